Context: an optimization exercise on an open-source flow, tuned for small area and few clock cycles. The choices shown serve that exercise and are no tape-out recipe.
At most, simulation tests tie the RTL to the original design; equivalence was not proved.
The runs stand in the order in which they began. Some may have run side by side, so a run need not build on the results above it, and the first need not be the original design.
Not every run is shown, and edits may drop behaviour that the tests do not exercise.
Function not checked in runs 3 and 12: the RTL went through the layout flow alone.

**design.v**
```verilog
module uhf_core (
    input  wire        clk,
    input  wire        rst,
    input  wire        op_valid,
    output wire        op_ready,
    input  wire [7:0]  op_code,
    input  wire [7:0]  op_adr,
    input  wire [7:0]  op_cmd,
    input  wire [7:0]  op_len,
    input  wire [7:0]  op_rxlen,
    input  wire        in_valid,
    output reg         in_ready,
    input  wire [7:0]  in_data,
    output reg         out_valid,
    input  wire        out_ready,
    output reg  [7:0]  out_data,
    output reg         done,
    output reg  [2:0]  err,
    output reg  [7:0]  erroff,
    output reg  [7:0]  erridx,
    output reg  [15:0] crc,
    output reg  [7:0]  radr,
    output reg  [7:0]  rcmd,
    output reg  [7:0]  rplen,
    output reg  [19:0] lowkhz,
    output reg  [19:0] highkhz,
    output reg  [7:0]  power,
    output reg  [7:0]  scan,
    output reg  [1:0]  mode,
    output reg         proto,
    output reg         buzz,
    output reg         awidth,
    output reg  [1:0]  iface,
    output reg  [2:0]  bank,
    output reg  [7:0]  offs,
    output reg  [7:0]  wlen,
    output reg  [7:0]  filt,
    output reg  [7:0]  eas,
    output reg  [7:0]  offt,
    output reg         wgord,
    output reg         wgfmt,
    output reg  [7:0]  wgivl,
    output reg  [7:0]  wgpw,
    output reg  [7:0]  wgpp
);
    localparam [7:0] OP_CRC16  = 8'h01;
    localparam [7:0] OP_ENCODE = 8'h02;
    localparam [7:0] OP_DECODE = 8'h03;
    localparam [7:0] OP_DACK   = 8'h04;
    localparam [7:0] OP_DINFO  = 8'h05;
    localparam [7:0] OP_DWMODE = 8'h06;
    localparam [2:0] E_NONE  = 3'd0;
    localparam [2:0] E_CSUM  = 3'd1;
    localparam [2:0] E_TRUNC = 3'd2;
    localparam [2:0] E_RANGE = 3'd3;
    localparam [2:0] E_FSHRT = 3'd5;
    localparam [2:0] E_RSHRT = 3'd6;
    localparam [2:0] E_ILLEG = 3'd7;
    localparam [2:0] S_IDLE = 3'd0;
    localparam [2:0] S_HDR  = 3'd1;    
    localparam [2:0] S_PAY  = 3'd2;    
    localparam [2:0] S_TRL  = 3'd3;    
    localparam [2:0] S_RECV = 3'd4;    
    localparam [2:0] S_FIN  = 3'd5;    
    function [15:0] crc_step;
        input [15:0] c_in;
        input [7:0]  b;
        integer k;
        reg [15:0] c;
        begin
            c = c_in ^ {8'h00, b};
            for (k = 0; k < 8; k = k + 1)
                c = c[0] ? ((c >> 1) ^ 16'h8408) : (c >> 1);
            crc_step = c;
        end
    endfunction
    reg [2:0]  state;
    reg [7:0]  op_r;
    reg [7:0]  adr_r;
    reg [7:0]  cmd_r;
    reg [7:0]  len_r;
    reg [7:0]  rxlen_r;
    reg [7:0]  cnt;
    reg [1:0]  hcnt;
    reg [15:0] crc_r;
    reg [15:0] kr;
    reg [7:0]  rxb [0:14];
    wire is_decode = (op_r == OP_DECODE) || (op_r == OP_DACK) ||
                     (op_r == OP_DINFO)  || (op_r == OP_DWMODE);
    wire op_legal  = (op_code >= OP_CRC16) && (op_code <= OP_DWMODE) &&
                     !((op_code == OP_ENCODE) && (op_len > 8'd251));
    wire op_dec_in = (op_code >= OP_DECODE) && (op_code <= OP_DWMODE);
    assign op_ready = (state == S_IDLE);
    wire accept = op_valid && op_ready;
    wire [7:0] frame_len = len_r + 8'd4;
    always @(*) begin
        in_ready  = 1'b0;
        out_valid = 1'b0;
        out_data  = 8'h00;
        case (state)
            S_HDR: begin
                out_valid = 1'b1;
                case (hcnt)
                    2'd0:    out_data = frame_len;
                    2'd1:    out_data = adr_r;
                    default: out_data = cmd_r;
                endcase
            end
            S_PAY: begin
                out_valid = in_valid;
                in_ready  = out_ready;
                out_data  = in_data;
            end
            S_TRL: begin
                out_valid = 1'b1;
                out_data  = hcnt[0] ? crc_r[15:8] : crc_r[7:0];
            end
            S_RECV: in_ready = 1'b1;
            default: ;
        endcase
    end
    wire in_fire  = in_valid && in_ready;
    wire out_fire = out_valid && out_ready;
    wire [7:0] m_b = rxb[7];
    wire [7:0] c_b = rxb[8];
    wire [7:0] s_b = rxb[9];
    wire [7:0] w_b = rxb[3];
    wire [1:0] if_idx = {c_b[4], c_b[1]};
    reg [2:0] fin_err;
    reg [7:0] fin_off;
    reg [7:0] fin_idx;
    always @(*) begin
        fin_err = E_NONE;
        fin_off = 8'h00;
        fin_idx = 8'h00;
        if (!((op_r >= OP_CRC16) && (op_r <= OP_DWMODE)))
            fin_err = E_ILLEG;
        else if (op_r == OP_ENCODE && len_r > 8'd251)
            fin_err = E_ILLEG;
        else if (is_decode) begin
            if (len_r != rxlen_r)
                fin_err = E_TRUNC;
            else if (rxlen_r < 8'd4)
                fin_err = E_FSHRT;
            else if (crc_r != kr)
                fin_err = E_CSUM;
            else if (op_r == OP_DINFO && rxlen_r < 8'd13)
                fin_err = E_RSHRT;
            else if (op_r == OP_DWMODE) begin
                if (rxlen_r < 8'd17)
                    fin_err = E_RSHRT;
                else if (m_b > 8'd3) begin
                    fin_err = E_RANGE; fin_off = 8'd7; fin_idx = m_b;
                end else if (if_idx == 2'd3) begin
                    fin_err = E_RANGE; fin_off = 8'd8; fin_idx = 8'd3;
                end else if (s_b > 8'd6) begin
                    fin_err = E_RANGE; fin_off = 8'd9; fin_idx = s_b;
                end
            end
        end
    end
    integer i;
    always @(posedge clk) begin
        if (rst) begin
            state <= S_IDLE;
            done  <= 1'b0;
            err   <= E_NONE;
            erroff <= 8'h00;
            erridx <= 8'h00;
        end else begin
            done <= 1'b0;
            case (state)
                S_IDLE: begin
                    if (accept) begin
                        op_r    <= op_code;
                        adr_r   <= op_adr;
                        cmd_r   <= op_cmd;
                        len_r   <= op_len;
                        rxlen_r <= op_rxlen;
                        cnt     <= 8'd0;
                        hcnt    <= 2'd0;
                        if (op_dec_in)
                            crc_r <= crc_step(16'hFFFF, op_rxlen);
                        else
                            crc_r <= 16'hFFFF;
                        if (!op_legal)
                            state <= S_FIN;
                        else if (op_code == OP_ENCODE)
                            state <= S_HDR;
                        else if (op_len == 8'd0)
                            state <= S_FIN;
                        else
                            state <= S_RECV;
                    end
                end
                S_HDR: begin
                    if (out_fire) begin
                        crc_r <= crc_step(crc_r, out_data);
                        hcnt  <= hcnt + 2'd1;
                        if (hcnt == 2'd2) begin
                            hcnt  <= 2'd0;
                            state <= (len_r == 8'd0) ? S_TRL : S_PAY;
                        end
                    end
                end
                S_PAY: begin
                    if (out_fire) begin
                        crc_r <= crc_step(crc_r, in_data);
                        cnt   <= cnt + 8'd1;
                        if (cnt == len_r - 8'd1)
                            state <= S_TRL;
                    end
                end
                S_TRL: begin
                    if (out_fire) begin
                        hcnt <= hcnt + 2'd1;
                        if (hcnt[0])
                            state <= S_FIN;
                    end
                end
                S_RECV: begin
                    if (in_fire) begin
                        if (!is_decode || ({1'b0, cnt} + 9'd2 < {1'b0, rxlen_r}))
                            crc_r <= crc_step(crc_r, in_data);
                        if (cnt < 8'd15)
                            rxb[cnt[3:0]] <= in_data;
                        if ({1'b0, cnt} == {1'b0, rxlen_r} - 9'd2)
                            kr[7:0] <= in_data;
                        if ({1'b0, cnt} == {1'b0, rxlen_r} - 9'd1)
                            kr[15:8] <= in_data;
                        cnt <= cnt + 8'd1;
                        if (cnt == len_r - 8'd1)
                            state <= S_FIN;
                    end
                end
                S_FIN: begin
                    state  <= S_IDLE;
                    done   <= 1'b1;
                    err    <= fin_err;
                    erroff <= fin_off;
                    erridx <= fin_idx;
                    crc    <= crc_r;
                    radr   <= rxb[0];
                    rcmd   <= rxb[1];
                    rplen  <= rxlen_r - 8'd4;
                    highkhz <= 20'd902600 + 20'd400 * {12'd0, rxb[7]};
                    lowkhz  <= 20'd902600 + 20'd400 * {12'd0, rxb[8]};
                    power   <= rxb[9];
                    scan    <= rxb[10];
                    mode   <= m_b[1:0];
                    proto  <= c_b[0];
                    buzz   <= c_b[2];
                    awidth <= c_b[3];
                    iface  <= if_idx;
                    bank   <= s_b[2:0];
                    offs   <= rxb[10];
                    wlen   <= rxb[11];
                    filt   <= rxb[12];
                    eas    <= rxb[13];
                    offt   <= rxb[14];
                    wgord  <= w_b[1];
                    wgfmt  <= w_b[0];
                    wgivl  <= rxb[4];
                    wgpw   <= rxb[5];
                    wgpp   <= rxb[6];
                end
                default: state <= S_IDLE;
            endcase
        end
    end
endmodule
```
**run.sh**
```bash
#!/bin/bash
# synth_recipe.tcl (not shown) runs the flow's synth.tcl, then flattens the netlist and writes it again
# the make line also repeats each setting of config.mk as NAME=value (left out here)
make -C /OpenROAD-flow-scripts/flow DESIGN_CONFIG=/design/flow/config.mk WORK_HOME=/design/flow/orfs CLKGATE_MAP_FILE= SYNTH_SCRIPT=/design/flow/synth_recipe.tcl finish
```
**config.mk**
```make
export PLATFORM = sky130hd
export DESIGN_NAME = uhf_core
export DESIGN_NICKNAME = uhf_core
export VERILOG_FILES = /design/flow/design.v
export SDC_FILE = /design/flow/constraint.sdc
export NUM_CORES = 4
export LEC_CHECK = 0
export CAP_MARGIN = 20
export CORE_MARGIN = 2
export CORE_UTILIZATION = 40
export SLEW_MARGIN = 20
```
**constraint.sdc**
```tcl
create_clock -name core_clock -period 10.0 [get_ports {clk}]
set_input_delay 2.0000 -clock core_clock [delete_from_list [all_inputs] [get_ports {clk}]]
set_output_delay 2.0000 -clock core_clock [all_outputs]
set_load 0.01 [all_outputs]
```
==> flow_summary.json, run 1 <==
{
  "multi_input_area_um2": 5510,
  "path_clk_slew_ps": 60,
  "ios": 256,
  "routabilityCongestion": 0.864,
  "maxSlewViolCount": 0,
  "ctsHoldBuffers": 0,
  "fmax_mhz": 162,
  "worstHoldStart": "rxb[10][1]$_DFFE_PP_",
  "syn_inst": 1215,
  "cp_common_cell": "clkdlybuf4s50_1",
  "finalCritPeriodShare": 0.619,
  "yosysTopAreaCell": "edfxtp_1",
  "drt_iter0_markers": 628,
  "whs_ps": 413,
  "fin_ws_ps": 3810,
  "hold_depth": 0,
  "grt_pass1_vias": 9964,
  "hold_end": "offs[1]$_DFFE_PP_",
  "grt_antenna_before_repair": 0,
  "drtPass1Iterations": 5,
  "finalSetupViolCount": 0,
  "cp_data_required_time_ps": 8000,
  "drcViolationCount": 0,
  "min_period_ps": 6190,
  "clk_latency_ps": 550,
  "cts-root-buf": "clkbuf_16",
  "drive_gt1_frac": 0.0637,
  "wl_per_cell_um": 19.5,
  "use_met3": 0.0306,
  "maxCapViolCount": 0,
  "dieArea_um2": 42600,
  "synth_flop_cell": "edfxtp_1",
  "cpPeakStageDelay_ps": 1070,
  "path_class": "input port to output pin",
  "setup_tns_ps": 0,
  "grt_pass1_wl_mm": 58.5,
  "cts_sinks": 351,
  "hold_path.class": "flip-flop to flip-flop",
  "grt-busiest-layer": "met2",
  "place_ws_ps": 3810,
  "slowest_stage": "clkdlybuf4s50_1",
  "cts_made_buffers": 38,
  "fin_skew_ps": 25.6,
  "reg2regPathDepth": 9,
  "synth_seq_cells": 351,
  "die_h_um": 206,
  "rsz0062_at_grt": "no",
  "r2r_end": "crc_r[9]$_DFFE_PP_",
  "netlist.area_leader.share": 0.610,
  "status": "finished clean",
  "coreArea_um2": 40600,
  "cp_cell_sequence": "clkdlybuf4s50_1 > nand2_1 > a21oi_4 > clkdlybuf4s50_1",
  "critPathArrivalTime_ps": 4190,
  "ctsResizeCount": 0,
  "rows": 74,
  "gr-usage-met1": 0.252,
  "yosys.cell_types.count": 70,
  "ant_nets": 0,
  "area_growth_pct": 24.7,
  "r2r_slack_ps": 6350,
  "drt-total-wl_mm": 39.1,
  "async_flop_share": 0,
  "fill_cells": 3520,
  "use_met2": 0.288,
  "yosys-top-cells-area": "edfxtp_1 61%, ha_1 7.2%, xnor2_1 4.0%",
  "antennaDiodeCount": 0,
  "dieWidth_um": 206,
  "r2r_start": "hcnt[0]$_DFFE_PP_",
  "io_buffers": 239,
  "ys_seq_area_frac": 0.632,
  "vias": 10300,
  "h-tree-depth": 2,
  "gr-total-overflow": 0,
  "fin_area_um2": 20500,
  "synth_warnings": 1,
  "grt_util_all_layers": 0.182,
  "path_max_fanout": 19,
  "syn_avg_cell_area_um2": 13.5,
  "cts_tree": "done",
  "grt_max_degree": 146,
  "regArea_um2": 10400,
  "viasPerCell": 5.13,
  "cts_buffer_depth": 3,
  "nNetsFinal": 1599,
  "endpoint_kind": "output pin",
  "initial_core_util": 0.404,
  "placed_area_um2": 19200,
  "synth_edf_count": 333,
  "syn_area_um2": 16400,
  "worstMarginPinSlew_ps": 1030,
  "post_cts_buffers": 0,
  "start_kind": "input port",
  "finalHoldViolCount": 0,
  "max_slew_margin": 0.311,
  "dp_hpwl_mm": 27.6
}
-- sequential cells by signal, indices dropped and copies added, names as in the netlist, 12 cells and up --
signal,count
crc,16
highkhz,14
crc_r,16
kr,16
lowkhz,12
rxb,106
-- how the worst max path moves through the flow --
stage | from | end | slack (ps) | depth (start not counted)
after floorplan | rst | awidth$_DFFE_PP_ | 950 | 3
after global placement | in_data[2] | out_data[2] | 3790 | 4
after detailed placement | in_data[2] | out_data[2] | 3810 | 4
after CTS | in_data[2] | out_data[2] | 3790 | 4
after global routing | in_data[2] | out_data[2] | 3700 | 4
final | in_data[2] | out_data[2] | 3810 | 4
-- cell usage in the layout (no fill, tap or decap), types with 16 or more instances in the layout --
| cell type | n |
|---|---|
| a211oi_1 | 16 |
| a21oi_1 | 54 |
| clkbuf_16 | 38 |
| clkdlybuf4s50_1 | 239 |
| conb_1 | 16 |
| dfxtp_1 | 18 |
| edfxtp_1 | 333 |
| ha_1 | 94 |
| inv_1 | 49 |
| nand2_1 | 64 |
| nand3_1 | 24 |
| nor2_1 | 87 |
| nor3_1 | 21 |
| o21ai_0 | 29 |
| xnor2_1 | 75 |
| xor2_1 | 70 |
-- stage by stage --
step           cells   util
3_5_place_dp    1938  0.473
4_1_cts         2008  0.503
6_report        2008  0.503
2_1_floorplan   1229      -
5_1_grt         2008  0.503
3_3_place_gp    1938  0.473
-- routing by layer --
layer / up-vias / wire length (um)
met5: - / 0
li1: 4883 / -
met4: 0 / 1170
met3: 66 / 2420
met2: 366 / 17900
met1: 4990 / 17600
-- worst max-delay path, delay by kind of cell --
family	cells	cell delay (ps)
AO/OA/AOI/OAI	1	310
buffers and inverters	2	1650
AND/OR/NAND/NOR	1	210
-- cell type report --
type / instances / share of cell area
inverter: 49 / 0.00899
sequential: 351 / 0.506
clock buffer: 49 / 0.0490
clock inverter: 21 / 0.0106
timing repair buffer: 254 / 0.123
tap: 532 / 0.0325
multi-input combinational: 752 / 0.269
-- cell families after synthesis --
| group | Yosys count | share of synthesized area |
|---|---|---|
| and+or+nand+nor | 286 | 0.0851 |
| DFF | 351 | 0.632 |
| muxes | 9 | 0.00557 |
| buffers and inverters | 126 | 0.0375 |
| adders and majority gates | 100 | 0.0790 |
| xor gates and xnor gates | 148 | 0.0808 |
| other | 2 | 0.000458 |
| AOI/OAI and AO/OA | 193 | 0.0799 |
-- synth_stat cells, types with 3 or more instances --
cell      instances
edfxtp_1        333
ha_1             94
nor2_1           88
xnor2_1          75
xor2_1           70
nand2_1          64
a21oi_1          54
inv_1            49
buf_4            32
clkbuf_1         30
o21ai_0          29
nor3_1           25
nand3_1          24
dfxtp_1          18
a211oi_1         16
nand2b_1         13
a21o_1           11
nand4_1          11
nor4_1           11
or3_1            11
a31oi_1          10
o221ai_1          9
and3_1            8
mux2i_1           8
o211ai_1          8
o21a_1            8
buf_1             7
a21boi_0          6
a22o_1            6
buf_2             6
fa_1              6
nor2b_1           6
a211o_1           4
and2_1            4
nand3b_1          4
o22ai_1           4
a22oi_1           3
a311oi_1          3
nor3b_1           3
o21bai_1          3
or4_1             3
Testbench counts, summed over its fixed seeds: cycles 41,004.
Power of run 1 is not shown: the default activity estimate is doubtful for this run.
==> run 2: changes to the inputs <==
==> design.v (replaced) <==
module uhf_core (
    input  wire        clk,
    input  wire        rst,
    input  wire        op_valid,
    output wire        op_ready,
    input  wire [7:0]  op_code,
    input  wire [7:0]  op_adr,
    input  wire [7:0]  op_cmd,
    input  wire [7:0]  op_len,
    input  wire [7:0]  op_rxlen,
    input  wire        in_valid,
    output reg         in_ready,
    input  wire [7:0]  in_data,
    output reg         out_valid,
    input  wire        out_ready,
    output reg  [7:0]  out_data,
    output reg         done,
    output reg  [2:0]  err,
    output reg  [7:0]  erroff,
    output reg  [7:0]  erridx,
    output wire [15:0] crc,
    output wire [7:0]  radr,
    output wire [7:0]  rcmd,
    output wire [7:0]  rplen,
    output wire [19:0] lowkhz,
    output wire [19:0] highkhz,
    output wire [7:0]  power,
    output wire [7:0]  scan,
    output wire [1:0]  mode,
    output wire        proto,
    output wire        buzz,
    output wire        awidth,
    output wire [1:0]  iface,
    output wire [2:0]  bank,
    output wire [7:0]  offs,
    output wire [7:0]  wlen,
    output wire [7:0]  filt,
    output wire [7:0]  eas,
    output wire [7:0]  offt,
    output wire        wgord,
    output wire        wgfmt,
    output wire [7:0]  wgivl,
    output wire [7:0]  wgpw,
    output wire [7:0]  wgpp
);
    localparam [2:0] E_NONE  = 3'd0;
    localparam [2:0] E_CSUM  = 3'd1;
    localparam [2:0] E_TRUNC = 3'd2;
    localparam [2:0] E_RANGE = 3'd3;
    localparam [2:0] E_FSHRT = 3'd5;
    localparam [2:0] E_RSHRT = 3'd6;
    localparam [2:0] E_ILLEG = 3'd7;
    localparam [2:0] S_IDLE = 3'd0;
    localparam [2:0] S_FIN  = 3'd1;    
    localparam [2:0] S_RECV = 3'd2;    
    localparam [2:0] S_HDR  = 3'd4;    
    localparam [2:0] S_PAY  = 3'd5;    
    localparam [2:0] S_TRL  = 3'd6;    
    function [15:0] crc_step;
        input [15:0] c_in;
        input [7:0]  b;
        integer k;
        reg [15:0] c;
        begin
            c = c_in ^ {8'h00, b};
            for (k = 0; k < 8; k = k + 1)
                c = c[0] ? ((c >> 1) ^ 16'h8408) : (c >> 1);
            crc_step = c;
        end
    endfunction
    reg [2:0]  state;
    reg [2:0]  op_r;      
    reg [7:0]  rem;       
    reg [7:0]  cnt;       
    reg        trunc;     
    reg        bad_lo;    
    reg [15:0] crc_r;
    reg [7:0]  b0, b1, b4, b5, b6, b7, b8, b9, b10, b11, b12, b13, b14;
    reg [1:0]  b3;
    wire is_dec = op_r[2] ? (op_r != 3'd7) : (op_r == 3'd3);
    wire last   = (rem == 8'd1);
    wire tail   = (rem == 8'd2) || last;
    wire s_idle = (state == S_IDLE);
    wire s_fin  = (state == S_FIN);
    wire s_recv = (state == S_RECV);
    wire s_hdr  = (state == S_HDR);
    wire s_pay  = (state == S_PAY);
    wire s_trl  = (state == S_TRL);
    wire can_acc = s_idle || s_fin || (s_recv && is_dec && last) || (s_trl && cnt[0]);
    assign op_ready = s_idle || s_fin || (s_recv && is_dec && last && in_valid) ||
                      (s_trl && cnt[0] && out_ready);
    wire accept = op_valid && op_ready;
    wire op_ok  = (op_code >= 8'd1) && (op_code <= 8'd6) &&
                  !((op_code == 8'd2) && (op_len > 8'd251));
    wire op_dec = (op_code >= 8'd3) && (op_code <= 8'd6);
    wire [7:0] hdr_byte = cnt[1] ? b1 : (cnt[0] ? b0 : rem + 8'd4);
    always @(*) begin
        in_ready  = s_recv || (s_pay && out_ready);
        out_valid = s_hdr || s_trl || (s_pay && in_valid);
        case (state)
            S_HDR:   out_data = hdr_byte;
            S_TRL:   out_data = cnt[0] ? crc_r[15:8] : crc_r[7:0];
            default: out_data = in_data;
        endcase
    end
    wire in_fire  = in_valid && in_ready;
    wire out_fire = out_valid && out_ready;
    wire        crc_sel = op_valid && can_acc;
    wire [15:0] crc_nx  = crc_step(crc_sel ? 16'hFFFF : crc_r,
                                   crc_sel ? op_rxlen : (s_hdr ? hdr_byte : in_data));
    always @(posedge clk) begin
        if (rst) begin
            state <= S_IDLE;
        end else if (accept) begin
            op_r   <= op_ok ? op_code[2:0] : 3'd0;
            rem    <= op_len;
            cnt    <= 8'd0;
            trunc  <= (op_len != op_rxlen);
            bad_lo <= 1'b0;
            crc_r  <= op_dec ? crc_nx : 16'hFFFF;
            if (!op_ok)
                state <= S_FIN;
            else if (op_code == 8'd2)
                state <= S_HDR;
            else if (op_len == 8'd0)
                state <= S_FIN;
            else
                state <= S_RECV;
        end else begin
            case (state)
                S_FIN: state <= S_IDLE;
                S_RECV: if (in_fire) begin
                    rem <= rem - 8'd1;
                    cnt <= cnt + 8'd1;
                    if (!is_dec || !tail)
                        crc_r <= crc_nx;
                    if (rem == 8'd2)
                        bad_lo <= (in_data != crc_r[7:0]);
                    if (last)
                        state <= is_dec ? S_IDLE : S_FIN;
                end
                S_HDR: if (out_fire) begin
                    crc_r <= crc_nx;
                    cnt   <= cnt + 8'd1;
                    if (cnt[1]) begin
                        cnt   <= 8'd0;
                        state <= (rem == 8'd0) ? S_TRL : S_PAY;
                    end
                end
                S_PAY: if (out_fire) begin
                    crc_r <= crc_nx;
                    rem   <= rem - 8'd1;
                    if (last)
                        state <= S_TRL;
                end
                S_TRL: if (out_fire) begin
                    cnt <= cnt + 8'd1;
                    if (cnt[0])
                        state <= S_IDLE;
                end
                default: state <= S_IDLE;
            endcase
        end
    end
    always @(posedge clk) begin
        if (accept && op_code == 8'd2) begin
            b0 <= op_adr;
            b1 <= op_cmd;
        end else if (s_recv && in_fire && cnt[7:4] == 4'd0) begin
            case (cnt[3:0])
                4'd0:  b0  <= in_data;
                4'd1:  b1  <= in_data;
                4'd3:  b3  <= in_data[1:0];
                4'd4:  b4  <= in_data;
                4'd5:  b5  <= in_data;
                4'd6:  b6  <= in_data;
                4'd7:  b7  <= in_data;
                4'd8:  b8  <= in_data;
                4'd9:  b9  <= in_data;
                4'd10: b10 <= in_data;
                4'd11: b11 <= in_data;
                4'd12: b12 <= in_data;
                4'd13: b13 <= in_data;
                4'd14: b14 <= in_data;
                default: ;
            endcase
        end
    end
    always @(*) begin
        done = s_fin || (s_recv && is_dec && last && in_valid) ||
               (s_trl && cnt[0] && out_ready);
    end
    wire csum_bad = bad_lo || (in_data != crc_r[15:8]);
    always @(*) begin
        err    = E_NONE;
        erroff = 8'h00;
        erridx = 8'h00;
        if (op_r == 3'd0)
            err = E_ILLEG;
        else if (is_dec) begin
            if (trunc)
                err = E_TRUNC;
            else if (cnt < 8'd3)
                err = E_FSHRT;
            else if (csum_bad)
                err = E_CSUM;
            else if (op_r == 3'd5 && cnt < 8'd12)
                err = E_RSHRT;
            else if (op_r == 3'd6) begin
                if (cnt < 8'd16)
                    err = E_RSHRT;
                else if (b7 > 8'd3) begin
                    err = E_RANGE; erroff = 8'd7; erridx = b7;
                end else if (b8[4] && b8[1]) begin
                    err = E_RANGE; erroff = 8'd8; erridx = 8'd3;
                end else if (b9 > 8'd6) begin
                    err = E_RANGE; erroff = 8'd9; erridx = b9;
                end
            end
        end
    end
    assign crc     = crc_r;
    assign radr    = b0;
    assign rcmd    = b1;
    assign rplen   = cnt - 8'd3;
    assign highkhz = 20'd902600 + 20'd400 * {12'd0, b7};
    assign lowkhz  = 20'd902600 + 20'd400 * {12'd0, b8};
    assign power   = b9;
    assign scan    = b10;
    assign mode    = b7[1:0];
    assign proto   = b8[0];
    assign buzz    = b8[2];
    assign awidth  = b8[3];
    assign iface   = {b8[4], b8[1]};
    assign bank    = b9[2:0];
    assign offs    = b10;
    assign wlen    = b11;
    assign filt    = b12;
    assign eas     = b13;
    assign offt    = b14;
    assign wgord   = b3[1];
    assign wgfmt   = b3[0];
    assign wgivl   = b4;
    assign wgpw    = b5;
    assign wgpp    = b6;
endmodule
==> flow_summary.json, run 2 <==
{
  "fin_area_um2": 12600,
  "start_kind": "input port",
  "cts_buffer_depth": 2,
  "maxSlewViolCount": 0,
  "synth_edf_count": 143,
  "fin_skew_ps": 9.41,
  "rows": 56,
  "yosys-top-cells-area": "edfxtp_1 45%, ha_1 9.7%, nand2_1 4.9%",
  "worstMarginPinSlew_ps": 994,
  "cp_cell_sequence": "clkdlybuf4s50_1 > xnor2_1 > nand4_1 > or4_1 > or4_1 > a211oi_1 > clkdlybuf4s50_1",
  "coreArea_um2": 23500,
  "grt_pass1_wl_mm": 42.1,
  "dieArea_um2": 25200,
  "yosys-top-cells-count": "143 x edfxtp_1, 125 x nand2_1, 74 x ha_1",
  "drcViolationCount": 0,
  "yosysTopAreaCell": "edfxtp_1",
  "drive_gt1_frac": 0.0485,
  "syn_area_um2": 9560,
  "synth_seq_cells": 146,
  "path_class": "input port to output pin",
  "die_h_um": 159,
  "post_cts_buffers": 0,
  "cp_data_required_time_ps": 8000,
  "syn_inst": 931,
  "vias": 7766,
  "synth.most_common_cell": "edfxtp_1",
  "synth_warnings": 1,
  "grt_max_degree": 38,
  "dp_hpwl_mm": 21.6,
  "dieWidth_um": 159,
  "drtPass1Iterations": 5,
  "gr-total-overflow": 0,
  "grt_pass1_vias": 7596,
  "drt-total-wl_mm": 28.0,
  "setup_tns_ps": 0,
  "initial_core_util": 0.407,
  "drt_iter0_markers": 472,
  "area_growth_pct": 32.2,
  "async_flop_share": 0,
  "ctsHoldBuffers": 0,
  "ant_nets": 0,
  "r2r_start": "state[1]$_SDFFE_PP0P_",
  "layout_commonest_cell": "clkdlybuf4s50_1",
  "placed_area_um2": 12100,
  "ys_seq_area_frac": 0.455,
  "ctsResizeCount": 0,
  "cts_tree": "done",
  "endpoint_kind": "output pin",
  "ios": 256,
  "status": "finished clean",
  "crit_start": "in_data[5]",
  "routabilityCongestion": 0.883,
  "maxCapViolCount": 0,
  "finalHoldViolCount": 0,
  "finalSetupViolCount": 0,
  "whs_ps": 685,
  "fmax_mhz": 136,
  "layout_common_cells": "239 x clkdlybuf4s50_1, 143 x edfxtp_1, 125 x nand2_1, 74 x ha_1, 65 x nor2_1",
  "netlist.area_leader.share": 0.449,
  "wl_per_cell_um": 19.0,
  "antennaDiodeCount": 0,
  "finalCritPeriodShare": 0.736,
  "synth_flop_cell": "edfxtp_1",
  "grt_antenna_before_repair": 0,
  "cts_sinks": 146,
  "largest_register_ffs": 16,
  "path_clk_slew_ps": 70,
  "max_slew_margin": 0.338,
  "io_buffers": 239,
  "syn_avg_cell_area_um2": 10.3,
  "path_max_fanout": 16,
  "critPathArrivalTime_ps": 5360,
  "grt_util_all_layers": 0.224,
  "clk_latency_ps": 430,
  "viasPerCell": 5.27,
  "cpPeakStageDelay_ps": 850,
  "rsz0062_at_grt": "no",
  "nNetsFinal": 1274,
  "hold_path.class": "flip-flop to flip-flop",
  "cts-root-buf": "clkbuf_16",
  "cts_made_buffers": 17,
  "slowest_stage": "clkdlybuf4s50_1",
  "h-tree-depth": 4,
  "yosys.cell_types.count": 73,
  "worstHoldStart": "rem[0]$_DFFE_PP_",
  "min_period_ps": 7360
}
==> run 2: cell families after synthesis <==
| group | share of synthesized area |
|---|---|
| AOI/OAI and AO/OA | 0.111 |
| and+or+nand+nor | 0.160 |
| buffers and inverters | 0.0599 |
| adders and majority gates | 0.109 |
| muxes | 0.0139 |
| other | 0.000785 |
| DFF | 0.455 |
| xor gates and xnor gates | 0.0899 |
==> run 2: stage by stage <==
stage / setup slack, ps / util / instances
5_1_grt: 2420 / 0.539 / 1473
3_5_place_dp: 2660 / 0.514 / 1441
3_3_place_gp: 2740 / 0.514 / 1441
4_1_cts: 2650 / 0.539 / 1473
6_report: 2640 / 0.539 / 1473
2_1_floorplan: 4280 / - / 945
==> run 2: per-layer routing <==
metal | track usage | up-vias | part of all wire
met5 | 0 | - | 0
met4 | 0.0674 | 0 | 0.023
met3 | 0.0389 | 44 | 0.059
met2 | 0.395 | 299 | 0.50
met1 | 0.280 | 3723 | 0.42
li1 | - | 3700 | -
==> run 2: cell type report <==
cell class / count / area (um2)
tap: 319 / 399
timing repair buffer: 246 / 2440
inverter: 42 / 158
multi-input combinational: 688 / 4700
clock inverter: 15 / 160
sequential: 146 / 4350
clock buffer: 17 / 425
fill: 2106 / 10800
==> run 2: path summary, 6_finish.rpt <==
path / to / slack [ps] / cells after the start
worst min-delay path: rem[0]$_DFFE_PP_ / 690 / 1
worst min register to register: rem[0]$_DFFE_PP_ / 690 / 1
worst max register to register: b6[1]$_DFFE_PP_ / 6400 / 8
worst max-delay path: erridx[0] / 2640 / 7
==> run 2: critical path: cells and delay by family <==
kind	cells	cell delay, ps
AO/OA/AOI/OAI	1	250
XOR/XNOR	1	360
buffers and inverters	2	1430
AND/OR/NAND/NOR	3	1300
Testbench counts for the RTL of run 2, summed over its fixed seeds: cycles 34,925.
Power of run 2 is not shown: the default activity estimate is doubtful for this run.
==> run 3: changes to the inputs <==
--- a/design.v
+++ b/design.v
@@ -70,2 +70,44 @@
     endfunction
+    function [7:0] inc8;
+        input [7:0] a;
+        integer i;
+        reg c;
+        begin
+            c = 1'b1;
+            for (i = 0; i < 8; i = i + 1) begin
+                inc8[i] = a[i] ^ c;
+                c = c & a[i];
+            end
+        end
+    endfunction
+    function [7:0] dec8;
+        input [7:0] a;
+        integer i;
+        reg c;
+        begin
+            c = 1'b1;
+            for (i = 0; i < 8; i = i + 1) begin
+                dec8[i] = a[i] ^ c;
+                c = c & ~a[i];
+            end
+        end
+    endfunction
+    function [15:0] add16;
+        input [15:0] a, b;
+        integer i;
+        reg c;
+        begin
+            c = 1'b0;
+            for (i = 0; i < 16; i = i + 1) begin
+                add16[i] = a[i] ^ b[i] ^ c;
+                c = (a[i] & b[i]) | (a[i] & c) | (b[i] & c);
+            end
+        end
+    endfunction
+    function [19:0] khz;
+        input [7:0] x;
+        begin
+            khz = {add16(add16({8'd0, x}, 16'hDC5C), add16({5'd0, x, 3'd0}, {4'd0, x, 4'd0})), 4'b1000};
+        end
+    endfunction
     reg [2:0]  state;
@@ -92,6 +134,7 @@
     wire accept = op_valid && op_ready;
-    wire op_ok  = (op_code >= 8'd1) && (op_code <= 8'd6) &&
-                  !((op_code == 8'd2) && (op_len > 8'd251));
-    wire op_dec = (op_code >= 8'd3) && (op_code <= 8'd6);
-    wire [7:0] hdr_byte = cnt[1] ? b1 : (cnt[0] ? b0 : rem + 8'd4);
+    wire op_hi0 = (op_code[7:3] == 5'd0);
+    wire op_ok  = op_hi0 && (op_code[2:0] != 3'd0) && (op_code[2:0] != 3'd7) &&
+                  !((op_code[2:0] == 3'd2) && (op_len[7:2] == 6'h3F));
+    wire op_dec = op_hi0 && (op_code[2] ? !(op_code[1] && op_code[0]) : (op_code[1] && op_code[0]));
+    wire [7:0] hdr_byte = cnt[1] ? b1 : (cnt[0] ? b0 : {inc8({2'b00, rem[7:2]}), rem[1:0]});
     always @(*) begin
@@ -132,4 +175,4 @@
                 S_RECV: if (in_fire) begin
-                    rem <= rem - 8'd1;
-                    cnt <= cnt + 8'd1;
+                    rem <= dec8(rem);
+                    cnt <= inc8(cnt);
                     if (!is_dec || !tail)
@@ -143,3 +186,3 @@
                     crc_r <= crc_nx;
-                    cnt   <= cnt + 8'd1;
+                    cnt   <= inc8(cnt);
                     if (cnt[1]) begin
@@ -151,3 +194,3 @@
                     crc_r <= crc_nx;
-                    rem   <= rem - 8'd1;
+                    rem   <= dec8(rem);
                     if (last)
@@ -156,3 +199,3 @@
                 S_TRL: if (out_fire) begin
-                    cnt <= cnt + 8'd1;
+                    cnt <= inc8(cnt);
                     if (cnt[0])
@@ -202,3 +245,3 @@
                 err = E_TRUNC;
-            else if (cnt < 8'd3)
+            else if ((cnt[7:2] == 6'd0 && !(cnt[1] && cnt[0])))
                 err = E_FSHRT;
@@ -206,8 +249,8 @@
                 err = E_CSUM;
-            else if (op_r == 3'd5 && cnt < 8'd12)
+            else if (op_r == 3'd5 && (cnt[7:4] == 4'd0 && !(cnt[3] && cnt[2])))
                 err = E_RSHRT;
             else if (op_r == 3'd6) begin
-                if (cnt < 8'd16)
+                if ((cnt[7:4] == 4'd0))
                     err = E_RSHRT;
-                else if (b7 > 8'd3) begin
+                else if ((b7[7:2] != 6'd0)) begin
                     err = E_RANGE; erroff = 8'd7; erridx = b7;
@@ -215,3 +258,3 @@
                     err = E_RANGE; erroff = 8'd8; erridx = 8'd3;
-                end else if (b9 > 8'd6) begin
+                end else if ((b9[7:3] != 5'd0 || b9[2:0] == 3'd7)) begin
                     err = E_RANGE; erroff = 8'd9; erridx = b9;
@@ -224,5 +267,5 @@
     assign rcmd    = b1;
-    assign rplen   = cnt - 8'd3;
-    assign highkhz = 20'd902600 + 20'd400 * {12'd0, b7};
-    assign lowkhz  = 20'd902600 + 20'd400 * {12'd0, b8};
+    assign rplen   = dec8(dec8(dec8(cnt)));
+    assign highkhz = khz(b7);
+    assign lowkhz  = khz(b8);
     assign power   = b9;
==> flow/run.sh (new file) <==
#!/bin/bash
# The standard ORFS layout (standard.sh), with two changes: every port
# still gets its own buffer, but of the smallest buffer cell, and the clock
# tree is built without dummy loads.
set -euo pipefail
bash standard.sh \
    "BUFFER_PORTS_ARGS=-buffer_cell sky130_fd_sc_hd__buf_1" \
    "CTS_ARGS=-sink_clustering_enable -repair_clock_nets -dont_use_dummy_load -buf_list sky130_fd_sc_hd__clkbuf_2 sky130_fd_sc_hd__clkbuf_4" \
    finish > make.log 2>&1
==> standard.sh (new file) <==
#!/bin/bash
# synth_recipe.tcl (not shown) runs the flow's synth.tcl, then flattens the netlist and writes it again
# the make line also repeats each setting of config.mk as NAME=value (left out here)
make -C /OpenROAD-flow-scripts/flow DESIGN_CONFIG=/design/flow/config.mk WORK_HOME=/design/flow/orfs CLKGATE_MAP_FILE= SYNTH_SCRIPT=/design/flow/synth_recipe.tcl "${@:-finish}"
--- a/config.mk
+++ b/config.mk
@@ -10,2 +10,3 @@
 export CORE_UTILIZATION = 40
+export CTS_BUF_LIST = sky130_fd_sc_hd__clkbuf_2 sky130_fd_sc_hd__clkbuf_4
 export SLEW_MARGIN = 20
removed: run.sh
==> flow_summary.json, run 3 <==
{
  "routabilityCongestion": 0.872,
  "stop_error": "[ERROR STA-0564] clock_tree_synthesis positional arguments not supported.",
  "yosys-top-cells-area": "edfxtp_1 46%, ha_1 9.4%, fa_1 4.1%",
  "dp_hpwl_mm": 19.8,
  "ios": 256,
  "synth_edf_count": 143,
  "yosysTopAreaCell": "edfxtp_1",
  "syn_area_um2": 9330,
  "syn_avg_cell_area_um2": 11.3,
  "rows": 55,
  "status": "aborted with a tool error",
  "yosys-top-cells-count": "143 x edfxtp_1, 87 x inv_1, 70 x ha_1",
  "die_h_um": 157,
  "syn_inst": 827,
  "async_flop_share": 0,
  "netlist.area_leader.share": 0.460,
  "synth_warnings": 1,
  "yosys.cell_types.count": 80,
  "synth_seq_cells": 146,
  "haltStage": "4_1_cts",
  "dieWidth_um": 157,
  "synth.most_common_cell": "edfxtp_1",
  "io_buffers": 239,
  "synth_flop_cell": "edfxtp_1",
  "ys_seq_area_frac": 0.467,
  "initial_core_util": 0.410
}
## run 3: worst min path at each step
stage | start | endpoint
detailed placement | rem[0]$_DFFE_PP_ | rem[0]$_DFFE_PP_
global placement | rem[0]$_DFFE_PP_ | rem[0]$_DFFE_PP_
floorplan | rem[0]$_DFFE_PP_ | rem[0]$_DFFE_PP_
## run 3: through the flow
stage / hold slack, ps / area (um2) / setup slack (ps) / instances / utilization
2_1_floorplan: 593 / 9380 / 4340 / 841 / -
3_3_place_gp: 631 / 10300 / 3710 / 1346 / 0.454
3_5_place_dp: 656 / 10300 / 3650 / 1346 / 0.454
## run 3: logic make-up after synthesis
family / synth area share
other: 0.000805
DFF: 0.467
xor gates and xnor gates: 0.0467
AOI/OAI and AO/OA: 0.123
muxes: 0.0215
adders and majority gates: 0.135
and+or+nand+nor: 0.124
buffers and inverters: 0.0822
==> run 4: changes to the inputs <==
--- a/design.v
+++ b/design.v
@@ -108,4 +108,10 @@
         input [7:0] x;
-        begin
-            khz = {add16(add16({8'd0, x}, 16'hDC5C), add16({5'd0, x, 3'd0}, {4'd0, x, 4'd0})), 4'b1000};
+        reg [15:0] a, b, k, s, cy;
+        begin
+            a  = {8'd0, x};
+            b  = {5'd0, x, 3'd0};
+            k  = 16'hDC5C;
+            s  = a ^ b ^ k;
+            cy = ((a & b) | (a & k) | (b & k)) << 1;
+            khz = {add16(add16(s, cy), {4'd0, x, 4'd0}), 4'b1000};
         end
@@ -138,3 +144,3 @@
     wire op_dec = op_hi0 && (op_code[2] ? !(op_code[1] && op_code[0]) : (op_code[1] && op_code[0]));
-    wire [7:0] hdr_byte = cnt[1] ? b1 : (cnt[0] ? b0 : {inc8({2'b00, rem[7:2]}), rem[1:0]});
+    wire [7:0] hdr_byte = cnt[0] ? (cnt[1] ? b1 : {inc8({2'b00, rem[7:2]}), rem[1:0]}) : b0;
     always @(*) begin
@@ -159,3 +165,3 @@
             rem    <= op_len;
-            cnt    <= 8'd0;
+            cnt    <= 8'hFD;
             trunc  <= (op_len != op_rxlen);
@@ -187,4 +193,3 @@
                     cnt   <= inc8(cnt);
-                    if (cnt[1]) begin
-                        cnt   <= 8'd0;
+                    if (cnt[1] && cnt[0]) begin
                         state <= (rem == 8'd0) ? S_TRL : S_PAY;
@@ -211,18 +216,18 @@
             b1 <= op_cmd;
-        end else if (s_recv && in_fire && cnt[7:4] == 4'd0) begin
-            case (cnt[3:0])
-                4'd0:  b0  <= in_data;
-                4'd1:  b1  <= in_data;
-                4'd3:  b3  <= in_data[1:0];
-                4'd4:  b4  <= in_data;
-                4'd5:  b5  <= in_data;
-                4'd6:  b6  <= in_data;
-                4'd7:  b7  <= in_data;
-                4'd8:  b8  <= in_data;
-                4'd9:  b9  <= in_data;
-                4'd10: b10 <= in_data;
-                4'd11: b11 <= in_data;
-                4'd12: b12 <= in_data;
-                4'd13: b13 <= in_data;
-                4'd14: b14 <= in_data;
+        end else if (s_recv && in_fire) begin
+            case (cnt)
+                8'hFD: b0  <= in_data;
+                8'hFE: b1  <= in_data;
+                8'h00: b3  <= in_data[1:0];
+                8'h01: b4  <= in_data;
+                8'h02: b5  <= in_data;
+                8'h03: b6  <= in_data;
+                8'h04: b7  <= in_data;
+                8'h05: b8  <= in_data;
+                8'h06: b9  <= in_data;
+                8'h07: b10 <= in_data;
+                8'h08: b11 <= in_data;
+                8'h09: b12 <= in_data;
+                8'h0A: b13 <= in_data;
+                8'h0B: b14 <= in_data;
                 default: ;
@@ -245,3 +250,3 @@
                 err = E_TRUNC;
-            else if ((cnt[7:2] == 6'd0 && !(cnt[1] && cnt[0])))
+            else if ((cnt[7:2] == 6'h3F))
                 err = E_FSHRT;
@@ -249,6 +254,6 @@
                 err = E_CSUM;
-            else if (op_r == 3'd5 && (cnt[7:4] == 4'd0 && !(cnt[3] && cnt[2])))
+            else if (op_r == 3'd5 && (cnt[7:4] == 4'd0 && !(cnt[3] && (cnt[2] || cnt[1] || cnt[0]))))
                 err = E_RSHRT;
             else if (op_r == 3'd6) begin
-                if ((cnt[7:4] == 4'd0))
+                if (cnt[7:4] == 4'd0 && !(cnt[3] && cnt[2] && (cnt[1] || cnt[0])))
                     err = E_RSHRT;
@@ -267,3 +272,3 @@
     assign rcmd    = b1;
-    assign rplen   = dec8(dec8(dec8(cnt)));
+    assign rplen   = cnt;
     assign highkhz = khz(b7);
==> flow/run.sh (replaced) <==
#!/bin/bash
# The standard ORFS layout (standard.sh), with two changes: every port
# still gets its own buffer, but of the smallest buffer cell, and the clock
# tree is built from small clock buffers without dummy loads.
set -euo pipefail
bash standard.sh \
    "BUFFER_PORTS_ARGS=-buffer_cell sky130_fd_sc_hd__buf_1" \
    "CTS_ARGS=-sink_clustering_enable -repair_clock_nets -dont_use_dummy_load -buf_list {sky130_fd_sc_hd__clkbuf_2 sky130_fd_sc_hd__clkbuf_4 sky130_fd_sc_hd__clkbuf_8}" \
    finish > make.log 2>&1
--- a/config.mk
+++ b/config.mk
@@ -10,3 +10,2 @@
 export CORE_UTILIZATION = 40
-export CTS_BUF_LIST = sky130_fd_sc_hd__clkbuf_2 sky130_fd_sc_hd__clkbuf_4
 export SLEW_MARGIN = 20
==> flow_summary.json, run 4 <==
{
  "yosys-top-cells-area": "edfxtp_1 49%, ha_1 6.9%, fa_1 5.0%",
  "post_cts_buffers": 0,
  "setup_tns_ps": 0,
  "ys_seq_area_frac": 0.497,
  "viasPerCell": 5.21,
  "start_kind": "flip-flop",
  "hold_path.class": "flip-flop to flip-flop",
  "gr-total-overflow": 0,
  "grt_max_degree": 48,
  "dieWidth_um": 152,
  "io_buffers": 243,
  "rows": 54,
  "initial_core_util": 0.405,
  "rsz0062_at_grt": "no",
  "syn_inst": 782,
  "crit_end": "lowkhz[17]",
  "dp_hpwl_mm": 18.4,
  "layout_common_cells": "243 x buf_1, 143 x edfxtp_1, 82 x inv_1, 49 x nor2_1, 48 x ha_1",
  "coreArea_um2": 21600,
  "largest_register_ffs": 16,
  "maxCapViolCount": 0,
  "synth_flop_cell": "edfxtp_1",
  "drive_gt1_frac": 0.0421,
  "cts_tree": "done",
  "finalHoldViolCount": 0,
  "min_period_ps": 7420,
  "cpPeakStageDelay_ps": 470,
  "clk_latency_ps": 460,
  "netlist.area_leader.share": 0.491,
  "fin_skew_ps": 51.4,
  "worstMarginPinSlew_ps": 1120,
  "synth.most_common_cell": "edfxtp_1",
  "routabilityCongestion": 0.875,
  "reg2regPathDepth": 6,
  "ant_nets": 0,
  "yosysTopAreaCell": "edfxtp_1",
  "wl_per_cell_um": 19.1,
  "nNetsFinal": 1123,
  "yosys.cell_types.count": 65,
  "grt_util_all_layers": 0.210,
  "drt_iter0_markers": 414,
  "grt_antenna_before_repair": 1,
  "slowest_stage": "fa_1",
  "synth_seq_cells": 146,
  "cp_data_required_time_ps": 8000,
  "r2r_start": "state[1]$_SDFFE_PP0P_",
  "ios": 256,
  "syn_avg_cell_area_um2": 11.2,
  "cp_cell_sequence": "inv_1 > ha_1 > inv_1 > ha_1 > inv_1 > fa_1 > fa_1 > fa_1 > fa_1 > fa_1 > fa_1 > fa_1 > fa_1 > mux2i_1 > inv_1 > ha_1 > inv_1 > buf_1",
  "critPathArrivalTime_ps": 5420,
  "finalCritPeriodShare": 0.742,
  "syn_area_um2": 8750,
  "maxSlewViolCount": 0,
  "synth_edf_count": 143,
  "cts-root-buf": "clkbuf_8",
  "ctsHoldBuffers": 0,
  "layout_commonest_cell": "buf_1",
  "drtPass1Iterations": 5,
  "area_growth_pct": 14.2,
  "grt_pass1_wl_mm": 37.6,
  "die_h_um": 152,
  "path_class": "flip-flop to output pin",
  "vias": 6654,
  "r2r_end": "cnt[7]$_SDFFCE_PP1P_",
  "synth_warnings": 1,
  "status": "finished clean",
  "cts_made_buffers": 17,
  "async_flop_share": 0,
  "crit_start": "b8[3]$_DFFE_PP_",
  "grt_pass1_vias": 6497,
  "cts_buffer_depth": 2,
  "cp_common_cell": "fa_1",
  "finalSetupViolCount": 0,
  "drcViolationCount": 0,
  "ctsResizeCount": 0,
  "drt-total-wl_mm": 24.4,
  "dieArea_um2": 23100,
  "max_slew_margin": 0.256,
  "r2r_slack_ps": 5870,
  "cts_sinks": 146,
  "yosys-top-cells-count": "143 x edfxtp_1, 82 x inv_1, 49 x nor2_1",
  "fmax_mhz": 135,
  "antennaDiodeCount": 0,
  "h-tree-depth": 4,
  "endpoint_kind": "output pin",
  "path_max_fanout": 3,
  "path_clk_slew_ps": 100
}
run 4: layer usage:
metal	routed length, um	GRT usage	share of wire	vias to the layer above
li1	-	-	-	3152
met4	413	0.0623	0.017	2
met1	10200	0.263	0.42	3180
met2	12100	0.365	0.50	296
met5	13	0	0.00053	-
met3	1610	0.0473	0.066	24
run 4: worst min path at each step:
stage | start | to | slack (ps) | cells after the start
after floorplan | rem[0]$_DFFE_PP_ | rem[0]$_DFFE_PP_ | 600 | 1
after global placement | cnt[7]$_SDFFCE_PP1P_ | cnt[7]$_SDFFCE_PP1P_ | 640 | 2
after detailed placement | rem[0]$_DFFE_PP_ | rem[0]$_DFFE_PP_ | 640 | 1
after CTS | rem[0]$_DFFE_PP_ | rem[0]$_DFFE_PP_ | 660 | 1
after global routing | cnt[7]$_SDFFCE_PP1P_ | cnt[7]$_SDFFCE_PP1P_ | 690 | 2
final | cnt[7]$_SDFFCE_PP1P_ | cnt[7]$_SDFFCE_PP1P_ | 660 | 2
run 4: cell families after synthesis:
kind of cell | Yosys count | synth area share
other | 2 | 0.000858
AND/OR/NAND/NOR | 199 | 0.121
buffers and inverters | 148 | 0.0799
multiplexers | 21 | 0.0247
XOR/XNOR | 44 | 0.0449
flip-flops | 146 | 0.497
AO/OA/AOI/OAI | 152 | 0.112
adder cells (fa/ha/maj) | 70 | 0.119
run 4: cell type report:
class                      instances  area [um2]
timing repair buffer             255        1000
clock buffer                      17         234
inverter                          82         308
multi-input combinational        498        3750
sequential                       146        4350
tap                              280         350
fill                            2088       11600
run 4: per-stage QoR:
stage / std cells / hold WS [ps] / util / setup slack (ps) / cell area (um2)
2_1_floorplan: 792 / 596 / - / 3260 / 8790
3_3_place_gp: 1261 / 636 / 0.452 / 3170 / 9760
3_5_place_dp: 1261 / 641 / 0.452 / 3040 / 9760
4_1_cts: 1278 / 655 / 0.462 / 2550 / 10000
5_1_grt: 1278 / 687 / 0.462 / 2240 / 10000
6_report: 1278 / 664 / 0.462 / 2580 / 10000
run 4: critical path, delay by kind of cell, from the launching register on:
family	cells	cell delay, ps
adder cells (fa/ha/maj)	11	3840
buffers and inverters	6	510
flip-flops	1	410
multiplexers	1	190
Testbench counts for the RTL of run 4, summed over its fixed seeds: cycles 34,925.
Power of run 4 is not shown: the default activity estimate is doubtful for this run.
==> run 5: changes to the inputs <==
==> flow/run.sh (replaced) <==
#!/bin/bash
# The standard layout (standard.sh) with these changes:
#  - synthesis: the standard flow's synthesis script, with an area-oriented final ABC
#    mapping and without the separate half/full-adder cell mapping;
#  - every port still gets its own buffer, of the smallest buffer cell;
#  - the clock tree is built from small clock buffers, without dummy loads.
set -euo pipefail
here=$(pwd)
export FLOW_SYNTH_TCL="$here/synth_recipe.tcl"
export AREA_ABC_SCRIPT="$here/flow/area.abc"
bash standard.sh \
    "SYNTH_SCRIPT=$here/flow/synth.tcl" \
    "ADDER_MAP_FILE=" \
    "BUFFER_PORTS_ARGS=-buffer_cell sky130_fd_sc_hd__buf_1" \
    "CTS_ARGS=-sink_clustering_enable -repair_clock_nets -dont_use_dummy_load -buf_list {sky130_fd_sc_hd__clkbuf_2 sky130_fd_sc_hd__clkbuf_4 sky130_fd_sc_hd__clkbuf_8}" \
    finish > make.log 2>&1
==> flow/area.abc (new file) <==
&get -n
&st
&dch
&nf -R 1000
&put
==> flow/synth.tcl (new file) <==
# The standard synthesis (synth_recipe.tcl, sourced unchanged), with one
# change: the final technology mapping uses an area-oriented ABC script
# (flow/area.abc) and no delay target. Registers, their names and cell types
# are untouched.
proc abc {args} {
  set i [lsearch -exact $args -script]
  if {$i >= 0} { set args [lreplace $args $i [expr {$i + 1}] -script $::env(AREA_ABC_SCRIPT)] }
  set j [lsearch -exact $args -D]
  if {$j >= 0} { set args [lreplace $args $j [expr {$j + 1}]] }
  yosys abc {*}$args
}
source $::env(FLOW_SYNTH_TCL)
==> flow_summary.json, run 5 <==
{
  "status": "finished clean",
  "dp_hpwl_mm": 17.6,
  "coreArea_um2": 19400,
  "path_max_fanout": 17,
  "worstMarginPinSlew_ps": 983,
  "synth_seq_cells": 146,
  "largest_register_ffs": 16,
  "met3_length_mm": 1.77,
  "wl_met2_mm": 11.2,
  "synth_edf_count": 143,
  "whs_ps": 569,
  "antennaDiodeCount": 0,
  "synth.most_common_cell": "edfxtp_1",
  "yosys.cell_types.count": 47,
  "grt_pass1_vias": 5898,
  "critPathArrivalTime_ps": 4700,
  "yosys-top-cells-count": "143 x edfxtp_1, 132 x nand2_1, 91 x nor2_1",
  "hold_path.class": "flip-flop to flip-flop",
  "vias": 6566,
  "die_h_um": 144,
  "cp_data_required_time_ps": 8000,
  "ios": 256,
  "finalHoldViolCount": 0,
  "cts-root-buf": "clkbuf_8",
  "grt_util_all_layers": 0.219,
  "synth_warnings": 1,
  "cts_sinks": 146,
  "syn_inst": 753,
  "ant_nets": 0,
  "h-tree-depth": 4,
  "syn_area_um2": 7890,
  "cts_tree": "done",
  "rsz0062_at_grt": "no",
  "path_clk_slew_ps": 60,
  "dieArea_um2": 20900,
  "ctsResizeCount": 0,
  "async_flop_share": 0,
  "layout_common_cells": "239 x buf_1, 143 x edfxtp_1, 132 x nand2_1, 91 x nor2_1, 68 x xnor2_1",
  "finalCritPeriodShare": 0.670,
  "maxCapViolCount": 0,
  "ctsHoldBuffers": 0,
  "min_period_ps": 6700,
  "io_buffers": 239,
  "fin_area_um2": 9280,
  "grt_max_degree": 25,
  "post_cts_buffers": 0,
  "finalSetupViolCount": 0,
  "grt_pass1_wl_mm": 33.8,
  "path_class": "input port to output pin",
  "rows": 51,
  "layout_commonest_cell": "buf_1",
  "drcViolationCount": 0,
  "area_growth_pct": 17.6,
  "cts_made_buffers": 17,
  "syn_avg_cell_area_um2": 10.5,
  "wl_per_cell_um": 18.2,
  "placed_area_um2": 9030,
  "routabilityCongestion": 0.875,
  "clk_latency_ps": 460,
  "fmax_mhz": 149,
  "setup_tns_ps": 0,
  "max_slew_margin": 0.345,
  "initial_core_util": 0.407,
  "endpoint_kind": "output pin",
  "drtPass1Iterations": 5,
  "yosysTopAreaCell": "edfxtp_1",
  "netlist.area_leader.share": 0.545,
  "drt-total-wl_mm": 23.1,
  "ys_seq_area_frac": 0.552,
  "maxSlewViolCount": 0,
  "drive_gt1_frac": 0.0379,
  "nNetsFinal": 1058,
  "start_kind": "input port",
  "fin_skew_ps": 37.3,
  "grt_antenna_before_repair": 0,
  "viasPerCell": 5.18,
  "synth_flop_cell": "edfxtp_1",
  "dieWidth_um": 144,
  "yosys-top-cells-area": "edfxtp_1 54%, xnor2_1 7.6%, nand2_1 6.3%",
  "wl_met1_mm": 9.60,
  "drt_iter0_markers": 565,
  "cts_buffer_depth": 2,
  "gr-total-overflow": 0,
  "top_layer": "met4"
}
run 5: cell types whose count changed after synthesis, sizes merged, moves of 42 or more:
cell / before / now
nand2: 43 / 132
ha: 48 / 0
xnor2: 24 / 68
inv: 82 / 0
nor2: 49 / 91
run 5: cell families after synthesis:
logic type,synth area share
other cells,0.000952
xor+xnor,0.118
simple gates,0.181
buf+inv,0.0409
mux,0.00381
fa+ha+maj,0.0102
flops,0.552
compound gates,0.0933
run 5: metrics by stage:
| step | instances | setup slack [ps] | utilization |
|---|---|---|---|
| after floorplan | 767 | 4250 | - |
| after detailed placement | 1251 | 3260 | 0.465 |
| final | 1268 | 3300 | 0.478 |
| after CTS | 1268 | 3260 | 0.477 |
| after global routing | 1268 | 2910 | 0.478 |
| after global placement | 1251 | 3360 | 0.465 |
run 5: final cells by class:
class                   count  area [um2]
well taps                 265         332
repair buffers            255        1020
clock buffers              17         234
fillers                  1921       10100
inverters                  14        52.6
flip-flops and latches    146        4350
multi-input cells         571        3290
run 5: final timing paths:
check	from	end	slack [ps]	cells after the start
worst max-delay path	in_data[0]	erridx[2]	3300	10
worst min-delay path	state[2]$_SDFFE_PP0P_	state[2]$_SDFFE_PP0P_	570	2
worst max register to register	rem[5]$_DFFE_PP_	crc_r[9]$_DFFE_PP_	5840	9
worst min register to register	state[2]$_SDFFE_PP0P_	state[2]$_SDFFE_PP0P_	570	2
run 5: critical path: stages:
cell	delay [ps]
buf_1	600
xnor2_1	200
nand4_1	110
nor3_1	300
nand2_1	140
or4_1	690
nor2_1	220
nor2_1	130
nor2_1	140
buf_1	160
run 5: metal layers:
layer,vias up,global-route usage
met1,3076,0.284
met4,0,0.0761
met5,-,0
met3,38,0.0487
met2,324,0.361
li1,3128,-
Power of run 5 is not shown: the default activity estimate is doubtful for this run.
==> run 6: changes to the inputs <==
--- a/design.v
+++ b/design.v
@@ -106,3 +106,3 @@
     endfunction
-    function [19:0] khz;
+    function [15:0] khz16;
         input [7:0] x;
@@ -115,3 +115,3 @@
             cy = ((a & b) | (a & k) | (b & k)) << 1;
-            khz = {add16(add16(s, cy), {4'd0, x, 4'd0}), 4'b1000};
+            khz16 = add16(add16(s, cy), {4'd0, x, 4'd0});
         end
@@ -127,2 +127,4 @@
     reg [1:0]  b3;
+    wire is_info = (op_r == 3'd5);
+    wire [15:0] khz_in = khz16(in_data);
     wire is_dec = op_r[2] ? (op_r != 3'd7) : (op_r == 3'd3);
@@ -224,10 +226,16 @@
                 8'h03: b6  <= in_data;
-                8'h04: b7  <= in_data;
-                8'h05: b8  <= in_data;
+                8'h04: begin
+                    b7 <= in_data;
+                    if (is_info) {b12, b11} <= khz_in;
+                end
+                8'h05: begin
+                    b8 <= in_data;
+                    if (is_info) {b14, b13} <= khz_in;
+                end
                 8'h06: b9  <= in_data;
                 8'h07: b10 <= in_data;
-                8'h08: b11 <= in_data;
-                8'h09: b12 <= in_data;
-                8'h0A: b13 <= in_data;
-                8'h0B: b14 <= in_data;
+                8'h08: if (!is_info) b11 <= in_data;
+                8'h09: if (!is_info) b12 <= in_data;
+                8'h0A: if (!is_info) b13 <= in_data;
+                8'h0B: if (!is_info) b14 <= in_data;
                 default: ;
@@ -273,4 +281,4 @@
     assign rplen   = cnt;
-    assign highkhz = khz(b7);
-    assign lowkhz  = khz(b8);
+    assign highkhz = {b12, b11, 4'b1000};
+    assign lowkhz  = {b14, b13, 4'b1000};
     assign power   = b9;
==> flow_summary.json, run 6 <==
{
  "status": "finished clean",
  "path_max_fanout": 23,
  "area_growth_pct": 16.1,
  "cts_made_buffers": 17,
  "dieArea_um2": 20700,
  "syn_area_um2": 7820,
  "met3_length_mm": 1.56,
  "grt_util_all_layers": 0.217,
  "fin_ws_ps": 3500,
  "wl_met1_mm": 10.0,
  "fmax_mhz": 154,
  "post_cts_buffers": 0,
  "ant_nets": 0,
  "viasPerCell": 5.22,
  "drive_gt1_frac": 0.0427,
  "top_layer": "met4",
  "synth_seq_cells": 143,
  "rows": 51,
  "vias": 6514,
  "cp_data_required_time_ps": 8000,
  "grt_max_degree": 25,
  "path_clk_slew_ps": 50,
  "fin_area_um2": 9070,
  "drtPass1Iterations": 4,
  "max_slew_margin": 0.249,
  "multi_input_area_um2": 3150,
  "place_ws_ps": 3470,
  "cts_sinks": 143,
  "netlist.area_leader.share": 0.538,
  "gr-total-overflow": 0,
  "path_class": "input port to output pin",
  "coreArea_um2": 19300,
  "yosys-top-cells-count": "140 x edfxtp_1, 110 x nand2_1, 105 x nor2_1",
  "synth_warnings": 1,
  "maxSlewViolCount": 0,
  "grt_antenna_before_repair": 0,
  "regArea_um2": 4260,
  "drt_iter0_markers": 434,
  "ios": 256,
  "finalSetupViolCount": 0,
  "cts-root-buf": "clkbuf_8",
  "maxCapViolCount": 0,
  "layout_common_cells": "243 x buf_1, 140 x edfxtp_1, 110 x nand2_1, 105 x nor2_1, 52 x a21oi_1",
  "placed_area_um2": 8840,
  "min_period_ps": 6500,
  "largest_register_ffs": 16,
  "synth.most_common_cell": "edfxtp_1",
  "wl_met2_mm": 10.6,
  "synth_flop_cell": "edfxtp_1",
  "grt_pass1_wl_mm": 33.3,
  "setup_tns_ps": 0,
  "worstMarginPinSlew_ps": 1120,
  "syn_inst": 751,
  "wl_per_cell_um": 18.1,
  "yosys-top-cells-area": "edfxtp_1 54%, xnor2_1 5.6%, buf_4 5.6%",
  "finalHoldViolCount": 0,
  "critPathArrivalTime_ps": 4500,
  "syn_avg_cell_area_um2": 10.4,
  "ctsHoldBuffers": 0,
  "antennaDiodeCount": 0,
  "ctsResizeCount": 0,
  "drt-total-wl_mm": 22.6,
  "hold_path.class": "flip-flop to flip-flop",
  "dieWidth_um": 144,
  "finalCritPeriodShare": 0.650,
  "layout_commonest_cell": "buf_1",
  "async_flop_share": 0,
  "cts_buffer_depth": 2,
  "yosys.cell_types.count": 42,
  "dp_hpwl_mm": 16.9,
  "grt_pass1_vias": 5937,
  "initial_core_util": 0.404,
  "drcViolationCount": 0,
  "yosysTopAreaCell": "edfxtp_1",
  "endpoint_kind": "output pin",
  "h-tree-depth": 4,
  "synth_edf_count": 140,
  "rsz0062_at_grt": "no",
  "cts_tree": "done",
  "io_buffers": 243,
  "nNetsFinal": 1039,
  "clk_latency_ps": 450,
  "routabilityCongestion": 0.937,
  "ys_seq_area_frac": 0.545,
  "die_h_um": 144,
  "start_kind": "input port",
  "fill_cells": 1856,
  "fin_skew_ps": 34.2
}
==> run 6: cell count changes after synthesis, sizes merged, moves of 8 or more <==
cell    before  now
a21oi       44   52
buf         36   58
clkinv      14    6
nand2      132  110
nor2        91  105
xnor2       68   50
==> run 6: metal layers <==
layer	vias up	GRT usage
met2	301	0.356
met5	-	0
met1	3089	0.284
met3	30	0.0516
met4	0	0.0743
li1	3094	-
==> run 6: metrics by stage <==
step,util,hold WS [ps],std cells
after floorplan,-,502,761
after global placement,0.457,534,1232
after detailed placement,0.457,535,1232
after CTS,0.469,542,1249
after global routing,0.469,603,1249
final,0.469,546,1249
==> run 6: logic make-up (layout without fill, tap and decap cells) <==
| kind of cell | count (synthesis) | count (layout) | share of synthesized area |
|---|---|---|---|
| simple gates | 313 | 313 | 0.179 |
| fa+ha+maj | 6 | 6 | 0.00768 |
| other cells | 2 | 12 | 0.000961 |
| xor+xnor | 84 | 84 | 0.0941 |
| flops | 143 | 143 | 0.545 |
| buf+inv | 64 | 287 | 0.0586 |
| compound gates | 129 | 129 | 0.101 |
| mux | 10 | 10 | 0.0138 |
==> run 6: layout make-up <==
| type | count | share of cell area |
|---|---|---|
| repair buffers | 264 | 0.118 |
| flip-flops and latches | 143 | 0.470 |
| clock buffers | 17 | 0.0258 |
| well taps | 265 | 0.0365 |
| multi-input cells | 554 | 0.347 |
| inverters | 6 | 0.00248 |
==> run 6: worst max-delay path, cell delays in order <==
cell and delay, ps:
buf_1 80, buf_4 320, xnor2_1 160, nand4_1 100, nor3_1 480, nand4_1 480, or3_1 520, o21ai_0 180
buf_1 170
==> run 6: worst paths after layout <==
check	from	to	slack [ps]	cells after the start
setup / recovery	in_data[4]	erridx[0]	3500	9
hold / removal	state[0]$_SDFFE_PP0P_	state[0]$_SDFFE_PP0P_	550	2
setup reg to reg	rem[5]$_DFFE_PP_	crc_r[10]$_DFFE_PP_	5870	10
hold reg to reg	state[0]$_SDFFE_PP0P_	state[0]$_SDFFE_PP0P_	550	2
Testbench counts for the RTL of run 6, summed over its fixed seeds: cycles 34,925.
Power of run 6 is not shown: the default activity estimate is doubtful for this run.
==> run 7: changes to the inputs <==
--- a/flow/run.sh
+++ b/flow/run.sh
@@ -14,3 +14,3 @@
     "BUFFER_PORTS_ARGS=-buffer_cell sky130_fd_sc_hd__buf_1" \
-    "CTS_ARGS=-sink_clustering_enable -repair_clock_nets -dont_use_dummy_load -buf_list {sky130_fd_sc_hd__clkbuf_2 sky130_fd_sc_hd__clkbuf_4 sky130_fd_sc_hd__clkbuf_8}" \
+    "CTS_ARGS=-sink_clustering_enable -repair_clock_nets -dont_use_dummy_load -sink_clustering_size 30 -sink_clustering_max_diameter 150 -buf_list {sky130_fd_sc_hd__clkbuf_8}" \
     finish > make.log 2>&1
==> flow_summary.json, run 7 <==
{
  "fin_skew_ps": 34.2,
  "setup_tns_ps": 0,
  "grt_pass1_wl_mm": 33.3,
  "critPathArrivalTime_ps": 4500,
  "worstMarginPinSlew_ps": 1120,
  "h-tree-depth": 4,
  "path_class": "input port to output pin",
  "synth_seq_cells": 143,
  "cp_data_required_time_ps": 8000,
  "synth_warnings": 1,
  "wl_per_cell_um": 18.1,
  "drt-total-wl_mm": 22.6,
  "cts_buffer_depth": 2,
  "finalCritPeriodShare": 0.650,
  "r2r_start": "rem[5]$_DFFE_PP_",
  "yosysTopAreaCell": "edfxtp_1",
  "ant_nets": 0,
  "finalSetupViolCount": 0,
  "syn_avg_cell_area_um2": 10.4,
  "status": "finished clean",
  "largest_register_ffs": 16,
  "ios": 256,
  "dieWidth_um": 144,
  "ctsHoldBuffers": 0,
  "maxCapViolCount": 0,
  "dp_hpwl_mm": 16.9,
  "fill_cells": 1856,
  "syn_area_um2": 7820,
  "cts_made_buffers": 17,
  "crit_start": "in_data[4]",
  "path_max_fanout": 23,
  "gr-total-overflow": 0,
  "r2r_slack_ps": 5870,
  "drive_gt1_frac": 0.0427,
  "yosys.cell_types.count": 42,
  "layout_commonest_cell": "buf_1",
  "post_cts_buffers": 0,
  "grt_util_all_layers": 0.217,
  "maxSlewViolCount": 0,
  "yosys-top-cells-area": "edfxtp_1 54%, xnor2_1 5.6%, buf_4 5.6%",
  "start_kind": "input port",
  "reg2regPathDepth": 10,
  "coreArea_um2": 19300,
  "endpoint_kind": "output pin",
  "finalHoldViolCount": 0,
  "drt_iter0_markers": 434,
  "nNetsFinal": 1039,
  "area_growth_pct": 16.1,
  "path_clk_slew_ps": 50,
  "syn_inst": 751,
  "synth_edf_count": 140,
  "dieArea_um2": 20700,
  "drcViolationCount": 0,
  "vias": 6514,
  "r2r_end": "crc_r[10]$_DFFE_PP_",
  "cts-root-buf": "clkbuf_8",
  "synth.most_common_cell": "edfxtp_1",
  "die_h_um": 144,
  "hold_path.class": "flip-flop to flip-flop",
  "rows": 51,
  "ys_seq_area_frac": 0.545,
  "cts_tree": "done",
  "yosys-top-cells-count": "140 x edfxtp_1, 110 x nand2_1, 105 x nor2_1",
  "synth_flop_cell": "edfxtp_1",
  "grt_max_degree": 25,
  "clk_latency_ps": 450,
  "fmax_mhz": 154,
  "cts_sinks": 143,
  "netlist.area_leader.share": 0.538,
  "min_period_ps": 6500,
  "rsz0062_at_grt": "no",
  "max_slew_margin": 0.249,
  "layout_common_cells": "243 x buf_1, 140 x edfxtp_1, 110 x nand2_1, 105 x nor2_1, 52 x a21oi_1",
  "viasPerCell": 5.22,
  "initial_core_util": 0.404,
  "io_buffers": 243,
  "async_flop_share": 0,
  "antennaDiodeCount": 0,
  "ctsResizeCount": 0,
  "drtPass1Iterations": 4,
  "crit_end": "erridx[0]",
  "grt_pass1_vias": 5937,
  "grt_antenna_before_repair": 0,
  "routabilityCongestion": 0.937
}
-- run 7: cell counts after synthesis --
Identical to the previous run, type by type.
-- run 7: area by class of cell --
cell class / count / area, um2 / share of cell area
Tap cell: 265 / 332 / 0.0365
Multi-Input combinational cell: 554 / 3150 / 0.347
Timing Repair Buffer: 264 / 1070 / 0.118
Inverter: 6 / 22.5 / 0.00248
Clock buffer: 17 / 234 / 0.0258
Sequential cell: 143 / 4260 / 0.470
-- run 7: routing by layer --
metal	share of wire	GRT usage
met1	0.44	0.284
met2	0.47	0.356
met3	0.069	0.0516
met4	0.023	0.0743
met5	0	0
-- run 7: per-stage QoR --
stage,instances,utilization,area (um2),setup WS (ps),hold WS [ps]
floorplan,761,-,7860,4480,502
global placement,1232,0.457,8830,3510,534
detailed placement,1232,0.457,8840,3470,535
CTS,1249,0.469,9070,3470,542
global route,1249,0.469,9070,3230,603
finish,1249,0.469,9070,3500,546
-- run 7: logic make-up (layout without fill, tap and decap cells) --
kind of cell,Yosys count,in the layout,share of synthesized area
mux,10,10,0.0138
other cells,2,12,0.000961
buf+inv,64,287,0.0586
simple gates,313,313,0.179
fa+ha+maj,6,6,0.00768
xor+xnor,84,84,0.0941
flops,143,143,0.545
compound gates,129,129,0.101
-- run 7: worst max-delay path: stages --
cell and delay [ps]:
buf_1 80, buf_4 320, xnor2_1 160, nand4_1 100, nor3_1 480, nand4_1 480, or3_1 520, o21ai_0 180
buf_1 170
-- run 7: worst min path at each step --
stage / start / to / cells after the start
after detailed placement: state[0]$_SDFFE_PP0P_ / state[0]$_SDFFE_PP0P_ / 2
after CTS: state[0]$_SDFFE_PP0P_ / state[0]$_SDFFE_PP0P_ / 2
after global routing: state[0]$_SDFFE_PP0P_ / state[0]$_SDFFE_PP0P_ / 2
after floorplan: state[0]$_SDFFE_PP0P_ / state[0]$_SDFFE_PP0P_ / 2
final: state[0]$_SDFFE_PP0P_ / state[0]$_SDFFE_PP0P_ / 2
after global placement: state[0]$_SDFFE_PP0P_ / state[0]$_SDFFE_PP0P_ / 2
Power of run 7 is not shown: the default activity estimate is doubtful for this run.
==> run 8: changes to the inputs <==
--- a/design.v
+++ b/design.v
@@ -127,5 +127,6 @@
     reg [1:0]  b3;
-    wire is_info = (op_r == 3'd5);
-    wire [15:0] khz_in = khz16(in_data);
-    wire is_dec = op_r[2] ? (op_r != 3'd7) : (op_r == 3'd3);
+    wire is_info = op_r[2] && op_r[0];
+    wire is_wm   = op_r[2] && op_r[1];
+    wire [15:0] khz_in = khz16((cnt == 8'h05) ? in_data : b7);
+    wire is_dec = op_r[2];
     wire last   = (rem == 8'd1);
@@ -165,3 +166,4 @@
         end else if (accept) begin
-            op_r   <= op_ok ? op_code[2:0] : 3'd0;
+            op_r   <= !op_ok ? 3'b000 : op_dec ? {1'b1, op_code[2:0] == 3'd6, op_code[2:0] == 3'd5} :
+                      {1'b0, op_code[1], op_code[0]};
             rem    <= op_len;
@@ -228,3 +230,2 @@
                     b7 <= in_data;
-                    if (is_info) {b12, b11} <= khz_in;
                 end
@@ -236,4 +237,4 @@
                 8'h07: b10 <= in_data;
-                8'h08: if (!is_info) b11 <= in_data;
-                8'h09: if (!is_info) b12 <= in_data;
+                8'h08: b11 <= in_data;
+                8'h09: b12 <= in_data;
                 8'h0A: if (!is_info) b13 <= in_data;
@@ -262,5 +263,5 @@
                 err = E_CSUM;
-            else if (op_r == 3'd5 && (cnt[7:4] == 4'd0 && !(cnt[3] && (cnt[2] || cnt[1] || cnt[0]))))
+            else if (is_info && (cnt[7:4] == 4'd0 && !(cnt[3] && (cnt[2] || cnt[1] || cnt[0]))))
                 err = E_RSHRT;
-            else if (op_r == 3'd6) begin
+            else if (is_wm) begin
                 if (cnt[7:4] == 4'd0 && !(cnt[3] && cnt[2] && (cnt[1] || cnt[0])))
@@ -281,3 +282,3 @@
     assign rplen   = cnt;
-    assign highkhz = {b12, b11, 4'b1000};
+    assign highkhz = {khz_in, 4'b1000};
     assign lowkhz  = {b14, b13, 4'b1000};
--- a/flow/run.sh
+++ b/flow/run.sh
@@ -14,3 +14,3 @@
     "BUFFER_PORTS_ARGS=-buffer_cell sky130_fd_sc_hd__buf_1" \
-    "CTS_ARGS=-sink_clustering_enable -repair_clock_nets -dont_use_dummy_load -sink_clustering_size 30 -sink_clustering_max_diameter 150 -buf_list {sky130_fd_sc_hd__clkbuf_8}" \
+    "CTS_ARGS=-sink_clustering_enable -repair_clock_nets -dont_use_dummy_load -buf_list {sky130_fd_sc_hd__clkbuf_2 sky130_fd_sc_hd__clkbuf_4 sky130_fd_sc_hd__clkbuf_8}" \
     finish > make.log 2>&1
==> flow_summary.json, run 8 <==
{
  "path_clk_slew_ps": 60,
  "drtPass1Iterations": 5,
  "use_met3": 0.0437,
  "h-tree-depth": 4,
  "clk_latency_ps": 460,
  "syn_inst": 703,
  "dieArea_um2": 20300,
  "fill_cells": 1759,
  "grt_pass1_wl_mm": 33.5,
  "grt_max_degree": 24,
  "grt-busiest-layer": "met2",
  "nNetsFinal": 1002,
  "drcViolationCount": 0,
  "ys_seq_area_frac": 0.556,
  "finalCritPeriodShare": 0.867,
  "viasPerCell": 5.37,
  "rows": 50,
  "layout_commonest_cell": "buf_1",
  "grt_util_all_layers": 0.221,
  "worstMarginPinSlew_ps": 958,
  "syn_area_um2": 7670,
  "yosys-top-cells-count": "140 x edfxtp_1, 119 x nand2_1, 65 x nor2_1",
  "synth_edf_count": 140,
  "ctsHoldBuffers": 0,
  "start_kind": "flip-flop",
  "largest_register_ffs": 16,
  "synth_flop_cell": "edfxtp_1",
  "status": "finished clean",
  "endpoint_kind": "output pin",
  "cts_made_buffers": 17,
  "cts_sinks": 143,
  "gr-total-overflow": 0,
  "finalSetupViolCount": 0,
  "synth_seq_cells": 143,
  "setup_tns_ps": 0,
  "path_max_fanout": 17,
  "cts-root-buf": "clkbuf_8",
  "use_met2": 0.346,
  "vias": 6344,
  "syn_avg_cell_area_um2": 10.9,
  "initial_core_util": 0.409,
  "wl_per_cell_um": 19.4,
  "antennaDiodeCount": 0,
  "async_flop_share": 0,
  "cts_tree": "done",
  "path_class": "flip-flop to output pin",
  "rsz0062_at_grt": "no",
  "maxCapViolCount": 0,
  "gr-usage-met1": 0.309,
  "drt-total-wl_mm": 22.9,
  "hold_path.class": "flip-flop to flip-flop",
  "drt_iter0_markers": 535,
  "regArea_um2": 4260,
  "cts_buffer_depth": 2,
  "netlist.area_leader.share": 0.548,
  "synth.most_common_cell": "edfxtp_1",
  "multi_input_area_um2": 3120,
  "grt_pass1_vias": 5684,
  "ctsResizeCount": 0,
  "post_cts_buffers": 0,
  "cp_data_required_time_ps": 8000,
  "layout_common_cells": "241 x buf_1, 140 x edfxtp_1, 119 x nand2_1, 64 x nor2_1, 50 x xnor2_1",
  "dp_hpwl_mm": 16.8,
  "ios": 256,
  "fmax_mhz": 115,
  "min_period_ps": 8670,
  "fin_skew_ps": 40.1,
  "drive_gt1_frac": 0.0433,
  "routabilityCongestion": 0.893,
  "finalHoldViolCount": 0,
  "yosys.cell_types.count": 46,
  "grt_antenna_before_repair": 0,
  "max_slew_margin": 0.356,
  "dieWidth_um": 142,
  "ant_nets": 0,
  "area_growth_pct": 17.1,
  "yosysTopAreaCell": "edfxtp_1",
  "die_h_um": 142,
  "synth_warnings": 1,
  "maxSlewViolCount": 0,
  "yosys-top-cells-area": "edfxtp_1 55%, nand2_1 5.8%, xnor2_1 5.7%",
  "r2r_slack_ps": 3530,
  "coreArea_um2": 18800,
  "io_buffers": 241,
  "critPathArrivalTime_ps": 6670
}
-- run 8: cells by family after synthesis --
kind of cell | count (synthesis) | share of synthesized area
fa+ha+maj | 8 | 0.0104
xor+xnor | 86 | 0.0982
buf+inv | 51 | 0.0465
other cells | 2 | 0.000979
flops | 143 | 0.556
compound gates | 109 | 0.0892
simple gates | 280 | 0.165
mux | 24 | 0.0334
-- run 8: final cells by class --
class,instances,share of cell area
clock buffers,17,0.0261
multi-input cells,521,0.348
well taps,234,0.0326
flip-flops and latches,143,0.475
repair buffers,259,0.116
inverters,7,0.00293
-- run 8: critical path, stage by stage, from the launching register on --
cell      delay (ps)
edfxtp_1         680
clkinv_1         210
nor2_1           550
nand3_1          610
mux2_1           480
clkinv_1         210
or3_1            430
a21boi_0         300
xnor2_1          160
maj3_1           390
maj3_1           420
maj3_1           410
a21bo_1          200
o21ai_0          130
a21oi_1          180
maj3_1           410
o21ai_0          270
buf_1            190
-- run 8: path summary, 6_finish.rpt --
check | from | endpoint | depth (start not counted)
worst max-delay path | cnt[0]$_SDFFCE_PP1P_ | highkhz[16] | 17
worst min-delay path | state[1]$_SDFFE_PP0P_ | state[1]$_SDFFE_PP0P_ | 2
worst max register to register | cnt[0]$_SDFFCE_PP1P_ | b14[3]$_DFFE_PP_ | 17
worst min register to register | state[1]$_SDFFE_PP0P_ | state[1]$_SDFFE_PP0P_ | 2
-- run 8: through the flow --
stage | area, um2 | std cells | worst slack [ps] | util | hold WS, ps
after detailed placement | 8730 | 1163 | 1830 | 0.465 | 549
after CTS | 8960 | 1180 | 1370 | 0.477 | 557
after global placement | 8720 | 1162 | 1930 | 0.465 | 539
after floorplan | 7710 | 715 | 2460 | - | 511
after global routing | 8980 | 1181 | 844 | 0.478 | 628
final | 8980 | 1181 | 1330 | 0.478 | 564
-- run 8: routing by layer --
metal	routed length [um]	up-vias
li1	-	2981
met5	0	-
met3	1890	25
met4	364	0
met1	10200	2972
met2	10400	366
Testbench counts for the RTL of run 8, summed over its fixed seeds: cycles 34,925.
Power of run 8 is not shown: the default activity estimate is doubtful for this run.
==> run 9: changes to the inputs <==
--- a/flow/run.sh
+++ b/flow/run.sh
@@ -14,3 +14,3 @@
     "BUFFER_PORTS_ARGS=-buffer_cell sky130_fd_sc_hd__buf_1" \
-    "CTS_ARGS=-sink_clustering_enable -repair_clock_nets -dont_use_dummy_load -buf_list {sky130_fd_sc_hd__clkbuf_2 sky130_fd_sc_hd__clkbuf_4 sky130_fd_sc_hd__clkbuf_8}" \
+    "CTS_ARGS=-sink_clustering_enable -repair_clock_nets -dont_use_dummy_load -sink_clustering_size 16 -sink_clustering_max_diameter 60 -sink_clustering_levels 1 -buf_list {sky130_fd_sc_hd__clkbuf_8}" \
     finish > make.log 2>&1
==> flow_summary.json, run 9 <==
{
  "status": "finished clean",
  "post_cts_buffers": 0,
  "drt-total-wl_mm": 22.9,
  "drcViolationCount": 0,
  "critical-path-top-delay-family": "adder cells",
  "initial_core_util": 0.409,
  "min_period_ps": 8670,
  "drtPass1Iterations": 5,
  "layout_common_cells": "241 x buf_1, 140 x edfxtp_1, 119 x nand2_1, 64 x nor2_1, 50 x xnor2_1",
  "ys_seq_area_frac": 0.556,
  "yosysTopAreaCell": "edfxtp_1",
  "endpoint_kind": "output pin",
  "syn_avg_cell_area_um2": 10.9,
  "dp_hpwl_mm": 16.8,
  "synth_edf_count": 140,
  "die_h_um": 142,
  "syn_inst": 703,
  "netlist.area_leader.share": 0.548,
  "synthSimpleGateAreaFrac": 0.165,
  "grt_antenna_before_repair": 0,
  "vias": 6344,
  "gr-total-overflow": 0,
  "cp_data_required_time_ps": 8000,
  "layout_commonest_cell": "buf_1",
  "drt_iter0_markers": 535,
  "synth_seq_cells": 143,
  "area_growth_pct": 17.1,
  "ant_nets": 0,
  "io_buffers": 241,
  "fin_skew_ps": 40.1,
  "yosys-top-cells-area": "edfxtp_1 55%, nand2_1 5.8%, xnor2_1 5.7%",
  "ctsResizeCount": 0,
  "dieWidth_um": 142,
  "rsz0062_at_grt": "no",
  "synth_comb_area_leader": "simple AND/OR/NAND/NOR gates",
  "cts_sinks": 143,
  "ctsHoldBuffers": 0,
  "synth-adder-area-share": 0.0104,
  "hold_path.class": "flip-flop to flip-flop",
  "grt_util_all_layers": 0.221,
  "maxCapViolCount": 0,
  "synthMuxAreaShare": 0.0334,
  "critPathArrivalTime_ps": 6670,
  "antennaDiodeCount": 0,
  "path_class": "flip-flop to output pin",
  "routabilityCongestion": 0.893,
  "dieArea_um2": 20300,
  "finalCritPeriodShare": 0.867,
  "slowest_stage": "edfxtp_1",
  "cp_cell_sequence": "clkinv_1 > nor2_1 > nand3_1 > mux2_1 > clkinv_1 > or3_1 > a21boi_0 > xnor2_1 > maj3_1 > maj3_1 > maj3_1 > a21bo_1 > o21ai_0 > a21oi_1 > maj3_1 > o21ai_0 > buf_1",
  "grt_max_degree": 24,
  "cpPeakStageDelay_ps": 680,
  "finalSetupViolCount": 0,
  "syn_area_um2": 7670,
  "yosys.area_share.xor_xnor": 0.0982,
  "setup_tns_ps": 0,
  "grt_pass1_vias": 5684,
  "max_slew_margin": 0.356,
  "cts_buffer_depth": 2,
  "synth.most_common_cell": "edfxtp_1",
  "synth_warnings": 1,
  "nNetsFinal": 1002,
  "cts-root-buf": "clkbuf_8",
  "cts_tree": "done",
  "drive_gt1_frac": 0.0433,
  "yosys.cell_types.count": 46,
  "start_kind": "flip-flop",
  "clk_latency_ps": 460,
  "fmax_mhz": 115,
  "grt_pass1_wl_mm": 33.5,
  "maxSlewViolCount": 0,
  "path_clk_slew_ps": 60,
  "cts_made_buffers": 17,
  "synth_compound_area_frac": 0.0892,
  "finalHoldViolCount": 0,
  "ios": 256,
  "rows": 50,
  "path_max_fanout": 17,
  "synth_flop_cell": "edfxtp_1",
  "fin_util": 0.478,
  "worst-path-buf-inv": 3,
  "cp_common_cell": "maj3_1",
  "yosys-top-cells-count": "140 x edfxtp_1, 119 x nand2_1, 65 x nor2_1",
  "viasPerCell": 5.37,
  "whs_ps": 564,
  "coreArea_um2": 18800,
  "wl_per_cell_um": 19.4,
  "async_flop_share": 0,
  "worstMarginPinSlew_ps": 958,
  "h-tree-depth": 4,
  "largest_register_ffs": 16
}
==> run 9: logic make-up after synthesis <==
family                     after synthesis
muxes                                   24
and+or+nand+nor                        280
other                                    2
buffers and inverters                   51
DFF                                    143
AOI/OAI and AO/OA                      109
xor gates and xnor gates                86
adders and majority gates                8
==> run 9: worst paths after layout <==
path | slack [ps] | cells after the start | from | endpoint
hold / removal | 560 | 2 | state[1]$_SDFFE_PP0P_ | state[1]$_SDFFE_PP0P_
hold reg to reg | 560 | 2 | state[1]$_SDFFE_PP0P_ | state[1]$_SDFFE_PP0P_
setup reg to reg | 3530 | 17 | cnt[0]$_SDFFCE_PP1P_ | b14[3]$_DFFE_PP_
setup / recovery | 1330 | 17 | cnt[0]$_SDFFCE_PP1P_ | highkhz[16]
==> run 9: layer usage <==
metal	GRT usage	share of wire
met4	0.0677	0.016
met1	0.309	0.45
met5	0	0
met2	0.346	0.46
met3	0.0437	0.082
==> run 9: worst reg2reg max path, delay by kind of cell, from the launching register on <==
kind	cells	cell delay, ps
AOI/OAI and AO/OA	4	820
DFF	1	680
muxes	2	770
xor gates and xnor gates	2	310
and+or+nand+nor	3	1590
adders and majority gates	4	1640
buffers and inverters	2	420
==> run 9: metrics by stage <==
stage | setup slack, ps | instances | area, um2
after global routing | 844 | 1181 | 8980
after global placement | 1930 | 1162 | 8720
after floorplan | 2460 | 715 | 7710
after detailed placement | 1830 | 1163 | 8730
after CTS | 1370 | 1180 | 8960
final | 1330 | 1181 | 8980
==> run 9: area by class of cell <==
class                           count  area (um2)
Inverter                            7        26.3
Tap cell                          234         293
Sequential cell                   143        4260
Fill cell                        1759        9790
Clock buffer                       17         234
Multi-Input combinational cell    521        3120
Timing Repair Buffer              259        1040
Power of run 9 is not shown: the default activity estimate is doubtful for this run.
==> run 10: changes to the inputs <==
--- a/flow/run.sh
+++ b/flow/run.sh
@@ -14,3 +14,3 @@
     "BUFFER_PORTS_ARGS=-buffer_cell sky130_fd_sc_hd__buf_1" \
-    "CTS_ARGS=-sink_clustering_enable -repair_clock_nets -dont_use_dummy_load -sink_clustering_size 16 -sink_clustering_max_diameter 60 -sink_clustering_levels 1 -buf_list {sky130_fd_sc_hd__clkbuf_8}" \
+    "CTS_ARGS=-sink_clustering_enable -repair_clock_nets -dont_use_dummy_load -buf_list {sky130_fd_sc_hd__clkbuf_2 sky130_fd_sc_hd__clkbuf_4 sky130_fd_sc_hd__clkbuf_8}" \
     finish > make.log 2>&1
--- a/config.mk
+++ b/config.mk
@@ -9,3 +9,3 @@
 export CORE_MARGIN = 2
-export CORE_UTILIZATION = 40
+export CORE_UTILIZATION = 65
 export SLEW_MARGIN = 20
==> flow_summary.json, run 10 <==
{
  "post_cts_buffers": 0,
  "ant_nets": 0,
  "layout_common_cells": "241 x buf_1, 140 x edfxtp_1, 119 x nand2_1, 64 x nor2_1, 50 x xnor2_1",
  "synth_compound_area_frac": 0.0892,
  "multi_input_area_um2": 3130,
  "io_buffers": 241,
  "rows": 39,
  "yosysTopAreaCell": "edfxtp_1",
  "wl_met2_mm": 11.1,
  "syn_avg_cell_area_um2": 10.9,
  "synth_comb_area_leader": "simple AND/OR/NAND/NOR gates",
  "cts_made_buffers": 17,
  "area_growth_pct": 15.5,
  "endpoint_kind": "output pin",
  "synthMuxAreaShare": 0.0334,
  "path_clk_slew_ps": 60,
  "drive_gt1_frac": 0.0433,
  "r2r_start": "cnt[5]$_SDFFCE_PP1P_",
  "r2r_end": "b14[3]$_DFFE_PP_",
  "dieWidth_um": 113,
  "whs_ps": 606,
  "fin_cells": 1089,
  "fin_skew_ps": 34.6,
  "max_slew_margin": 0.285,
  "finalHoldViolCount": 0,
  "drt_iter0_markers": 721,
  "finalCritPeriodShare": 0.860,
  "crit_end": "highkhz[16]",
  "place_inst": 1070,
  "fill_cells": 791,
  "critPathArrivalTime_ps": 6600,
  "grt_antenna_before_repair": 0,
  "crit_start": "cnt[5]$_SDFFCE_PP1P_",
  "viasPerCell": 6.07,
  "yosys.area_share.xor_xnor": 0.0982,
  "netlist.area_leader.share": 0.548,
  "antennaDiodeCount": 0,
  "cts_sinks": 143,
  "rsz0062_at_grt": "no",
  "synth-adder-area-share": 0.0104,
  "status": "finished clean",
  "setup_tns_ps": 0,
  "cp_data_required_time_ps": 8000,
  "r2r_slack_ps": 3560,
  "ys_seq_area_frac": 0.556,
  "reg2regPathDepth": 16,
  "syn_inst": 703,
  "maxCapViolCount": 0,
  "cts-root-buf": "clkbuf_8",
  "synth_seq_cells": 143,
  "wl_met1_mm": 7.63,
  "worstMarginPinSlew_ps": 1060,
  "grt_pass1_wl_mm": 33.7,
  "drcViolationCount": 0,
  "syn_area_um2": 7670,
  "layout_commonest_cell": "buf_1",
  "dieArea_um2": 12700,
  "async_flop_share": 0,
  "met3_length_mm": 2.19,
  "synthSimpleGateAreaFrac": 0.165,
  "finalSetupViolCount": 0,
  "path_max_fanout": 10,
  "path_class": "flip-flop to output pin",
  "worstHoldStart": "state[1]$_SDFFE_PP0P_",
  "largest_register_ffs": 16,
  "yosys.cell_types.count": 46,
  "synth_warnings": 1,
  "initial_core_util": 0.669,
  "cts_tree": "done",
  "ctsResizeCount": 0,
  "hold_path.class": "flip-flop to flip-flop",
  "synth_edf_count": 140,
  "drt-total-wl_mm": 21.9,
  "gr-total-overflow": 0,
  "grt_util_all_layers": 0.349,
  "min_period_ps": 8600,
  "ctsHoldBuffers": 0,
  "vias": 6612,
  "fmax_mhz": 116,
  "drtPass1Iterations": 9,
  "wl_per_cell_um": 20.1,
  "dp_hpwl_mm": 16.3,
  "synth.most_common_cell": "edfxtp_1",
  "start_kind": "flip-flop",
  "cts_buffer_depth": 2,
  "yosys-top-cells-count": "140 x edfxtp_1, 119 x nand2_1, 65 x nor2_1",
  "yosys-top-cells-area": "edfxtp_1 55%, nand2_1 5.8%, xnor2_1 5.7%",
  "coreArea_um2": 11500,
  "die_h_um": 113,
  "top_layer": "met4",
  "regArea_um2": 4260,
  "ios": 256,
  "h-tree-depth": 4,
  "clk_latency_ps": 460,
  "synth_flop_cell": "edfxtp_1",
  "routabilityCongestion": 0.947,
  "nNetsFinal": 1001,
  "grt_max_degree": 24,
  "maxSlewViolCount": 0,
  "grt_pass1_vias": 6282
}
-- run 10: cell counts after synthesis --
No cell type changed its count.
-- run 10: per-layer routing --
layer	vias up	GRT usage
met1	3084	0.420
met4	0	0.162
met3	68	0.0724
met5	-	0
li1	2983	-
met2	477	0.603
-- run 10: worst min path at each step --
stage,end,slack (ps),depth (start not counted)
after global placement,state[1]$_SDFFE_PP0P_,570,2
after floorplan,state[1]$_SDFFE_PP0P_,510,2
final,state[1]$_SDFFE_PP0P_,610,2
after CTS,state[1]$_SDFFE_PP0P_,580,2
after detailed placement,state[1]$_SDFFE_PP0P_,570,2
after global routing,state[1]$_SDFFE_PP0P_,660,2
-- run 10: logic make-up (layout without fill, tap and decap cells) --
kind of cell	after synthesis	after routing
buf+inv	51	282
other cells	2	14
flops	143	143
mux	24	24
compound gates	109	109
fa+ha+maj	8	8
xor+xnor	86	86
simple gates	280	280
-- run 10: cell type report --
| cell class | instances | area share |
|---|---|---|
| clock buffer | 17 | 0.0264 |
| tap | 143 | 0.0202 |
| sequential | 143 | 0.481 |
| inverter | 7 | 0.00297 |
| timing repair buffer | 258 | 0.116 |
| multi-input combinational | 521 | 0.353 |
-- run 10: stage by stage --
| stage | setup WS, ps | util | area [um2] |
|---|---|---|---|
| 3_5_place_dp | 1750 | 0.751 | 8610 |
| 6_report | 1400 | 0.773 | 8860 |
| 2_1_floorplan | 2460 | - | 7710 |
| 3_3_place_gp | 1910 | 0.750 | 8600 |
| 5_1_grt | 885 | 0.773 | 8860 |
| 4_1_cts | 1420 | 0.771 | 8840 |
-- run 10: worst max-delay path, stage by stage (launching register included) --
cell and delay, ps:
edfxtp_1 480, nor4_1 870, nand3_1 700, mux2_1 480, clkinv_1 200, or3_1 420
a21boi_0 290, xnor2_1 160, maj3_1 400, maj3_1 410, maj3_1 410, a21bo_1 200
o21ai_0 130, a21oi_1 190, maj3_1 400, o21ai_0 230, buf_1 190
Power of run 10 is not shown: the default activity estimate is doubtful for this run.
==> run 11: changes to the inputs <==
--- a/config.mk
+++ b/config.mk
@@ -7,5 +7,5 @@
 export LEC_CHECK = 0
-export CAP_MARGIN = 20
+export CAP_MARGIN = 0
 export CORE_MARGIN = 2
-export CORE_UTILIZATION = 65
-export SLEW_MARGIN = 20
+export CORE_UTILIZATION = 40
+export SLEW_MARGIN = 0
==> flow_summary.json, run 11 <==
{
  "drt_iter0_markers": 473,
  "die_h_um": 142,
  "synthMuxAreaShare": 0.0334,
  "yosys.cell_types.count": 46,
  "async_flop_share": 0,
  "fin_skew_ps": 34.7,
  "endpoint_kind": "output pin",
  "yosys-top-cells-count": "140 x edfxtp_1, 119 x nand2_1, 65 x nor2_1",
  "ant_nets": 0,
  "netlist.area_leader.share": 0.548,
  "dieArea_um2": 20300,
  "critPathArrivalTime_ps": 6650,
  "cts_tree": "done",
  "fill_cells": 1792,
  "maxCapViolCount": 0,
  "viasPerCell": 5.40,
  "synth_compound_area_frac": 0.0892,
  "nNetsFinal": 1000,
  "grt_util_all_layers": 0.221,
  "rsz0062_at_grt": "no",
  "routabilityCongestion": 0.893,
  "path_class": "flip-flop to output pin",
  "wl_per_cell_um": 19.4,
  "syn_avg_cell_area_um2": 10.9,
  "finalSetupViolCount": 0,
  "cp_data_required_time_ps": 8000,
  "layout_common_cells": "241 x buf_1, 140 x edfxtp_1, 119 x nand2_1, 65 x nor2_1, 50 x xnor2_1",
  "cp_common_cell": "maj3_1",
  "rows": 50,
  "synth_warnings": 1,
  "placed_area_um2": 8720,
  "worstMarginPinSlew_ps": 1160,
  "drtPass1Iterations": 5,
  "worst-path-buf-inv": 3,
  "synth_edf_count": 140,
  "syn_inst": 703,
  "setup_tns_ps": 0,
  "ctsHoldBuffers": 0,
  "cts-root-buf": "clkbuf_8",
  "dp_hpwl_mm": 16.9,
  "start_kind": "flip-flop",
  "synthSimpleGateAreaFrac": 0.165,
  "drive_gt1_frac": 0.0381,
  "path_clk_slew_ps": 60,
  "fin_area_um2": 8950,
  "cp_cell_sequence": "clkinv_1 > nor2_1 > nand3_1 > mux2_1 > clkinv_1 > or3_1 > a21boi_0 > xnor2_1 > maj3_1 > maj3_1 > maj3_1 > a21bo_1 > o21ai_0 > a21oi_1 > maj3_1 > o21ai_0 > buf_1",
  "post_cts_buffers": 0,
  "io_buffers": 241,
  "slowest_stage": "edfxtp_1",
  "fmax_mhz": 116,
  "yosys-top-cells-area": "edfxtp_1 55%, nand2_1 5.8%, xnor2_1 5.7%",
  "cpPeakStageDelay_ps": 690,
  "initial_core_util": 0.409,
  "area_growth_pct": 16.7,
  "critical-path-top-delay-family": "adder cells",
  "synth_seq_cells": 143,
  "ys_seq_area_frac": 0.556,
  "vias": 6368,
  "h-tree-depth": 4,
  "cts_sinks": 143,
  "drcViolationCount": 0,
  "finalHoldViolCount": 0,
  "dieWidth_um": 142,
  "cts_made_buffers": 17,
  "drt-total-wl_mm": 22.8,
  "syn_area_um2": 7670,
  "synth-adder-area-share": 0.0104,
  "gr-total-overflow": 0,
  "finalCritPeriodShare": 0.865,
  "yosysTopAreaCell": "edfxtp_1",
  "maxSlewViolCount": 0,
  "antennaDiodeCount": 0,
  "multi_input_area_um2": 3110,
  "grt_pass1_vias": 5691,
  "largest_register_ffs": 16,
  "synth_comb_area_leader": "simple AND/OR/NAND/NOR gates",
  "clk_latency_ps": 450,
  "hold_path.class": "flip-flop to flip-flop",
  "ctsResizeCount": 0,
  "path_max_fanout": 17,
  "ios": 256,
  "synth.most_common_cell": "edfxtp_1",
  "synth_flop_cell": "edfxtp_1",
  "yosys.area_share.xor_xnor": 0.0982,
  "grt_antenna_before_repair": 0,
  "grt_max_degree": 24,
  "cts_buffer_depth": 2,
  "coreArea_um2": 18800,
  "layout_commonest_cell": "buf_1",
  "regArea_um2": 4260,
  "min_period_ps": 8650,
  "status": "finished clean",
  "grt_pass1_wl_mm": 33.6,
  "max_slew_margin": 0.222
}
## run 11: layout make-up
type                       count  share of cell area
clock buffer                  17              0.0261
inverter                       7             0.00293
multi-input combinational    521               0.348
sequential                   143               0.476
tap                          234              0.0327
timing repair buffer         257               0.114
## run 11: cell families (layout without fill, tap and decap cells)
| kind of cell | count (synthesis) | after routing |
|---|---|---|
| simple gates | 280 | 280 |
| flops | 143 | 143 |
| compound gates | 109 | 109 |
| xor+xnor | 86 | 86 |
| buf+inv | 51 | 281 |
| mux | 24 | 24 |
| fa+ha+maj | 8 | 8 |
| other cells | 2 | 14 |
## run 11: final timing paths
kind,start,to,slack [ps],cells after the start
worst max-delay path,cnt[0]$_SDFFCE_PP1P_,highkhz[16],1350,17
worst min-delay path,state[1]$_SDFFE_PP0P_,state[1]$_SDFFE_PP0P_,570,2
worst min register to register,state[1]$_SDFFE_PP0P_,state[1]$_SDFFE_PP0P_,570,2
worst max register to register,cnt[0]$_SDFFCE_PP1P_,b14[4]$_DFFE_PP_,3540,16
## run 11: worst min-delay path, delay by kind of cell (launching register included)
kind             cells  cell delay, ps
flip-flops           1             350
AND/OR/NAND/NOR      1             110
AO/OA/AOI/OAI        1              50
## run 11: per-layer routing
layer / GRT usage / wire, um / vias to the layer above
li1: - / - / 2980
met2: 0.350 / 10500 / 357
met5: 0 / 0 / -
met4: 0.0615 / 306 / 0
met1: 0.310 / 10100 / 3012
met3: 0.0451 / 1860 / 19
## run 11: stage by stage
step | std cells | hold WS, ps | utilization | setup WS (ps)
after floorplan | 715 | 511 | - | 2460
after global placement | 1162 | 539 | 0.465 | 1930
after detailed placement | 1162 | 551 | 0.465 | 1810
after CTS | 1179 | 561 | 0.477 | 1410
after global routing | 1179 | 592 | 0.477 | 797
final | 1179 | 566 | 0.477 | 1350
Power of run 11 is not shown: the default activity estimate is doubtful for this run.
==> run 12: changes to the inputs <==
--- a/design.v
+++ b/design.v
@@ -52,8 +52,8 @@
     localparam [2:0] E_ILLEG = 3'd7;
-    localparam [2:0] S_IDLE = 3'd0;
-    localparam [2:0] S_FIN  = 3'd1;    
+    localparam [2:0] S_IDLE = 3'd3;
+    localparam [2:0] S_FIN = 3'd0;    
     localparam [2:0] S_RECV = 3'd2;    
-    localparam [2:0] S_HDR  = 3'd4;    
-    localparam [2:0] S_PAY  = 3'd5;    
-    localparam [2:0] S_TRL  = 3'd6;    
+    localparam [2:0] S_HDR = 3'd5;    
+    localparam [2:0] S_PAY = 3'd7;    
+    localparam [2:0] S_TRL = 3'd4;    
     function [15:0] crc_step;
--- a/config.mk
+++ b/config.mk
@@ -7,5 +7,5 @@
 export LEC_CHECK = 0
-export CAP_MARGIN = 0
+export CAP_MARGIN = 20
 export CORE_MARGIN = 2
 export CORE_UTILIZATION = 40
-export SLEW_MARGIN = 0
+export SLEW_MARGIN = 20
==> flow_summary.json, run 12 <==
{
  "cts_buffer_depth": 2,
  "layout_commonest_cell": "buf_1",
  "coreArea_um2": 18700,
  "grt_util_all_layers": 0.218,
  "rsz0062_at_grt": "no",
  "async_flop_share": 0,
  "worstHoldStart": "state[2]$_SDFFE_PP0P_",
  "critPathArrivalTime_ps": 6620,
  "yosys-top-cells-count": "140 x edfxtp_1, 127 x nand2_1, 56 x nor2_1",
  "netlist.area_leader.share": 0.552,
  "maxCapViolCount": 0,
  "synth.most_common_cell": "edfxtp_1",
  "maxSlewViolCount": 0,
  "syn_area_um2": 7610,
  "dieArea_um2": 20200,
  "synth_seq_cells": 143,
  "cts-root-buf": "clkbuf_8",
  "layout_common_cells": "241 x buf_1, 140 x edfxtp_1, 127 x nand2_1, 56 x nor2_1, 48 x xnor2_1",
  "wl_per_cell_um": 18.8,
  "h-tree-depth": 4,
  "yosys-top-cells-area": "edfxtp_1 55%, nand2_1 6.3%, xnor2_1 5.5%",
  "cts_tree": "done",
  "cp_data_required_time_ps": 8000,
  "initial_core_util": 0.407,
  "max_slew_margin": 0.295,
  "start_kind": "flip-flop",
  "fmax_mhz": 116,
  "die_h_um": 142,
  "min_period_ps": 8620,
  "setup_tns_ps": 0,
  "fin_skew_ps": 39.4,
  "path_clk_slew_ps": 60,
  "syn_inst": 696,
  "vias": 6197,
  "cts_made_buffers": 17,
  "synth_edf_count": 140,
  "viasPerCell": 5.28,
  "fill_cells": 1852,
  "cts_sinks": 143,
  "post_cts_buffers": 0,
  "grt_pass1_wl_mm": 33.1,
  "synth_warnings": 1,
  "yosys.cell_types.count": 43,
  "dieWidth_um": 142,
  "finalSetupViolCount": 0,
  "ios": 256,
  "grt_pass1_vias": 5785,
  "routabilityCongestion": 0.934,
  "ys_seq_area_frac": 0.560,
  "antennaDiodeCount": 0,
  "finalCritPeriodShare": 0.862,
  "status": "finished clean",
  "drt_iter0_markers": 364,
  "ctsHoldBuffers": 0,
  "endpoint_kind": "output pin",
  "drtPass1Iterations": 5,
  "io_buffers": 241,
  "worstMarginPinSlew_ps": 1050,
  "drcViolationCount": 0,
  "hold_path.class": "flip-flop to flip-flop",
  "r2r_slack_ps": 3510,
  "crit_start": "cnt[0]$_SDFFCE_PP1P_",
  "synth_flop_cell": "edfxtp_1",
  "grt_max_degree": 25,
  "drive_gt1_frac": 0.0447,
  "finalHoldViolCount": 0,
  "nNetsFinal": 995,
  "dp_hpwl_mm": 16.6,
  "largest_register_ffs": 16,
  "drt-total-wl_mm": 22.0,
  "r2r_start": "cnt[0]$_SDFFCE_PP1P_",
  "ctsResizeCount": 0,
  "syn_avg_cell_area_um2": 10.9,
  "yosysTopAreaCell": "edfxtp_1",
  "path_max_fanout": 14,
  "path_class": "flip-flop to output pin",
  "ant_nets": 0,
  "rows": 50,
  "gr-total-overflow": 0,
  "clk_latency_ps": 440,
  "grt_antenna_before_repair": 0,
  "area_growth_pct": 17.2
}
## run 12: changes by cell type in the layout (fill, tap and decap cells not counted), moves of 3 or more
cell / change
nand2_1: +8
nor2_1: -9
o21ai_0: -5
nor3_2: +5
nor2b_1: -6
nor4_1: -5
nand3_1: +5
nand4_1: -6
a211oi_1: +3
a21oi_1: +7
## run 12: layer usage
metal / wire length [um] / vias up / track usage
li1: - / 2960 / -
met1: 9860 / 2945 / 0.297
met2: 10400 / 271 / 0.356
met3: 1420 / 21 / 0.0387
met4: 359 / 0 / 0.0674
met5: 0 / - / 0
## run 12: cell type report
cell class / instances / area [um2] / area share
clock buffers: 17 / 234 / 0.0262
flip-flops and latches: 143 / 4260 / 0.478
well taps: 234 / 293 / 0.0328
repair buffers: 259 / 1040 / 0.116
multi-input cells: 514 / 3070 / 0.344
inverters: 7 / 26.3 / 0.00294
## run 12: final timing paths
path / end / cells past startpoint
setup / recovery: highkhz[16] / 16
hold / removal: state[2]$_SDFFE_PP0P_ / 2
setup reg to reg: b14[4]$_DFFE_PP_ / 15
hold reg to reg: state[2]$_SDFFE_PP0P_ / 2
## run 12: logic make-up after synthesis
| kind of cell | after synthesis | synth area share |
|---|---|---|
| adder cells (fa/ha/maj) | 9 | 0.0118 |
| AND/OR/NAND/NOR | 273 | 0.160 |
| multiplexers | 24 | 0.0337 |
| XOR/XNOR | 85 | 0.0978 |
| AO/OA/AOI/OAI | 109 | 0.0886 |
| buffers and inverters | 51 | 0.0468 |
| flip-flops | 143 | 0.560 |
| other | 2 | 0.000986 |
## run 12: metrics by stage
stage | instances | hold WS, ps | instance area, um2 | utilization | worst slack, ps
2_1_floorplan | 708 | 493 | 7660 | - | 2410
3_3_place_gp | 1156 | 547 | 8660 | 0.463 | 1960
3_5_place_dp | 1157 | 552 | 8660 | 0.463 | 1840
4_1_cts | 1174 | 558 | 8900 | 0.476 | 1370
5_1_grt | 1174 | 585 | 8930 | 0.477 | 791
6_report | 1174 | 563 | 8930 | 0.477 | 1380
## run 12: worst max-delay path, stage by stage, from the launching register on
cell,delay [ps]
edfxtp_1,610
clkinv_1,270
nor2_1,540
nand3_1,640
mux2i_1,770
xor2_1,210
a21boi_0,390
xnor2_1,170
maj3_1,390
maj3_1,400
maj3_1,410
maj3_1,400
maj3_1,430
nand2_1,100
nand2_1,60
o21ai_0,230
buf_1,180
Power of run 12 is not shown: the default activity estimate is doubtful for this run.
==> run 13: changes to the inputs <==
--- a/design.v
+++ b/design.v
@@ -161,3 +161,3 @@
     wire [15:0] crc_nx  = crc_step(crc_sel ? 16'hFFFF : crc_r,
-                                   crc_sel ? op_rxlen : (s_hdr ? hdr_byte : in_data));
+                                   crc_sel ? op_rxlen : out_data);
     always @(posedge clk) begin
--- a/config.mk
+++ b/config.mk
@@ -7,5 +7,5 @@
 export LEC_CHECK = 0
-export CAP_MARGIN = 20
+export CAP_MARGIN = 0
 export CORE_MARGIN = 2
 export CORE_UTILIZATION = 40
-export SLEW_MARGIN = 20
+export SLEW_MARGIN = 0
==> flow_summary.json, run 13 <==
{
  "start_kind": "flip-flop",
  "syn_avg_cell_area_um2": 11.1,
  "hold_end": "state[2]$_SDFFE_PP0P_",
  "fill_cells": 1807,
  "ctsHoldBuffers": 0,
  "h-tree-depth": 4,
  "reg2regPathDepth": 16,
  "clk_latency_ps": 460,
  "ctsResizeCount": 0,
  "drtPass1Iterations": 5,
  "cts_sinks": 143,
  "yosys-top-cells-count": "140 x edfxtp_1, 116 x nand2_1, 60 x nor2_1",
  "drt_iter0_markers": 513,
  "r2r_slack_ps": 3390,
  "drive_gt1_frac": 0.0388,
  "ios": 256,
  "initial_core_util": 0.406,
  "critPathArrivalTime_ps": 6790,
  "routabilityCongestion": 0.856,
  "grt_antenna_before_repair": 0,
  "layout_common_cells": "241 x buf_1, 140 x edfxtp_1, 116 x nand2_1, 60 x nor2_1, 43 x xnor2_1",
  "cts_tree": "done",
  "gr-total-overflow": 0,
  "wl_per_cell_um": 18.6,
  "coreArea_um2": 18600,
  "die_h_um": 142,
  "maxCapViolCount": 0,
  "dp_hpwl_mm": 16.2,
  "ys_seq_area_frac": 0.563,
  "synth_seq_cells": 143,
  "cts_buffer_depth": 2,
  "max_slew_margin": 0.205,
  "post_cts_buffers": 0,
  "maxSlewViolCount": 0,
  "path_max_fanout": 16,
  "syn_inst": 685,
  "setup_tns_ps": 0,
  "area_growth_pct": 16.9,
  "finalHoldViolCount": 0,
  "syn_area_um2": 7570,
  "status": "finished clean",
  "yosys.cell_types.count": 48,
  "grt_pass1_vias": 5646,
  "dieWidth_um": 142,
  "fmax_mhz": 114,
  "min_period_ps": 8790,
  "r2r_start": "cnt[0]$_SDFFCE_PP1P_",
  "endpoint_kind": "output pin",
  "grt_pass1_wl_mm": 32.1,
  "vias": 6198,
  "async_flop_share": 0,
  "r2r_end": "b14[3]$_DFFE_PP_",
  "drcViolationCount": 0,
  "cp_data_required_time_ps": 8000,
  "cts_made_buffers": 17,
  "largest_register_ffs": 16,
  "synth.most_common_cell": "edfxtp_1",
  "worstHoldStart": "state[2]$_SDFFE_PP0P_",
  "dieArea_um2": 20100,
  "hold_path.class": "flip-flop to flip-flop",
  "nNetsFinal": 983,
  "path_class": "flip-flop to output pin",
  "path_clk_slew_ps": 60,
  "rows": 50,
  "rsz0062_at_grt": "no",
  "hold_depth": 2,
  "yosysTopAreaCell": "edfxtp_1",
  "grt_max_degree": 25,
  "layout_commonest_cell": "buf_1",
  "ant_nets": 0,
  "worstMarginPinSlew_ps": 1180,
  "netlist.area_leader.share": 0.555,
  "synth_flop_cell": "edfxtp_1",
  "finalSetupViolCount": 0,
  "finalCritPeriodShare": 0.879,
  "synth_edf_count": 140,
  "drt-total-wl_mm": 21.6,
  "synth_warnings": 1,
  "io_buffers": 241,
  "antennaDiodeCount": 0,
  "yosys-top-cells-area": "edfxtp_1 56%, nand2_1 5.7%, xnor2_1 5.0%",
  "cts-root-buf": "clkbuf_8",
  "fin_skew_ps": 50.7,
  "viasPerCell": 5.33,
  "grt_util_all_layers": 0.213
}
run 13: logic make-up (layout without fill, tap and decap cells):
group | after synthesis | after routing | synth area share
buf+inv | 50 | 281 | 0.0466
simple gates | 262 | 262 | 0.156
compound gates | 111 | 111 | 0.0907
mux | 23 | 23 | 0.0329
fa+ha+maj | 9 | 9 | 0.0119
xor+xnor | 85 | 85 | 0.0983
flops | 143 | 143 | 0.563
other cells | 2 | 14 | 0.000991
run 13: worst max-delay path by stage:
stage | start | to | cells past startpoint
final | cnt[0]$_SDFFCE_PP1P_ | highkhz[16] | 15
after floorplan | cnt[4]$_SDFFCE_PP1P_ | highkhz[16] | 14
after CTS | cnt[0]$_SDFFCE_PP1P_ | highkhz[16] | 15
after global routing | cnt[0]$_SDFFCE_PP1P_ | highkhz[16] | 15
after detailed placement | cnt[0]$_SDFFCE_PP1P_ | highkhz[16] | 15
after global placement | cnt[0]$_SDFFCE_PP1P_ | highkhz[16] | 15
run 13: metrics by stage:
stage	hold slack (ps)	instance area [um2]	worst slack (ps)	utilization	instances
after floorplan	500	7620	2130	-	697
after global placement	558	8620	1810	0.463	1145
after detailed placement	569	8620	1650	0.463	1145
after CTS	579	8860	1180	0.475	1162
after global routing	649	8860	777	0.475	1162
final	582	8860	1210	0.475	1162
run 13: final cells by class:
cell class / instances / area [um2] / area share
well taps: 234 / 293 / 0.0331
inverters: 6 / 22.5 / 0.00254
multi-input cells: 504 / 3010 / 0.340
flip-flops and latches: 143 / 4260 / 0.481
repair buffers: 258 / 1030 / 0.117
clock buffers: 17 / 234 / 0.0264
run 13: critical path, stage by stage (launching register included):
cell      delay (ps)
edfxtp_1         630
clkinv_1         290
nor2_1           500
nand3_1          590
mux2i_1          780
xor2_1           200
a21boi_0         360
xnor2_1          160
maj3_1           380
maj3_1           400
maj3_1           400
maj3_1           400
maj3_1           430
maj3_1           380
o21ai_0          240
buf_1            210
run 13: per-layer routing:
| metal | vias to the layer above | track usage | part of all wire |
|---|---|---|---|
| li1 | 2921 | - | - |
| met5 | - | 0 | 0 |
| met2 | 303 | 0.342 | 0.46 |
| met1 | 2953 | 0.299 | 0.45 |
| met4 | 0 | 0.0637 | 0.014 |
| met3 | 21 | 0.0337 | 0.068 |
Testbench counts for the RTL of run 13, summed over its fixed seeds: cycles 34,925.
Power of run 13 is not shown: the default activity estimate is doubtful for this run.
==> run 14: changes to the inputs <==
==> flow/area.abc (replaced) <==
&get -n
&st
&deepsyn -T 120
&dch
&nf -R 1000
&put
--- a/flow/synth.tcl
+++ b/flow/synth.tcl
@@ -2,3 +2,4 @@
 # change: the final technology mapping uses an area-oriented ABC script
-# (flow/area.abc) and no delay target. Registers, their names and cell types
+# (flow/area.abc: a timed &deepsyn search, then area mapping) and no delay
+# target. Registers, their names and cell types
 # are untouched.
==> flow_summary.json, run 14 <==
{
  "status": "finished clean",
  "rows": 49,
  "ctsHoldBuffers": 0,
  "cts_tree": "done",
  "maxCapViolCount": 0,
  "min_period_ps": 9250,
  "syn_avg_cell_area_um2": 10.9,
  "slowest_stage": "edfxtp_1",
  "antennaDiodeCount": 0,
  "path_clk_slew_ps": 60,
  "area_growth_pct": 17.0,
  "die_h_um": 140,
  "hold_path.class": "flip-flop to flip-flop",
  "cts_buffer_depth": 2,
  "grt_pass1_wl_mm": 34.7,
  "maxSlewViolCount": 0,
  "viasPerCell": 5.45,
  "whs_ps": 674,
  "ios": 256,
  "cts_made_buffers": 17,
  "dieWidth_um": 140,
  "synth.most_common_cell": "edfxtp_1",
  "rsz0062_at_grt": "no",
  "grt_max_degree": 31,
  "worst-path-buf-inv": 1,
  "cpPeakStageDelay_ps": 810,
  "drive_gt1_frac": 0.0360,
  "io_buffers": 241,
  "grt_util_all_layers": 0.235,
  "synth_warnings": 1,
  "syn_inst": 677,
  "synth_edf_count": 140,
  "dieArea_um2": 19600,
  "ctsResizeCount": 0,
  "fin_cells": 1146,
  "placed_area_um2": 8400,
  "gr-total-overflow": 0,
  "clk_latency_ps": 450,
  "post_cts_buffers": 0,
  "yosysTopAreaCell": "edfxtp_1",
  "drtPass1Iterations": 6,
  "yosys-top-cells-area": "edfxtp_1 57%, nand2_1 5.3%, buf_4 4.5%",
  "drt-total-wl_mm": 23.4,
  "routabilityCongestion": 0.970,
  "cp_data_required_time_ps": 8000,
  "dp_hpwl_mm": 17.9,
  "critPathArrivalTime_ps": 7250,
  "cts_sinks": 143,
  "worstMarginPinSlew_ps": 1130,
  "cts-root-buf": "clkbuf_8",
  "endpoint_kind": "output pin",
  "initial_core_util": 0.410,
  "syn_area_um2": 7380,
  "finalHoldViolCount": 0,
  "grt_pass1_vias": 5796,
  "path_max_fanout": 21,
  "grt_antenna_before_repair": 0,
  "start_kind": "flip-flop",
  "path_class": "flip-flop to output pin",
  "max_slew_margin": 0.241,
  "h-tree-depth": 4,
  "critical-path-top-delay-family": "simple AND/OR/NAND/NOR gates",
  "finalCritPeriodShare": 0.925,
  "layout_commonest_cell": "buf_1",
  "fin_area_um2": 8640,
  "coreArea_um2": 18000,
  "fill_cells": 1795,
  "fmax_mhz": 108,
  "wl_per_cell_um": 20.4,
  "nNetsFinal": 972,
  "place_inst": 1129,
  "fin_skew_ps": 22.3,
  "vias": 6249,
  "yosys.cell_types.count": 53,
  "yosys-top-cells-count": "140 x edfxtp_1, 105 x nand2_1, 63 x nor2_1",
  "largest_register_ffs": 16,
  "setup_tns_ps": 0,
  "cp_common_cell": "a21oi_1",
  "ys_seq_area_frac": 0.578,
  "ant_nets": 0,
  "drcViolationCount": 0,
  "synth_flop_cell": "edfxtp_1",
  "finalSetupViolCount": 0,
  "drt_iter0_markers": 459,
  "layout_common_cells": "241 x buf_1, 140 x edfxtp_1, 105 x nand2_1, 63 x nor2_1, 44 x a21oi_1",
  "synth_seq_cells": 143,
  "netlist.area_leader.share": 0.569,
  "async_flop_share": 0
}
[run 14: cell types whose count changed after synthesis, sizes merged, moves of 7 or more]
cell / previous run / this run
clkinv: 6 / 21
mux2: 15 / 8
a21oi: 37 / 45
nand2: 116 / 105
xor2: 42 / 26
xnor2: 43 / 36
[run 14: cell families (layout without fill, tap and decap cells)]
| kind of cell | after synthesis | in the layout | synth area share |
|---|---|---|---|
| AND/OR/NAND/NOR | 255 | 255 | 0.156 |
| flip-flops | 143 | 143 | 0.578 |
| AO/OA/AOI/OAI | 135 | 135 | 0.114 |
| buffers and inverters | 65 | 293 | 0.0554 |
| XOR/XNOR | 62 | 62 | 0.0736 |
| multiplexers | 12 | 12 | 0.0176 |
| adder cells (fa/ha/maj) | 3 | 3 | 0.00407 |
| other | 2 | 14 | 0.00102 |
[run 14: worst register-to-register path, stage by stage (launching register included)]
cell	delay (ps)
edfxtp_1	810
nand2b_1	400
nor2_1	180
nand3_1	450
mux2i_1	720
xor2_1	330
a21oi_1	170
maj3_1	400
xnor2_1	230
nor2_1	90
o31ai_1	210
nand3_1	150
maj3_1	370
a21oi_1	250
nor2b_1	70
a21oi_1	180
xnor2_1	80
nor2_1	130
xor2_1	240
nor3_1	70
a21oi_1	290
maj3_1	240
nand2b_1	70
o21a_1	130
nand2b_1	150
xnor2_1	170
nand2_1	110
o21ai_0	120
[run 14: path summary, 6_finish.rpt]
check                        startpoint  slack (ps)  cells after the start               endpoint
setup / recovery   cnt[0]$_SDFFCE_PP1P_         750                     26            highkhz[15]
hold / removal    state[2]$_SDFFE_PP0P_         670                      2  state[2]$_SDFFE_PP0P_
setup reg to reg   cnt[0]$_SDFFCE_PP1P_        2940                     27       b14[3]$_DFFE_PP_
hold reg to reg   state[2]$_SDFFE_PP0P_         670                      2  state[2]$_SDFFE_PP0P_
[run 14: stage by stage]
| step | util | worst slack, ps |
|---|---|---|
| finish | 0.479 | 753 |
| floorplan | - | 1640 |
| detailed placement | 0.466 | 1050 |
| global route | 0.479 | 217 |
| CTS | 0.479 | 876 |
| global placement | 0.466 | 1220 |
[run 14: cell type report]
cell class | instances | area (um2) | area share
Inverter | 21 | 78.8 | 0.00913
Sequential cell | 143 | 4260 | 0.494
Timing Repair Buffer | 255 | 1010 | 0.117
Tap cell | 229 | 287 | 0.0332
Multi-Input combinational cell | 481 | 2760 | 0.320
Clock buffer | 17 | 234 | 0.0271
[run 14: routing by layer]
| metal | track usage | wire length [um] | up-vias |
|---|---|---|---|
| met4 | 0.0711 | 448 | 0 |
| met3 | 0.0403 | 1810 | 35 |
| met2 | 0.392 | 11300 | 330 |
| met5 | 0 | 0 | - |
| li1 | - | - | 2914 |
| met1 | 0.316 | 9870 | 2970 |
Power of run 14 is not shown: the default activity estimate is doubtful for this run.

[what the ideal ports hide]
Ports are ideal in the flow. The routed layouts listed here were re-timed in OpenROAD.
Step 1 assumes that a clkbuf_16 drives the clock port and a buf_2 every other input.
Step 2 adds t to the input delays and takes it off the output delays; t is the mean of the earliest and latest rising clock arrival at the registers after step 1. Input paths then give back, and output paths get back, about the clock's delay inside the block.
a / b / c = ideal ports / drivers / drivers and shift; a / b = the first two.
run | t, ns | setup WS [ns] | cell pins on the clock port's net
run 1 | 0.585 | 3.809 / 3.766 / 3.766 | 1
run 2 | 0.467 | 2.644 / 2.621 / 2.621 | 1
run 4 | 0.473 | 2.580 / 2.543 / 3.015 | 1
run 5 | 0.474 | 3.303 / 3.277 / 3.277 | 1
run 6 | 0.478 | 3.497 / 3.474 / 3.474 | 1
run 7 | 0.478 | 3.497 / 3.474 / 3.474 | 1
run 8 | 0.478 | 1.330 / 1.292 / 1.769 | 1
run 9 | 0.478 | 1.330 / 1.292 / 1.769 | 1
run 10 | 0.477 | 1.395 / 1.361 / 1.736 | 1
run 11 | 0.468 | 1.348 / 1.313 / 1.771 | 1
run 12 | 0.464 | 1.379 / 1.340 / 1.804 | 1
run 13 | 0.472 | 1.209 / 1.170 / 1.641 | 1
run 14 | 0.477 | 0.753 / 0.711 / 0.993 | 1
After both steps every run listed still meets setup and hold. The setup slack of run 1, which loses most, moves by -0.043 ns with the drivers and by -0.043 ns with both steps.
